Context: an optimization exercise on an open-source flow, tuned for small area. The choices shown serve that exercise and are no tape-out recipe.
In this exercise RTL edits were held to simulation tests only and were not proved equivalent to the original.
The runs stand in the order in which they began. Some may have run side by side, so a run need not build on the results above it, and the first need not be the original design.
The series may have gaps, and a smaller design here may also do less where the tests do not look.
No driver is modelled on the clock port, so clocking that relies on it looks cheaper here than on a real chip.
Power is estimated from default activity; no workload was simulated.

===== run.sh =====
#!/bin/bash
# synth_recipe.tcl (not shown) runs the flow's synth.tcl, then flattens the netlist and writes it again
# the make line also repeats each setting of config.mk as NAME=value (left out here)
make -C /OpenROAD-flow-scripts/flow DESIGN_CONFIG=/design/flow/config.mk WORK_HOME=/design/flow/orfs CLKGATE_MAP_FILE= SYNTH_SCRIPT=/design/flow/synth_recipe.tcl finish

===== config.mk =====
export PLATFORM = sky130hd
export DESIGN_NAME = hdlc_framer
export DESIGN_NICKNAME = hdlc_framer
export VERILOG_FILES = /design/flow/design.v
export SDC_FILE = /design/flow/constraint.sdc
export NUM_CORES = 4
export LEC_CHECK = 0
export CAP_MARGIN = 20
export CORE_MARGIN = 2
export CORE_UTILIZATION = 40
export SLEW_MARGIN = 20

===== constraint.sdc =====
create_clock -name core_clock -period 6.0 [get_ports {clk}]
set_input_delay 1.2000 -clock core_clock [delete_from_list [all_inputs] [get_ports {clk}]]
set_output_delay 1.2000 -clock core_clock [all_outputs]
set_load 0.01 [all_outputs]

===== design.v =====
module fcs16_table (
    input  wire [7:0]  idx,
    output reg  [15:0] val
);
    always @(*) begin
        case (idx)
            8'h00: val = 16'h0000;
            8'h01: val = 16'h1189;
            8'h02: val = 16'h2312;
            8'h03: val = 16'h329B;
            8'h04: val = 16'h4624;
            8'h05: val = 16'h57AD;
            8'h06: val = 16'h6536;
            8'h07: val = 16'h74BF;
            8'h08: val = 16'h8C48;
            8'h09: val = 16'h9DC1;
            8'h0A: val = 16'hAF5A;
            8'h0B: val = 16'hBED3;
            8'h0C: val = 16'hCA6C;
            8'h0D: val = 16'hDBE5;
            8'h0E: val = 16'hE97E;
            8'h0F: val = 16'hF8F7;
            8'h10: val = 16'h1081;
            8'h11: val = 16'h0108;
            8'h12: val = 16'h3393;
            8'h13: val = 16'h221A;
            8'h14: val = 16'h56A5;
            8'h15: val = 16'h472C;
            8'h16: val = 16'h75B7;
            8'h17: val = 16'h643E;
            8'h18: val = 16'h9CC9;
            8'h19: val = 16'h8D40;
            8'h1A: val = 16'hBFDB;
            8'h1B: val = 16'hAE52;
            8'h1C: val = 16'hDAED;
            8'h1D: val = 16'hCB64;
            8'h1E: val = 16'hF9FF;
            8'h1F: val = 16'hE876;
            8'h20: val = 16'h2102;
            8'h21: val = 16'h308B;
            8'h22: val = 16'h0210;
            8'h23: val = 16'h1399;
            8'h24: val = 16'h6726;
            8'h25: val = 16'h76AF;
            8'h26: val = 16'h4434;
            8'h27: val = 16'h55BD;
            8'h28: val = 16'hAD4A;
            8'h29: val = 16'hBCC3;
            8'h2A: val = 16'h8E58;
            8'h2B: val = 16'h9FD1;
            8'h2C: val = 16'hEB6E;
            8'h2D: val = 16'hFAE7;
            8'h2E: val = 16'hC87C;
            8'h2F: val = 16'hD9F5;
            8'h30: val = 16'h3183;
            8'h31: val = 16'h200A;
            8'h32: val = 16'h1291;
            8'h33: val = 16'h0318;
            8'h34: val = 16'h77A7;
            8'h35: val = 16'h662E;
            8'h36: val = 16'h54B5;
            8'h37: val = 16'h453C;
            8'h38: val = 16'hBDCB;
            8'h39: val = 16'hAC42;
            8'h3A: val = 16'h9ED9;
            8'h3B: val = 16'h8F50;
            8'h3C: val = 16'hFBEF;
            8'h3D: val = 16'hEA66;
            8'h3E: val = 16'hD8FD;
            8'h3F: val = 16'hC974;
            8'h40: val = 16'h4204;
            8'h41: val = 16'h538D;
            8'h42: val = 16'h6116;
            8'h43: val = 16'h709F;
            8'h44: val = 16'h0420;
            8'h45: val = 16'h15A9;
            8'h46: val = 16'h2732;
            8'h47: val = 16'h36BB;
            8'h48: val = 16'hCE4C;
            8'h49: val = 16'hDFC5;
            8'h4A: val = 16'hED5E;
            8'h4B: val = 16'hFCD7;
            8'h4C: val = 16'h8868;
            8'h4D: val = 16'h99E1;
            8'h4E: val = 16'hAB7A;
            8'h4F: val = 16'hBAF3;
            8'h50: val = 16'h5285;
            8'h51: val = 16'h430C;
            8'h52: val = 16'h7197;
            8'h53: val = 16'h601E;
            8'h54: val = 16'h14A1;
            8'h55: val = 16'h0528;
            8'h56: val = 16'h37B3;
            8'h57: val = 16'h263A;
            8'h58: val = 16'hDECD;
            8'h59: val = 16'hCF44;
            8'h5A: val = 16'hFDDF;
            8'h5B: val = 16'hEC56;
            8'h5C: val = 16'h98E9;
            8'h5D: val = 16'h8960;
            8'h5E: val = 16'hBBFB;
            8'h5F: val = 16'hAA72;
            8'h60: val = 16'h6306;
            8'h61: val = 16'h728F;
            8'h62: val = 16'h4014;
            8'h63: val = 16'h519D;
            8'h64: val = 16'h2522;
            8'h65: val = 16'h34AB;
            8'h66: val = 16'h0630;
            8'h67: val = 16'h17B9;
            8'h68: val = 16'hEF4E;
            8'h69: val = 16'hFEC7;
            8'h6A: val = 16'hCC5C;
            8'h6B: val = 16'hDDD5;
            8'h6C: val = 16'hA96A;
            8'h6D: val = 16'hB8E3;
            8'h6E: val = 16'h8A78;
            8'h6F: val = 16'h9BF1;
            8'h70: val = 16'h7387;
            8'h71: val = 16'h620E;
            8'h72: val = 16'h5095;
            8'h73: val = 16'h411C;
            8'h74: val = 16'h35A3;
            8'h75: val = 16'h242A;
            8'h76: val = 16'h16B1;
            8'h77: val = 16'h0738;
            8'h78: val = 16'hFFCF;
            8'h79: val = 16'hEE46;
            8'h7A: val = 16'hDCDD;
            8'h7B: val = 16'hCD54;
            8'h7C: val = 16'hB9EB;
            8'h7D: val = 16'hA862;
            8'h7E: val = 16'h9AF9;
            8'h7F: val = 16'h8B70;
            8'h80: val = 16'h8408;
            8'h81: val = 16'h9581;
            8'h82: val = 16'hA71A;
            8'h83: val = 16'hB693;
            8'h84: val = 16'hC22C;
            8'h85: val = 16'hD3A5;
            8'h86: val = 16'hE13E;
            8'h87: val = 16'hF0B7;
            8'h88: val = 16'h0840;
            8'h89: val = 16'h19C9;
            8'h8A: val = 16'h2B52;
            8'h8B: val = 16'h3ADB;
            8'h8C: val = 16'h4E64;
            8'h8D: val = 16'h5FED;
            8'h8E: val = 16'h6D76;
            8'h8F: val = 16'h7CFF;
            8'h90: val = 16'h9489;
            8'h91: val = 16'h8500;
            8'h92: val = 16'hB79B;
            8'h93: val = 16'hA612;
            8'h94: val = 16'hD2AD;
            8'h95: val = 16'hC324;
            8'h96: val = 16'hF1BF;
            8'h97: val = 16'hE036;
            8'h98: val = 16'h18C1;
            8'h99: val = 16'h0948;
            8'h9A: val = 16'h3BD3;
            8'h9B: val = 16'h2A5A;
            8'h9C: val = 16'h5EE5;
            8'h9D: val = 16'h4F6C;
            8'h9E: val = 16'h7DF7;
            8'h9F: val = 16'h6C7E;
            8'hA0: val = 16'hA50A;
            8'hA1: val = 16'hB483;
            8'hA2: val = 16'h8618;
            8'hA3: val = 16'h9791;
            8'hA4: val = 16'hE32E;
            8'hA5: val = 16'hF2A7;
            8'hA6: val = 16'hC03C;
            8'hA7: val = 16'hD1B5;
            8'hA8: val = 16'h2942;
            8'hA9: val = 16'h38CB;
            8'hAA: val = 16'h0A50;
            8'hAB: val = 16'h1BD9;
            8'hAC: val = 16'h6F66;
            8'hAD: val = 16'h7EEF;
            8'hAE: val = 16'h4C74;
            8'hAF: val = 16'h5DFD;
            8'hB0: val = 16'hB58B;
            8'hB1: val = 16'hA402;
            8'hB2: val = 16'h9699;
            8'hB3: val = 16'h8710;
            8'hB4: val = 16'hF3AF;
            8'hB5: val = 16'hE226;
            8'hB6: val = 16'hD0BD;
            8'hB7: val = 16'hC134;
            8'hB8: val = 16'h39C3;
            8'hB9: val = 16'h284A;
            8'hBA: val = 16'h1AD1;
            8'hBB: val = 16'h0B58;
            8'hBC: val = 16'h7FE7;
            8'hBD: val = 16'h6E6E;
            8'hBE: val = 16'h5CF5;
            8'hBF: val = 16'h4D7C;
            8'hC0: val = 16'hC60C;
            8'hC1: val = 16'hD785;
            8'hC2: val = 16'hE51E;
            8'hC3: val = 16'hF497;
            8'hC4: val = 16'h8028;
            8'hC5: val = 16'h91A1;
            8'hC6: val = 16'hA33A;
            8'hC7: val = 16'hB2B3;
            8'hC8: val = 16'h4A44;
            8'hC9: val = 16'h5BCD;
            8'hCA: val = 16'h6956;
            8'hCB: val = 16'h78DF;
            8'hCC: val = 16'h0C60;
            8'hCD: val = 16'h1DE9;
            8'hCE: val = 16'h2F72;
            8'hCF: val = 16'h3EFB;
            8'hD0: val = 16'hD68D;
            8'hD1: val = 16'hC704;
            8'hD2: val = 16'hF59F;
            8'hD3: val = 16'hE416;
            8'hD4: val = 16'h90A9;
            8'hD5: val = 16'h8120;
            8'hD6: val = 16'hB3BB;
            8'hD7: val = 16'hA232;
            8'hD8: val = 16'h5AC5;
            8'hD9: val = 16'h4B4C;
            8'hDA: val = 16'h79D7;
            8'hDB: val = 16'h685E;
            8'hDC: val = 16'h1CE1;
            8'hDD: val = 16'h0D68;
            8'hDE: val = 16'h3FF3;
            8'hDF: val = 16'h2E7A;
            8'hE0: val = 16'hE70E;
            8'hE1: val = 16'hF687;
            8'hE2: val = 16'hC41C;
            8'hE3: val = 16'hD595;
            8'hE4: val = 16'hA12A;
            8'hE5: val = 16'hB0A3;
            8'hE6: val = 16'h8238;
            8'hE7: val = 16'h93B1;
            8'hE8: val = 16'h6B46;
            8'hE9: val = 16'h7ACF;
            8'hEA: val = 16'h4854;
            8'hEB: val = 16'h59DD;
            8'hEC: val = 16'h2D62;
            8'hED: val = 16'h3CEB;
            8'hEE: val = 16'h0E70;
            8'hEF: val = 16'h1FF9;
            8'hF0: val = 16'hF78F;
            8'hF1: val = 16'hE606;
            8'hF2: val = 16'hD49D;
            8'hF3: val = 16'hC514;
            8'hF4: val = 16'hB1AB;
            8'hF5: val = 16'hA022;
            8'hF6: val = 16'h92B9;
            8'hF7: val = 16'h8330;
            8'hF8: val = 16'h7BC7;
            8'hF9: val = 16'h6A4E;
            8'hFA: val = 16'h58D5;
            8'hFB: val = 16'h495C;
            8'hFC: val = 16'h3DE3;
            8'hFD: val = 16'h2C6A;
            8'hFE: val = 16'h1EF1;
            8'hFF: val = 16'h0F78;
            default: val = 16'h0000;
        endcase
    end
endmodule
module hdlc_tx #(
    parameter MAX_FRAME = 1500
) (
    input  wire       clk,
    input  wire       rst,
    input  wire       tx_valid,
    output wire       tx_ready,
    input  wire [1:0] tx_op,
    input  wire [7:0] tx_data,
    output reg        ts_valid,
    output reg  [1:0] ts_code,
    output wire       wo_valid,
    output wire [7:0] wo_data,
    input  wire       wo_ready
);
    localparam [1:0] OP_BYTE  = 2'd0;
    localparam [1:0] OP_BEGIN = 2'd1;
    localparam [1:0] OP_END   = 2'd2;
    localparam [1:0] OP_ABORT = 2'd3;
    localparam [1:0] ST_OK            = 2'd0;
    localparam [1:0] ST_INVALID_STATE = 2'd1;
    localparam [1:0] ST_NO_BUFS       = 2'd2;
    localparam [7:0] FLAG = 8'h7E;
    localparam [7:0] ESC  = 8'h7D;
    localparam [7:0] XON  = 8'h11;
    localparam [7:0] XOFF = 8'h13;
    reg        open;
    reg [15:0] fcs;
    reg [10:0] count;
    reg [7:0]  obuf [0:4];
    reg [2:0]  ocnt;
    assign tx_ready = (ocnt == 3'd0);
    assign wo_valid = (ocnt != 3'd0);
    assign wo_data  = obuf[0];
    wire accept = tx_valid && tx_ready;
    wire [15:0] tab_val;
    fcs16_table u_tab (.idx(fcs[7:0] ^ tx_data), .val(tab_val));
    wire [15:0] fcs_next = {8'h00, fcs[15:8]} ^ tab_val;
    wire [15:0] fcs_out = fcs ^ 16'hFFFF;
    wire [7:0]  f_lo    = fcs_out[7:0];
    wire [7:0]  f_hi    = fcs_out[15:8];
    wire d_res  = (tx_data == FLAG) || (tx_data == ESC) || (tx_data == XON) || (tx_data == XOFF);
    wire lo_res = (f_lo == FLAG) || (f_lo == ESC) || (f_lo == XON) || (f_lo == XOFF);
    wire hi_res = (f_hi == FLAG) || (f_hi == ESC) || (f_hi == XON) || (f_hi == XOFF);
    integer i;
    always @(posedge clk) begin
        if (rst) begin
            open     <= 1'b0;
            fcs      <= 16'hFFFF;
            count    <= 11'd0;
            ocnt     <= 3'd0;
            ts_valid <= 1'b0;
            ts_code  <= ST_OK;
            for (i = 0; i < 5; i = i + 1)
                obuf[i] <= 8'h00;
        end else begin
            ts_valid <= 1'b0;
            if (accept) begin
                ts_valid <= 1'b1;
                case (tx_op)
                    OP_BEGIN: begin
                        if (open) begin
                            ts_code <= ST_INVALID_STATE;
                        end else begin
                            ts_code <= ST_OK;
                            obuf[0] <= FLAG;
                            ocnt    <= 3'd1;
                            fcs     <= 16'hFFFF;
                            count   <= 11'd0;
                            open    <= 1'b1;
                        end
                    end
                    OP_BYTE: begin
                        if (!open) begin
                            ts_code <= ST_INVALID_STATE;
                        end else if (count == MAX_FRAME) begin
                            ts_code <= ST_NO_BUFS;
                        end else begin
                            ts_code <= ST_OK;
                            if (d_res) begin
                                obuf[0] <= ESC;
                                obuf[1] <= tx_data ^ 8'h20;
                                ocnt    <= 3'd2;
                            end else begin
                                obuf[0] <= tx_data;
                                ocnt    <= 3'd1;
                            end
                            fcs   <= fcs_next;
                            count <= count + 11'd1;
                        end
                    end
                    OP_END: begin
                        if (!open) begin
                            ts_code <= ST_INVALID_STATE;
                        end else begin
                            ts_code <= ST_OK;
                            case ({lo_res, hi_res})
                                2'b00: begin
                                    obuf[0] <= f_lo;
                                    obuf[1] <= f_hi;
                                    obuf[2] <= FLAG;
                                    ocnt    <= 3'd3;
                                end
                                2'b10: begin
                                    obuf[0] <= ESC;
                                    obuf[1] <= f_lo ^ 8'h20;
                                    obuf[2] <= f_hi;
                                    obuf[3] <= FLAG;
                                    ocnt    <= 3'd4;
                                end
                                2'b01: begin
                                    obuf[0] <= f_lo;
                                    obuf[1] <= ESC;
                                    obuf[2] <= f_hi ^ 8'h20;
                                    obuf[3] <= FLAG;
                                    ocnt    <= 3'd4;
                                end
                                default: begin
                                    obuf[0] <= ESC;
                                    obuf[1] <= f_lo ^ 8'h20;
                                    obuf[2] <= ESC;
                                    obuf[3] <= f_hi ^ 8'h20;
                                    obuf[4] <= FLAG;
                                    ocnt    <= 3'd5;
                                end
                            endcase
                            fcs   <= 16'hFFFF;
                            count <= 11'd0;
                            open  <= 1'b0;
                        end
                    end
                    default: begin  
                        if (!open) begin
                            ts_code <= ST_INVALID_STATE;
                        end else begin
                            ts_code <= ST_OK;
                            obuf[0] <= ESC;
                            obuf[1] <= FLAG;
                            ocnt    <= 3'd2;
                            fcs     <= 16'hFFFF;
                            count   <= 11'd0;
                            open    <= 1'b0;
                        end
                    end
                endcase
            end else if (wo_valid && wo_ready) begin
                obuf[0] <= obuf[1];
                obuf[1] <= obuf[2];
                obuf[2] <= obuf[3];
                obuf[3] <= obuf[4];
                ocnt    <= ocnt - 3'd1;
            end
        end
    end
endmodule
module hdlc_rx #(
    parameter MAX_FRAME = 1500
) (
    input  wire       clk,
    input  wire       rst,
    input  wire       ri_valid,
    input  wire [7:0] ri_data,
    output reg        ro_valid,
    output reg        ro_event,
    output reg  [7:0] ro_data
);
    localparam RX_CAP = MAX_FRAME + 2;
    localparam [1:0] RX_HUNT = 2'd0;
    localparam [1:0] RX_DATA = 2'd1;
    localparam [1:0] RX_ESC  = 2'd2;
    localparam [7:0] EV_FRAME    = 8'd0;
    localparam [7:0] EV_FCS_BAD  = 8'd1;
    localparam [7:0] EV_SHORT    = 8'd2;
    localparam [7:0] EV_ABORT    = 8'd3;
    localparam [7:0] EV_OVERFLOW = 8'd4;
    localparam [7:0] FLAG = 8'h7E;
    localparam [7:0] ESC  = 8'h7D;
    reg [1:0]  state;
    reg [10:0] len;      
    reg [7:0]  h0, h1;   
    reg [15:0] fcs;      
    wire [15:0] tab_val;
    fcs16_table u_tab (.idx(fcs[7:0] ^ h0), .val(tab_val));
    wire [15:0] fcs_next = {8'h00, fcs[15:8]} ^ tab_val;
    wire fcs_ok = ((fcs ^ 16'hFFFF) == {h1, h0});
    wire [7:0] app_val = (state == RX_ESC) ? (ri_data ^ 8'h20) : ri_data;
    always @(posedge clk) begin
        if (rst) begin
            state    <= RX_HUNT;
            len      <= 11'd0;
            h0       <= 8'h00;
            h1       <= 8'h00;
            fcs      <= 16'hFFFF;
            ro_valid <= 1'b0;
            ro_event <= 1'b0;
            ro_data  <= 8'h00;
        end else begin
            ro_valid <= 1'b0;
            if (ri_valid) begin
                case (state)
                    RX_HUNT: begin
                        if (ri_data == FLAG) begin
                            len   <= 11'd0;
                            fcs   <= 16'hFFFF;
                            state <= RX_DATA;
                        end
                    end
                    default: begin  
                        if (ri_data == FLAG) begin
                            if (state == RX_ESC) begin
                                ro_valid <= 1'b1;
                                ro_event <= 1'b1;
                                ro_data  <= EV_ABORT;
                            end else if (len == 11'd1) begin
                                ro_valid <= 1'b1;
                                ro_event <= 1'b1;
                                ro_data  <= EV_SHORT;
                            end else if (len != 11'd0) begin
                                ro_valid <= 1'b1;
                                ro_event <= 1'b1;
                                ro_data  <= fcs_ok ? EV_FRAME : EV_FCS_BAD;
                            end
                            len   <= 11'd0;
                            fcs   <= 16'hFFFF;
                            state <= RX_DATA;
                        end else if (state == RX_DATA && ri_data == ESC) begin
                            state <= RX_ESC;
                        end else if (len < RX_CAP) begin
                            if (len == 11'd0) begin
                                h0 <= app_val;
                            end else if (len == 11'd1) begin
                                h1 <= app_val;
                            end else begin
                                ro_valid <= 1'b1;
                                ro_event <= 1'b0;
                                ro_data  <= h0;
                                fcs      <= fcs_next;
                                h0       <= h1;
                                h1       <= app_val;
                            end
                            len   <= len + 11'd1;
                            state <= RX_DATA;
                        end else begin
                            ro_valid <= 1'b1;
                            ro_event <= 1'b1;
                            ro_data  <= EV_OVERFLOW;
                            len      <= 11'd0;
                            fcs      <= 16'hFFFF;
                            state    <= RX_HUNT;
                        end
                    end
                endcase
            end
        end
    end
endmodule
module flen_tx #(
    parameter FLEN_MAX = 1500
) (
    input  wire        clk,
    input  wire        rst,
    input  wire        ft_valid,
    output wire        ft_ready,
    input  wire        ft_op,       
    input  wire [15:0] ft_len,
    input  wire [7:0]  ft_data,
    output reg         fs_valid,
    output reg  [1:0]  fs_code,
    output wire        fo_valid,
    output wire [7:0]  fo_data,
    input  wire        fo_ready
);
    localparam [1:0] ST_OK            = 2'd0;
    localparam [1:0] ST_INVALID_STATE = 2'd1;
    localparam [1:0] ST_NO_BUFS       = 2'd2;
    reg [10:0] remaining;    
    reg [7:0]  obuf0, obuf1;
    reg [1:0]  ocnt;
    assign ft_ready = (ocnt == 2'd0);
    assign fo_valid = (ocnt != 2'd0);
    assign fo_data  = obuf0;
    wire accept = ft_valid && ft_ready;
    always @(posedge clk) begin
        if (rst) begin
            remaining <= 11'd0;
            obuf0     <= 8'h00;
            obuf1     <= 8'h00;
            ocnt      <= 2'd0;
            fs_valid  <= 1'b0;
            fs_code   <= ST_OK;
        end else begin
            fs_valid <= 1'b0;
            if (accept) begin
                fs_valid <= 1'b1;
                if (ft_op) begin
                    if (remaining != 11'd0) begin
                        fs_code <= ST_INVALID_STATE;
                    end else if (ft_len > FLEN_MAX) begin
                        fs_code <= ST_NO_BUFS;
                    end else begin
                        fs_code   <= ST_OK;
                        obuf0     <= ft_len[7:0];
                        obuf1     <= ft_len[15:8];
                        ocnt      <= 2'd2;
                        remaining <= ft_len[10:0];
                    end
                end else begin
                    if (remaining == 11'd0) begin
                        fs_code <= ST_INVALID_STATE;
                    end else begin
                        fs_code   <= ST_OK;
                        obuf0     <= ft_data;
                        ocnt      <= 2'd1;
                        remaining <= remaining - 11'd1;
                    end
                end
            end else if (fo_valid && fo_ready) begin
                obuf0 <= obuf1;
                ocnt  <= ocnt - 2'd1;
            end
        end
    end
endmodule
module flen_rx #(
    parameter FLEN_MAX = 1500
) (
    input  wire       clk,
    input  wire       rst,
    input  wire       fi_valid,
    input  wire       fi_abort,
    input  wire [7:0] fi_data,
    output reg        fr_valid,
    output reg  [7:0] fr_data,
    output reg        fe_valid,
    output reg  [2:0] fe_code
);
    localparam [1:0] FL_HDR  = 2'd0;
    localparam [1:0] FL_BODY = 2'd1;
    localparam [1:0] FL_SKIP = 2'd2;
    localparam [2:0] EV_FRAME    = 3'd0;
    localparam [2:0] EV_ABORT    = 3'd3;
    localparam [2:0] EV_OVERSIZE = 3'd5;
    reg [1:0]  state;
    reg        hcount;      
    reg [7:0]  hdr0;
    reg [15:0] len;
    reg [15:0] count;
    wire [15:0] hdr_len = {fi_data, hdr0};
    wire [15:0] count_n = count + 16'd1;
    always @(posedge clk) begin
        if (rst) begin
            state    <= FL_HDR;
            hcount   <= 1'b0;
            hdr0     <= 8'h00;
            len      <= 16'd0;
            count    <= 16'd0;
            fr_valid <= 1'b0;
            fr_data  <= 8'h00;
            fe_valid <= 1'b0;
            fe_code  <= EV_FRAME;
        end else begin
            fr_valid <= 1'b0;
            fe_valid <= 1'b0;
            if (fi_valid && fi_abort) begin
                if ((state == FL_HDR && hcount) || state == FL_BODY) begin
                    fe_valid <= 1'b1;
                    fe_code  <= EV_ABORT;
                end
                state  <= FL_HDR;
                hcount <= 1'b0;
                len    <= 16'd0;
                count  <= 16'd0;
            end else if (fi_valid) begin
                case (state)
                    FL_HDR: begin
                        if (!hcount) begin
                            hdr0   <= fi_data;
                            hcount <= 1'b1;
                        end else begin
                            hcount <= 1'b0;
                            count  <= 16'd0;
                            len    <= hdr_len;
                            if (hdr_len == 16'd0) begin
                                fe_valid <= 1'b1;
                                fe_code  <= EV_FRAME;
                            end else if (hdr_len > FLEN_MAX) begin
                                fe_valid <= 1'b1;
                                fe_code  <= EV_OVERSIZE;
                                state    <= FL_SKIP;
                            end else begin
                                state    <= FL_BODY;
                            end
                        end
                    end
                    FL_BODY: begin
                        fr_valid <= 1'b1;
                        fr_data  <= fi_data;
                        if (count_n == len) begin
                            fe_valid <= 1'b1;
                            fe_code  <= EV_FRAME;
                            count    <= 16'd0;
                            state    <= FL_HDR;
                        end else begin
                            count    <= count_n;
                        end
                    end
                    default: begin  
                        if (count_n == len) begin
                            count <= 16'd0;
                            state <= FL_HDR;
                        end else begin
                            count <= count_n;
                        end
                    end
                endcase
            end
        end
    end
endmodule
module hdlc_framer (
    input  wire        clk,
    input  wire        rst,
    input  wire        tx_valid,
    output wire        tx_ready,
    input  wire [1:0]  tx_op,
    input  wire [7:0]  tx_data,
    output wire        ts_valid,
    output wire [1:0]  ts_code,
    output wire        wo_valid,
    output wire [7:0]  wo_data,
    input  wire        wo_ready,
    input  wire        ri_valid,
    input  wire [7:0]  ri_data,
    output wire        ro_valid,
    output wire        ro_event,
    output wire [7:0]  ro_data,
    input  wire        ft_valid,
    output wire        ft_ready,
    input  wire        ft_op,
    input  wire [15:0] ft_len,
    input  wire [7:0]  ft_data,
    output wire        fs_valid,
    output wire [1:0]  fs_code,
    output wire        fo_valid,
    output wire [7:0]  fo_data,
    input  wire        fo_ready,
    input  wire        fi_valid,
    input  wire        fi_abort,
    input  wire [7:0]  fi_data,
    output wire        fr_valid,
    output wire [7:0]  fr_data,
    output wire        fe_valid,
    output wire [2:0]  fe_code
);
    hdlc_tx #(.MAX_FRAME(1500)) u_tx (
        .clk(clk), .rst(rst),
        .tx_valid(tx_valid), .tx_ready(tx_ready), .tx_op(tx_op), .tx_data(tx_data),
        .ts_valid(ts_valid), .ts_code(ts_code),
        .wo_valid(wo_valid), .wo_data(wo_data), .wo_ready(wo_ready)
    );
    hdlc_rx #(.MAX_FRAME(1500)) u_rx (
        .clk(clk), .rst(rst),
        .ri_valid(ri_valid), .ri_data(ri_data),
        .ro_valid(ro_valid), .ro_event(ro_event), .ro_data(ro_data)
    );
    flen_tx #(.FLEN_MAX(1500)) u_ftx (
        .clk(clk), .rst(rst),
        .ft_valid(ft_valid), .ft_ready(ft_ready), .ft_op(ft_op), .ft_len(ft_len),
        .ft_data(ft_data),
        .fs_valid(fs_valid), .fs_code(fs_code),
        .fo_valid(fo_valid), .fo_data(fo_data), .fo_ready(fo_ready)
    );
    flen_rx #(.FLEN_MAX(1500)) u_frx (
        .clk(clk), .rst(rst),
        .fi_valid(fi_valid), .fi_abort(fi_abort), .fi_data(fi_data),
        .fr_valid(fr_valid), .fr_data(fr_data),
        .fe_valid(fe_valid), .fe_code(fe_code)
    );
endmodule

==> results of run 1 <==
## power groups by stage
| stage | clock network [mW] | registers (mW) | logic [mW] |
|---|---|---|---|
| 6_report | 1.44 | 1.68 | 1.35 |
| 5_1_grt | 1.54 | 1.70 | 1.51 |
| 4_1_cts | 1.48 | 1.68 | 1.35 |
| 3_5_place_dp | 0 | 1.71 | 1.34 |
| 3_3_place_gp | 0 | 1.70 | 1.33 |
| 2_1_floorplan | 0 | 1.66 | 0.931 |
## routing by layer
layer,track usage [%],routed length [um]
met2,32.6,13100
met4,4.76,608
met3,3.22,1330
met5,0,0
met1,28.2,13900
## kinds of logic (layout without fill, tap and decap cells)
family	count (synthesis)	after routing	synth area share, %
fa+ha+maj	18	18	2.09
buf+inv	115	191	4.15
simple gates	555	555	23.7
compound gates	319	319	19.1
mux	41	41	3.83
xor+xnor	98	98	7.98
flops	210	210	39.1
## Yosys cell counts (all sizes together), types with 7 or more instances
master / instances / area [sq um]
o22ai: 7 / 43.8
o21ai: 63 / 315
nand2b: 14 / 87.6
dfxtp: 210 / 4200
clkbuf: 75 / 283
or3: 7 / 43.8
xnor2: 63 / 552
o211ai: 15 / 113
nand4: 28 / 175
o311ai: 7 / 61.3
nor4: 18 / 119
nor2b: 9 / 56.3
mux2i: 40 / 400
nor2: 179 / 672
xor2: 35 / 307
a31oi: 14 / 87.6
ha: 18 / 225
nor3: 44 / 220
and2: 14 / 87.6
o21bai: 8 / 60.1
a21oi: 106 / 538
buf: 11 / 55.1
and3: 18 / 113
a211oi: 22 / 165
inv: 28 / 105
nand3: 37 / 190
nand2: 166 / 623
a22o: 8 / 70.1
## stage by stage
step                      cells  power, mW  area, sq um  setup slack, ps
after floorplan            1356       2.59        10800             2760
after global placement     1731       3.03        12000             1670
after detailed placement   1731       3.05        12000             1600
after CTS                  1773       4.51        12800             2120
after global routing       1773       4.75        12800             1760
final                      1773       4.46        12800             2030
## final cells by class
cell class                 instances  share of cell area [%]
multi-input combinational       1031                    47.8
sequential                       210                    32.9
timing repair buffer             120                    9.14
clock buffer                      33                    5.44
tap                              341                    3.34
inverter                          29                   0.851
clock inverter                     9                   0.568
## sequential cells by signal, indices dropped and copies added, names as in the netlist, 11 cells and up
signal,flops
u_tx.obuf,33
u_frx.count,16
u_frx.len,16
u_rx.fcs,16
u_tx.fcs,16
u_ftx.remaining,11
u_rx.len,11
u_tx.count,11
## path summary, 6_finish.rpt
check                                       end  slack [ps]  depth (start not counted)           start
worst max-delay path            u_tx.obuf[0][1]        2030                          7        tx_op[1]
worst min-delay path              u_ftx.ocnt[1]         450                          2   u_ftx.ocnt[1]
worst min register to register    u_ftx.ocnt[1]         450                          2   u_ftx.ocnt[1]
worst max register to register   u_frx.count[5]        2600                          8  u_frx.count[0]
## worst max-delay path: stages
cell,delay [ps]
clkdlybuf4s50_1,610
or2_2,540
nor4_1,660
or3_1,630
nand2_1,400
o211ai_1,200
a21oi_1,80
==> notes.md, run 1 <==
* Clk_skew at 14.6 ps
* Leak pwr at 4.68 nW
* Synth Flop Type: dfxtp_1
* Comb power frac at 30.2%
* Drt initial violations at 734
* Hold-fix buffer count after cts at 0
* Commonest cells after routing, fill and taps aside: dfxtp_1, nor2_1, nand2_1, clkdlybuf4s50_1, a21oi_1
* Pin count of the biggest net entering global routing at 76
* Sw Pwr at 1.53 mW
* Quantity of gates resized following cts at 0
* Layout net count at 1,494
* First-pass GRT wire length at 47,600 um
* Ant. Diodes at 0
* Tightest Hold Check Type: register to register
* Core area at 26,700 sq um
* Die area at 28,200 sq um
* Library cells used by synthesis at 76
* Pint at 2.93 mW
* Final core occ at 48.0%
* Num Clock Sinks at 210
* Worst setup path category: input port to register
* Worst EP arrival at 4330 ps
* Final period util at 66.1%
* Data required time at the worst endpoint at 6360 ps
* CTS root buffer: clkbuf_16
* Synth warnings at 6
* Num rows at 60
* Max clock buf depth at 3
* Layout filler cell count at 2,601
* Router iterations before antenna repair at 5
* Max Cap Viol at 0
* Commonest non-fill, non-tap cell in the layout: dfxtp_1
* Worst-path clk slew at 60 ps
* Fmax at 252 MHz
* Final GP Congestion at 0.830
* Post-synth EDFFs at 0
* Congestion Overflow GR at 0
* #FFs+latches synth at 210
* Register area share after synthesis at 39.1%
* Syn_area_per_cell at 7.93 sq um
* Reg area at 4200 sq um
* CP endpoint kind: register
* Die Height at 168 um
* # H-tree levels at 1
* Post-detail-place hpwl at 20,000 um
* Clock latency (worst-skew pair) at 520 ps
* Reg power frac at 37.6%
* Critical path fanouts, max at 19
* Ys async rst share at 0%
* RSZ-0062 raised after global routing: false
* Headroom to the max-slew limit at 30.5%
* WL/cell at 16.3 um
* Worst vdd ir at 0.000192 V
* Fraction of layout cells with a size suffix above 1 at 4.75%
* Worst hold margin at 454 ps
* Crit path launch type: input port
* Switching Share at 34.3%
* Starting Density at 40.4%
* Total track usage at 20.2%
* Vias in the first global route at 9,145
* Final count of negative-setup-slack endpoints at 0
* CTS tree: done
* DRT antenna net count at 0
* Power per cell area at 349 nW/um^2
* Measured slew at the worst slew-check pin at 1040 ps
* Initial antenna violation count at 0
* Synthesized area at 10,800 sq um
* Setup Buffers After CTS at 0
* Final hold violations at 0
* Area Growth Syn to Fin at 18.9%
* PortBufs at 108
* Via count at 9,806
* Outcome: complete, no violations
* Total CTS buffers at 24
* I/O pin total at 109
* # DRC at 0
* Multi-input gate area at 6110 sq um
* Syn Inst Count at 1,356
* Synthesized Nets at 1,434
* Crit path time final at 3970 ps
* Die width at 168 um
* WL final at 29,000 um
* Via density at 5.53
* TNS Setup at 0 ps
* Clock power frac at 32.2%
* Final slew viol count at 0
==> run 2: changes to the inputs <==
==> design.v (replaced) <==
module fcs16_table (
    input  wire [15:0] fcs,
    input  wire [7:0]  d,
    output wire [15:0] fcs_out
);
    wire [7:0] x = fcs[7:0] ^ d;
    wire [7:0] t = {x[7:4] ^ x[3:0], x[3:0]};
    assign fcs_out = {8'h00, fcs[15:8]} ^ {t, 8'h00} ^ {5'h00, t, 3'h0} ^ {12'h000, t[7:4]};
endmodule
module hdlc_tx #(
    parameter MAX_FRAME = 1500
) (
    input  wire       clk,
    input  wire       rst,
    input  wire       tx_valid,
    output wire       tx_ready,
    input  wire [1:0] tx_op,
    input  wire [7:0] tx_data,
    output wire       ts_valid,
    output wire [1:0] ts_code,
    output wire       wo_valid,
    output wire [7:0] wo_data,
    input  wire       wo_ready
);
    localparam [1:0] OP_BYTE  = 2'd0;
    localparam [1:0] OP_BEGIN = 2'd1;
    localparam [1:0] OP_END   = 2'd2;
    localparam [1:0] OP_ABORT = 2'd3;
    localparam [7:0] FLAG = 8'h7E;
    localparam [7:0] ESC  = 8'h7D;
    localparam [2:0] P_IDLE = 3'd0;
    localparam [2:0] P_FLAG = 3'd1;    
    localparam [2:0] P_ESCD = 3'd2;    
    localparam [2:0] P_FXLO = 3'd3;    
    localparam [2:0] P_FHI  = 3'd4;    
    localparam [2:0] P_FXHI = 3'd5;    
    localparam [10:0] C_FULL = 11'd47;
    reg        open;
    reg [15:0] fcs;
    reg [10:0] count;
    reg [2:0]  pst;
    reg        e6, e1;     
    function automatic is_res(input [7:0] v);
        is_res = (v == 8'h7E) || (v == 8'h7D) || (v == 8'h11) || (v == 8'h13);
    endfunction
    wire idle  = (pst == P_IDLE);
    wire full  = (count == C_FULL);
    wire [7:0] f_lo = ~fcs[7:0];
    wire [7:0] f_hi = ~fcs[15:8];
    wire d_res  = is_res(tx_data);
    wire lo_res = is_res(f_lo);
    wire hi_res = is_res(f_hi);
    wire op_begin = (tx_op == OP_BEGIN);
    wire op_byte  = (tx_op == OP_BYTE);
    wire ok = op_begin ? !open : (open && !(op_byte && full));
    assign tx_ready = idle && wo_ready;
    assign ts_valid = tx_valid && tx_ready;
    assign ts_code  = {op_byte && open && full, ~(open ^ op_begin)};
    assign wo_valid = !idle || (tx_valid && ok);
    reg [7:0] first;
    always @(*) begin
        case (tx_op)
            OP_BEGIN: first = FLAG;
            OP_BYTE:  first = d_res ? ESC : tx_data;
            OP_END:   first = lo_res ? ESC : f_lo;
            default:  first = ESC;
        endcase
    end
    reg [7:0] wd;
    always @(*) begin
        case (pst)
            P_IDLE:  wd = first;
            P_FLAG:  wd = FLAG;
            P_ESCD:  wd = {1'b0, e6, ~e6, 1'b1, e6, e6, e1, ~(e6 & e1)};
            P_FXLO:  wd = f_lo ^ 8'h20;
            P_FHI:   wd = hi_res ? ESC : f_hi;
            default: wd = f_hi ^ 8'h20;
        endcase
    end
    assign wo_data = wd;
    wire [15:0] fcs_upd;
    fcs16_table u_fcs (.fcs(fcs), .d(tx_data), .fcs_out(fcs_upd));
    wire accept_ok = tx_valid && tx_ready && ok;
    always @(posedge clk) begin
        if (rst) begin
            open <= 1'b0;
            pst  <= P_IDLE;
        end else if (idle) begin
            if (accept_ok) begin
                case (tx_op)
                    OP_BEGIN: open <= 1'b1;
                    OP_BYTE:  if (d_res) pst <= P_ESCD;
                    OP_END:   begin open <= 1'b0; pst <= lo_res ? P_FXLO : P_FHI; end
                    default:  begin open <= 1'b0; pst <= P_FLAG; end
                endcase
            end
        end else if (wo_ready) begin
            case (pst)
                P_FXLO:  pst <= P_FHI;
                P_FHI:   pst <= hi_res ? P_FXHI : P_FLAG;
                P_FXHI:  pst <= P_FLAG;
                default: pst <= P_IDLE;
            endcase
        end
    end
    always @(posedge clk) begin
        if (accept_ok) begin
            if (op_begin) begin
                fcs   <= 16'hFFFF;
                count <= 11'd0;
            end else if (op_byte) begin
                fcs   <= fcs_upd;
                count <= {count[9:0], ~(count[10] ^ count[8])};
                e6    <= tx_data[6];
                e1    <= tx_data[1];
            end
        end
    end
endmodule
module hdlc_rx #(
    parameter MAX_FRAME = 1500
) (
    input  wire       clk,
    input  wire       rst,
    input  wire       ri_valid,
    input  wire [7:0] ri_data,
    output wire       ro_valid,
    output wire       ro_event,
    output wire [7:0] ro_data
);
    localparam [1:0] RX_HUNT = 2'd0;
    localparam [1:0] RX_DATA = 2'd1;
    localparam [1:0] RX_ESC  = 2'd2;
    localparam [7:0] FLAG = 8'h7E;
    localparam [7:0] ESC  = 8'h7D;
    localparam [10:0] N0    = 11'd0;
    localparam [10:0] N1    = 11'd1;
    localparam [10:0] NFULL = 11'd191;
    reg [1:0]  state;
    reg [10:0] n;        
    reg [7:0]  h0, h1;   
    reg [15:0] fcs;      
    wire is_flag = (ri_data == FLAG);
    wire is_esc  = (ri_data == ESC);
    wire in_esc  = (state == RX_ESC);
    wire hunt    = (state == RX_HUNT);
    wire n0      = (n == N0);
    wire n1      = (n == N1);
    wire nfull   = (n == NFULL);
    wire [7:0]  dec_val = {ri_data[7:6], ri_data[5] ^ in_esc, ri_data[4:0]};
    wire [15:0] fcs_upd;
    fcs16_table u_fcs (.fcs(fcs), .d(dec_val), .fcs_out(fcs_upd));
    wire fcs_good = (fcs == 16'hF0B8);
    wire decode = !hunt && !is_flag && !(is_esc && !in_esc);
    assign ro_valid = ri_valid && !hunt &&
                      (is_flag ? (in_esc || !n0) : (decode && !n0 && !n1));
    assign ro_event = is_flag || nfull;
    assign ro_data  = !ro_event ? h0 :
                      !is_flag  ? 8'd4 :
                      in_esc    ? 8'd3 :
                      n1        ? 8'd2 :
                      {7'd0, !fcs_good};
    always @(posedge clk) begin
        if (rst) begin
            state <= RX_HUNT;
        end else if (ri_valid) begin
            if (is_flag)
                state <= RX_DATA;
            else if (!hunt) begin
                if (is_esc && !in_esc)
                    state <= RX_ESC;
                else
                    state <= nfull ? RX_HUNT : RX_DATA;
            end
        end
    end
    always @(posedge clk) begin
        if (ri_valid) begin
            if (is_flag) begin
                n   <= N0;
                fcs <= 16'hFFFF;
            end else if (decode) begin
                n   <= {n[9:0], ~(n[10] ^ n[8])};
                fcs <= fcs_upd;
                h0  <= h1;
                h1  <= dec_val;
            end
        end
    end
endmodule
module flen_tx #(
    parameter FLEN_MAX = 1500
) (
    input  wire        clk,
    input  wire        rst,
    input  wire        ft_valid,
    output wire        ft_ready,
    input  wire        ft_op,       
    input  wire [15:0] ft_len,
    input  wire [7:0]  ft_data,
    output wire        fs_valid,
    output wire [1:0]  fs_code,
    output wire        fo_valid,
    output wire [7:0]  fo_data,
    input  wire        fo_ready
);
    reg [10:0] remaining;    
    reg        hi_pend;      
    wire rem_zero = (remaining == 11'd0);
    wire big      = (ft_len > FLEN_MAX);
    wire ok       = ft_op ? (rem_zero && !big) : !rem_zero;
    assign ft_ready = !hi_pend && fo_ready;
    assign fs_valid = ft_valid && ft_ready;
    assign fs_code  = {ft_op && rem_zero && big, ft_op ^ rem_zero};
    assign fo_valid = hi_pend || (ft_valid && ok);
    assign fo_data  = hi_pend ? {5'd0, remaining[10:8]} : ft_op ? ft_len[7:0] : ft_data;
    wire accept_ok = ft_valid && ft_ready && ok;
    always @(posedge clk) begin
        if (rst) begin
            remaining <= 11'd0;
            hi_pend   <= 1'b0;
        end else begin
            if (hi_pend && fo_ready)
                hi_pend <= 1'b0;
            if (accept_ok) begin
                if (ft_op) begin
                    remaining <= ft_len[10:0];
                    hi_pend   <= 1'b1;
                end else begin
                    remaining <= remaining - 11'd1;
                end
            end
        end
    end
endmodule
module flen_rx #(
    parameter FLEN_MAX = 1500
) (
    input  wire       clk,
    input  wire       rst,
    input  wire       fi_valid,
    input  wire       fi_abort,
    input  wire [7:0] fi_data,
    output wire       fr_valid,
    output wire [7:0] fr_data,
    output wire       fe_valid,
    output wire [2:0] fe_code
);
    localparam [1:0] FL_HDR0 = 2'd0;
    localparam [1:0] FL_HDR1 = 2'd1;
    localparam [1:0] FL_BODY = 2'd2;
    localparam [1:0] FL_SKIP = 2'd3;
    reg [1:0]  state;
    reg [15:0] cnt;         
    wire [15:0] hdr_len  = {fi_data, cnt[7:0]};
    wire        len_zero = (hdr_len == 16'd0);
    wire        len_big  = (hdr_len > FLEN_MAX);
    wire        last     = (cnt == 16'd1);
    wire        byte_in  = fi_valid && !fi_abort;
    assign fr_valid = byte_in && (state == FL_BODY);
    assign fr_data  = fi_data;
    assign fe_valid = fi_valid && (fi_abort ? (state == FL_HDR1 || state == FL_BODY)
                                            : ((state == FL_HDR1 && (len_zero || len_big)) ||
                                               (state == FL_BODY && last)));
    assign fe_code  = fi_abort ? 3'd3 : (state == FL_HDR1 && len_big) ? 3'd5 : 3'd0;
    always @(posedge clk) begin
        if (rst) begin
            state <= FL_HDR0;
        end else if (fi_valid) begin
            if (fi_abort) begin
                state <= FL_HDR0;
            end else begin
                case (state)
                    FL_HDR0: state <= FL_HDR1;
                    FL_HDR1: state <= len_zero ? FL_HDR0 : len_big ? FL_SKIP : FL_BODY;
                    default: if (last) state <= FL_HDR0;
                endcase
            end
        end
    end
    always @(posedge clk) begin
        if (byte_in) begin
            case (state)
                FL_HDR0: cnt[7:0] <= fi_data;
                FL_HDR1: cnt      <= hdr_len;
                default: cnt      <= cnt - 16'd1;
            endcase
        end
    end
endmodule
module hdlc_framer (
    input  wire        clk,
    input  wire        rst,
    input  wire        tx_valid,
    output wire        tx_ready,
    input  wire [1:0]  tx_op,
    input  wire [7:0]  tx_data,
    output wire        ts_valid,
    output wire [1:0]  ts_code,
    output wire        wo_valid,
    output wire [7:0]  wo_data,
    input  wire        wo_ready,
    input  wire        ri_valid,
    input  wire [7:0]  ri_data,
    output wire        ro_valid,
    output wire        ro_event,
    output wire [7:0]  ro_data,
    input  wire        ft_valid,
    output wire        ft_ready,
    input  wire        ft_op,
    input  wire [15:0] ft_len,
    input  wire [7:0]  ft_data,
    output wire        fs_valid,
    output wire [1:0]  fs_code,
    output wire        fo_valid,
    output wire [7:0]  fo_data,
    input  wire        fo_ready,
    input  wire        fi_valid,
    input  wire        fi_abort,
    input  wire [7:0]  fi_data,
    output wire        fr_valid,
    output wire [7:0]  fr_data,
    output wire        fe_valid,
    output wire [2:0]  fe_code
);
    hdlc_tx #(.MAX_FRAME(1500)) u_tx (
        .clk(clk), .rst(rst),
        .tx_valid(tx_valid), .tx_ready(tx_ready), .tx_op(tx_op), .tx_data(tx_data),
        .ts_valid(ts_valid), .ts_code(ts_code),
        .wo_valid(wo_valid), .wo_data(wo_data), .wo_ready(wo_ready)
    );
    hdlc_rx #(.MAX_FRAME(1500)) u_rx (
        .clk(clk), .rst(rst),
        .ri_valid(ri_valid), .ri_data(ri_data),
        .ro_valid(ro_valid), .ro_event(ro_event), .ro_data(ro_data)
    );
    flen_tx #(.FLEN_MAX(1500)) u_ftx (
        .clk(clk), .rst(rst),
        .ft_valid(ft_valid), .ft_ready(ft_ready), .ft_op(ft_op), .ft_len(ft_len),
        .ft_data(ft_data),
        .fs_valid(fs_valid), .fs_code(fs_code),
        .fo_valid(fo_valid), .fo_data(fo_data), .fo_ready(fo_ready)
    );
    flen_rx #(.FLEN_MAX(1500)) u_frx (
        .clk(clk), .rst(rst),
        .fi_valid(fi_valid), .fi_abort(fi_abort), .fi_data(fi_data),
        .fr_valid(fr_valid), .fr_data(fr_data),
        .fe_valid(fe_valid), .fe_code(fe_code)
    );
endmodule
--- a/config.mk
+++ b/config.mk
@@ -7,2 +7,3 @@
 export LEC_CHECK = 0
+export ABC_AREA = 1
 export CAP_MARGIN = 20
==> run 2 against run 1 <==
Non-clock buffer count shrank 7. Still clean on timing, DRC and antenna. Total power shrank 56%. Critical endpoint is now fo_data[1]. Die area shrank 36%.
==> notes.md, run 2 <==
* Outcome: complete, no violations
* DRT antenna net count at 0 (unchanged)
* Vias in the first global route at 5,643 (-38%)
* Max clock buf depth at 2 (-1)
* Final slew viol count at 0 (unchanged)
* Ant. Diodes at 0 (unchanged)
* Crit path time final at 4830 ps (+866 ps)
* Via count at 5,966 (-39%)
* Count leader, synth: nand2_1
* RSZ-0062 raised after global routing: false
* CTS root buffer: clkbuf_16
* Metal2 WL at 7730 um (-41%)
* # DRC at 0 (unchanged)
* Num rows at 47 (-22%)
* Hold path cells at 0 (-2)
* #FFs+latches synth at 108 (-49%)
* Worst vdd ir at 0.000135 V (-29%)
* FF-to-FF setup slack at 3240 ps (+640 ps)
* Worst EP arrival at 3630 ps (-700 ps)
* Crit path launch: ft_op
* Met1 Wirelength at 7850 um (-44%)
* Endpoint, Worst Hold: u_rx.h0[7]
* Leak pwr at 3.57 nW (-24%)
* PortBufs at 108 (unchanged)
* Post-synth EDFFs at 88 (+88)
* Fraction of layout cells with a size suffix above 1 at 5.38% (+0.64 points)
* Die width at 135 um (-20%)
* Congestion Overflow GR at 0 (unchanged)
* Top cell type's share of synthesized area at 38.8% (-0.34 points)
* Commonest non-fill, non-tap cell in the layout: nand2_1
* Uppermost layer routed: met4
* Die area at 18,100 sq um (-36%)
* Router iterations before antenna repair at 7 (+2)
* Synth warnings at 4 (-2)
* R2r endpoint: u_tx.fcs[0]
* Power per cell area at 236 nW/um^2 (-32%)
* Post-detail-place hpwl at 12,900 um (-35%)
* Worst hold path startpoint: u_rx.h1[7]
* Commonest cells after routing, fill and taps aside: nand2_1, inv_1, nor2_1, clkdlybuf4s50_1, edfxtp_1
* Register area share after synthesis at 44.6% (+5.5 points)
* Area Growth Syn to Fin at 23.2%
* Syn Inst Count at 901 (-34%)
* Layout filler cell count at 1,631 (-37%)
* Setup Buffers After CTS at 0 (unchanged)
* Final count of negative-setup-slack endpoints at 0 (unchanged)
* Headroom to the max-slew limit at 51.6% (+21 points)
* Library cells used by synthesis at 44 (-42%)
* Drt initial violations at 397 (-46%)
* Total track usage at 18.9% (-1.3 points)
* Initial antenna violation count at 0 (unchanged)
* Starting Density at 41.0% (+0.62 points)
* CP endpoint kind: primary output
* Via density at 4.88 (-12%)
* Clock latency (worst-skew pair) at 360 ps (-160 ps)
* Synth area leader: edfxtp_1
* Total CTS buffers at 9 (-63%)
* Core area at 16,600 sq um (-38%)
* Final hold violations at 0 (unchanged)
* Measured slew at the worst slew-check pin at 724 ps (-314 ps)
* Crit path launch type: input port
* Worst setup path category: input port to primary output
* Synthesized Nets at 969 (-32%)
* Top flop regs: u_frx.cnt: 16 flops, u_rx.fcs: 16 flops, u_tx.fcs: 16 flops
* Syn_area_per_cell at 7.57 sq um (-4.6%)
* Max Cap Viol at 0 (unchanged)
* Met3 WL at 824 um (-38%)
* Final instance area at 8400 sq um (-34%)
* Worst-path clk slew at 80 ps (+20 ps)
* # H-tree levels at 3 (+2)
* Commonest cells post-synth: nand2_1, inv_1, nor2_1, edfxtp_1, nand3_1
* WL/cell at 13.6 um (-17%)
* DP Area at 8060 sq um (-33%)
* First-pass GRT wire length at 27,400 um (-42%)
* Final period util at 80.5% (+14 points)
* Pin count of the biggest net entering global routing at 21 (-72%)
* Layout net count at 1,066 (-29%)
* R2r worst-path depth at 8 (unchanged)
* Final GP Congestion at 0.907 (+9.3%)
* CTS tree: done
* Quantity of gates resized following cts at 0 (unchanged)
* WL final at 16,700 um (-42%)
* Hold-fix buffer count after cts at 0 (unchanged)
* Dominant cells by area after synthesis: edfxtp_1, nand2_1, inv_1
* Synthesized area at 6820 sq um (-37%)
* Clk_skew at 8.29 ps (-6.35 ps)
* TNS Setup at 0 ps (unchanged)
* I/O pin total at 109 (unchanged)
* Tightest Hold Check Type: register to register
* Num Clock Sinks at 108 (-49%)
* Ys async rst share at 0% (unchanged)
* Fmax at 207 MHz (-18%)
* Die Height at 135 um (-20%)
* Worst r2r src: u_tx.pst[0]
* Synth Flop Type: edfxtp_1
* Critical path fanouts, max at 18 (-1)
* Data required time at the worst endpoint at 4800 ps (-1560 ps)
run 2: changes by cell type after synthesis, moves of 48 or more:
cell,delta
a21oi_1,-60
clkbuf_1,-66
dfxtp_1,-190
edfxtp_1,+88
inv_1,+107
nor2_1,-48
run 2: cell type report:
type / instances / area [sq um] / share of cell area (%)
clock buffers: 9 / 225 / 2.68
clock inverters: 7 / 111 / 1.33
inverters: 140 / 527 / 6.27
multi-input cells: 626 / 3100 / 36.9
flip-flops and latches: 108 / 3040 / 36.2
well taps: 220 / 275 / 3.28
repair buffers: 113 / 1120 / 13.3
run 2: cells by family after synthesis:
kind of cell,count (synthesis),synth area share (%)
flops,108,44.6
simple gates,476,30.3
fa+ha+maj,8,1.47
xor+xnor,39,5.12
buf+inv,167,10.1
compound gates,103,8.40
run 2: how the worst max path moves through the flow:
stage / endpoint / slack [ps] / cells past startpoint
after global placement: fo_data[1] / 1220 / 6
after floorplan: u_rx.fcs[0] / 2580 / 8
after global routing: fo_data[1] / 960 / 6
after detailed placement: fo_data[1] / 1150 / 6
final: fo_data[1] / 1170 / 6
after CTS: fo_data[1] / 1160 / 6
run 2: worst max-delay path, stage by stage:
cell             delay (ps)
clkdlybuf4s50_1         870
clkinv_1                480
buf_4                   300
a211oi_1                220
a21oi_1                  70
clkdlybuf4s50_1         490
run 2: metrics by stage:
step           hold slack, ps  std cells  utilization (%)  setup slack (ps)  power [mW]
3_5_place_dp              405       1207             48.5              1150        1.32
5_1_grt                   431       1223             50.5               965        2.08
6_report                  427       1223             50.5              1170        1.98
4_1_cts                   426       1223             50.5              1160        2.01
3_3_place_gp              403       1207             48.5              1220        1.32
2_1_floorplan             400        901                -              2580        1.14
run 2: per-layer routing:
layer	track usage, %	vias up
met5	0	-
met4	5.15	0
met3	3.49	22
met2	31.2	151
met1	25.6	2694
li1	-	3099
run 2: report_power, final:
part / switching (mW) / internal (mW) / leakage [nW]
registers: 0.0185 / 0.830 / 0.958
clock network: 0.299 / 0.378 / 0.166
logic: 0.253 / 0.205 / 2.45
total: 0.571 / 1.41 / 3.57
==> run 3: changes to the inputs <==
--- a/design.v
+++ b/design.v
@@ -3,5 +3,6 @@
     input  wire [7:0]  d,
+    input  wire        hold,
     output wire [15:0] fcs_out
 );
-    wire [7:0] x = fcs[7:0] ^ d;
+    wire [7:0] x = (fcs[7:0] ^ d) & {8{~hold}};
     wire [7:0] t = {x[7:4] ^ x[3:0], x[3:0]};
@@ -30,14 +31,13 @@
     localparam [7:0] ESC  = 8'h7D;
-    localparam [2:0] P_IDLE = 3'd0;
-    localparam [2:0] P_FLAG = 3'd1;    
-    localparam [2:0] P_ESCD = 3'd2;    
-    localparam [2:0] P_FXLO = 3'd3;    
-    localparam [2:0] P_FHI  = 3'd4;    
-    localparam [2:0] P_FXHI = 3'd5;    
+    localparam [3:0] S_IDLE_C = 4'b0000;
+    localparam [3:0] S_IDLE_O = 4'b0001;
+    localparam [3:0] S_FB_LO  = 4'b1000;    
+    localparam [3:0] S_FX_LO  = 4'b1010;    
+    localparam [3:0] S_FB_HI  = 4'b1100;    
+    localparam [3:0] S_FX_HI  = 4'b1110;    
+    localparam [3:0] S_FLAG   = 4'b1001;    
     localparam [10:0] C_FULL = 11'd47;
-    reg        open;
+    reg [3:0]  s;
     reg [15:0] fcs;
     reg [10:0] count;
-    reg [2:0]  pst;
-    reg        e6, e1;     
     function automatic is_res(input [7:0] v);
@@ -45,11 +45,15 @@
     endfunction
-    wire idle  = (pst == P_IDLE);
+    wire idle  = (s[3:2] == 2'b00);
+    wire escd  = (s[3:2] == 2'b01);
+    wire flag  = s[3] & s[0];
+    wire fx    = s[3] & s[1];
+    wire hi    = s[2];
+    wire open  = s[0];                     
     wire full  = (count == C_FULL);
-    wire [7:0] f_lo = ~fcs[7:0];
-    wire [7:0] f_hi = ~fcs[15:8];
-    wire d_res  = is_res(tx_data);
-    wire lo_res = is_res(f_lo);
-    wire hi_res = is_res(f_hi);
+    wire [7:0] b = ~fcs[7:0];
+    wire d_res = is_res(tx_data);
+    wire b_res = is_res(b);
     wire op_begin = (tx_op == OP_BEGIN);
     wire op_byte  = (tx_op == OP_BYTE);
+    wire op_end   = (tx_op == OP_END);
     wire ok = op_begin ? !open : (open && !(op_byte && full));
@@ -58,22 +62,15 @@
     assign ts_code  = {op_byte && open && full, ~(open ^ op_begin)};
-    assign wo_valid = !idle || (tx_valid && ok);
-    reg [7:0] first;
-    always @(*) begin
-        case (tx_op)
-            OP_BEGIN: first = FLAG;
-            OP_BYTE:  first = d_res ? ESC : tx_data;
-            OP_END:   first = lo_res ? ESC : f_lo;
-            default:  first = ESC;
-        endcase
-    end
+    assign wo_valid = !idle || (tx_valid && ok && !op_end);
     reg [7:0] wd;
     always @(*) begin
-        case (pst)
-            P_IDLE:  wd = first;
-            P_FLAG:  wd = FLAG;
-            P_ESCD:  wd = {1'b0, e6, ~e6, 1'b1, e6, e6, e1, ~(e6 & e1)};
-            P_FXLO:  wd = f_lo ^ 8'h20;
-            P_FHI:   wd = hi_res ? ESC : f_hi;
-            default: wd = f_hi ^ 8'h20;
-        endcase
+        if (idle)
+            wd = op_begin ? FLAG : (op_byte && !d_res) ? tx_data : ESC;
+        else if (escd)
+            wd = {1'b0, s[1], ~s[1], 1'b1, s[1], s[1], s[0], ~(s[1] & s[0])};
+        else if (flag)
+            wd = FLAG;
+        else if (fx)
+            wd = b ^ 8'h20;
+        else
+            wd = b_res ? ESC : b;
     end
@@ -81,8 +78,8 @@
     wire [15:0] fcs_upd;
-    fcs16_table u_fcs (.fcs(fcs), .d(tx_data), .fcs_out(fcs_upd));
+    fcs16_table u_fcs (.fcs(fcs), .d(tx_data), .hold(!idle), .fcs_out(fcs_upd));
     wire accept_ok = tx_valid && tx_ready && ok;
+    wire shift = wo_ready && s[3] && !flag && !hi && (fx || !b_res);
     always @(posedge clk) begin
         if (rst) begin
-            open <= 1'b0;
-            pst  <= P_IDLE;
+            s <= S_IDLE_C;
         end else if (idle) begin
@@ -90,6 +87,6 @@
                 case (tx_op)
-                    OP_BEGIN: open <= 1'b1;
-                    OP_BYTE:  if (d_res) pst <= P_ESCD;
-                    OP_END:   begin open <= 1'b0; pst <= lo_res ? P_FXLO : P_FHI; end
-                    default:  begin open <= 1'b0; pst <= P_FLAG; end
+                    OP_BEGIN: s <= S_IDLE_O;
+                    OP_BYTE:  s <= d_res ? {2'b01, tx_data[6], tx_data[1]} : S_IDLE_O;
+                    OP_END:   s <= S_FB_LO;
+                    default:  s <= S_FLAG;
                 endcase
@@ -97,8 +94,10 @@
         end else if (wo_ready) begin
-            case (pst)
-                P_FXLO:  pst <= P_FHI;
-                P_FHI:   pst <= hi_res ? P_FXHI : P_FLAG;
-                P_FXHI:  pst <= P_FLAG;
-                default: pst <= P_IDLE;
-            endcase
+            if (escd)
+                s <= S_IDLE_O;
+            else if (flag)
+                s <= S_IDLE_C;
+            else if (!fx && b_res)
+                s <= {s[3:2], 2'b10};             
+            else
+                s <= hi ? S_FLAG : S_FB_HI;
         end
@@ -106,13 +105,6 @@
     always @(posedge clk) begin
-        if (accept_ok) begin
-            if (op_begin) begin
-                fcs   <= 16'hFFFF;
-                count <= 11'd0;
-            end else if (op_byte) begin
-                fcs   <= fcs_upd;
-                count <= {count[9:0], ~(count[10] ^ count[8])};
-                e6    <= tx_data[6];
-                e1    <= tx_data[1];
-            end
-        end
+        if ((accept_ok && (op_begin || op_byte)) || shift)
+            fcs <= (idle && op_begin) ? 16'hFFFF : fcs_upd;
+        if (accept_ok && (op_begin || op_byte))
+            count <= op_begin ? 11'd0 : {count[9:0], ~(count[10] ^ count[8])};
     end
@@ -151,3 +143,3 @@
     wire [15:0] fcs_upd;
-    fcs16_table u_fcs (.fcs(fcs), .d(dec_val), .fcs_out(fcs_upd));
+    fcs16_table u_fcs (.fcs(fcs), .d(dec_val), .hold(1'b0), .fcs_out(fcs_upd));
     wire fcs_good = (fcs == 16'hF0B8);
@@ -206,6 +198,8 @@
 );
-    reg [10:0] remaining;    
-    reg        hi_pend;      
-    wire rem_zero = (remaining == 11'd0);
-    wire big      = (ft_len > FLEN_MAX);
+    reg [10:0] remaining;
+    reg        hi_pend;
+    reg        active;     
+    wire rem_zero = !active;
+    wire [15:0] x = ft_len;
+    wire big = |x[15:11] | (x[10] & (x[9] | (x[8] & x[7] & x[6] & (x[5] | (x[4] & x[3] & x[2] & (x[1] | x[0]))))));
     wire ok       = ft_op ? (rem_zero && !big) : !rem_zero;
@@ -217,5 +211,12 @@
     wire accept_ok = ft_valid && ft_ready && ok;
+    wire [10:0] low_zero;
+    assign low_zero[0] = 1'b1;
+    genvar i;
+    generate for (i = 1; i < 11; i = i + 1) begin : g_dec
+        assign low_zero[i] = low_zero[i-1] & ~remaining[i-1];
+    end endgenerate
+    wire [10:0] rem_dec = remaining ^ low_zero;
     always @(posedge clk) begin
         if (rst) begin
-            remaining <= 11'd0;
+            active    <= 1'b0;
             hi_pend   <= 1'b0;
@@ -226,6 +227,6 @@
                 if (ft_op) begin
-                    remaining <= ft_len[10:0];
+                    active    <= |ft_len[10:0];
                     hi_pend   <= 1'b1;
                 end else begin
-                    remaining <= remaining - 11'd1;
+                    active    <= (remaining != 11'd1);
                 end
@@ -234,2 +235,5 @@
     end
+    always @(posedge clk)
+        if (accept_ok)
+            remaining <= ft_op ? ft_len[10:0] : rem_dec;
 endmodule
@@ -253,14 +257,17 @@
     reg [1:0]  state;
-    reg [15:0] cnt;         
-    wire [15:0] hdr_len  = {fi_data, cnt[7:0]};
-    wire        len_zero = (hdr_len == 16'd0);
-    wire        len_big  = (hdr_len > FLEN_MAX);
-    wire        last     = (cnt == 16'd1);
-    wire        byte_in  = fi_valid && !fi_abort;
-    assign fr_valid = byte_in && (state == FL_BODY);
+    reg [15:0] cnt;
+    wire [15:0] x = {fi_data, cnt[7:0]};
+    wire len_zero = ~|x;
+    wire len_big  = |x[15:11] | (x[10] & (x[9] | (x[8] & x[7] & x[6] & (x[5] | (x[4] & x[3] & x[2] & (x[1] | x[0]))))));
+    wire last     = cnt[0] & ~|cnt[15:1];
+    wire byte_in  = fi_valid && !fi_abort;
+    wire hdr0 = (state == FL_HDR0);
+    wire hdr1 = (state == FL_HDR1);
+    wire body = (state == FL_BODY);
+    wire cnting = state[1];
+    assign fr_valid = byte_in && body;
     assign fr_data  = fi_data;
-    assign fe_valid = fi_valid && (fi_abort ? (state == FL_HDR1 || state == FL_BODY)
-                                            : ((state == FL_HDR1 && (len_zero || len_big)) ||
-                                               (state == FL_BODY && last)));
-    assign fe_code  = fi_abort ? 3'd3 : (state == FL_HDR1 && len_big) ? 3'd5 : 3'd0;
+    assign fe_valid = fi_valid && (fi_abort ? (hdr1 || body)
+                                            : ((hdr1 && (len_zero || len_big)) || (body && last)));
+    assign fe_code  = fi_abort ? 3'd3 : (hdr1 && len_big) ? 3'd5 : 3'd0;
     always @(posedge clk) begin
@@ -280,10 +287,14 @@
     end
+    wire [15:0] low_zero;
+    assign low_zero[0] = 1'b1;
+    genvar i;
+    generate for (i = 1; i < 16; i = i + 1) begin : g_dec
+        assign low_zero[i] = low_zero[i-1] & ~cnt[i-1];
+    end endgenerate
+    wire [15:0] dec = cnt ^ low_zero;
     always @(posedge clk) begin
-        if (byte_in) begin
-            case (state)
-                FL_HDR0: cnt[7:0] <= fi_data;
-                FL_HDR1: cnt      <= hdr_len;
-                default: cnt      <= cnt - 16'd1;
-            endcase
-        end
+        if (byte_in && (hdr0 || cnting))
+            cnt[7:0] <= cnting ? dec[7:0] : fi_data;
+        if (byte_in && (hdr1 || cnting))
+            cnt[15:8] <= cnting ? dec[15:8] : fi_data;
     end
==> flow/run.sh (new file) <==
#!/bin/bash
# Own layout flow: the standard synthesis unchanged, then the standard ORFS
# steps with these changes:
#  - ports are buffered with sky130_fd_sc_hd__buf_1 (still one buffer per port)
#  - CTS inserts no dummy loads
#  - before CTS, combinational cells are downsized to their smallest drive
#    strength, and repair_design fixes any slew/cap violation (flow/downsize.tcl)
#  - after CTS, clock buffers over the slew target are upsized (flow/clkfix.tcl)
# Each step's output goes to a log file of its own here.
set -euo pipefail
bash standard.sh synth > synth.log 2>&1
export BUFFER_PORTS_ARGS="-buffer_cell sky130_fd_sc_hd__buf_1"
export CTS_ARGS="-sink_clustering_enable -repair_clock_nets -dont_use_dummy_load -buf_list sky130_fd_sc_hd__clkbuf_4"
export PRE_CTS_TCL="$PWD/flow/downsize.tcl"
export POST_CTS_TCL="$PWD/flow/clkfix.tcl"
bash standard.sh floorplan > floorplan.log 2>&1
bash standard.sh place > place.log 2>&1
bash standard.sh cts > cts.log 2>&1
bash standard.sh route > route.log 2>&1
bash standard.sh finish > finish.log 2>&1
==> flow/clkfix.tcl (new file) <==
# After CTS: while some clock buffer's output slew is above the target, upsize
# a buffer (clkbuf_4 -> clkbuf_8 -> clkbuf_16): the one nearest the clock root
# among those whose own output or whose fanout's output is over the target,
# then legalize the placement again.
set cf_target 0.120
set cf_next [dict create sky130_fd_sc_hd__clkbuf_2 sky130_fd_sc_hd__clkbuf_4 \
                         sky130_fd_sc_hd__clkbuf_4 sky130_fd_sc_hd__clkbuf_8 \
                         sky130_fd_sc_hd__clkbuf_8 sky130_fd_sc_hd__clkbuf_16]
proc cf_level { inst } {
  # number of clock buffers between the clock port and inst
  set lvl 0
  set pin [get_pins [$inst getName]/A]
  while { 1 } {
    set net [get_nets -of_objects $pin]
    set drv [get_pins -of_objects $net -filter "direction==output"]
    if { [llength $drv] == 0 } { return $lvl }
    set inst2 [get_cells -of_objects $drv]
    set pin [get_pins [get_full_name $inst2]/A]
    incr lvl
    if { $lvl > 20 } { return $lvl }
  }
}
for {set cf_pass 0} {$cf_pass < 30} {incr cf_pass} {
  estimate_parasitics -placement
  set cf_pick ""
  set cf_pl 100
  foreach inst [[ord::get_db_block] getInsts] {
    set m [[$inst getMaster] getName]
    if { ![string match "sky130_fd_sc_hd__clkbuf_*" $m] } { continue }
    set s [get_property [get_pins [$inst getName]/X] slew_max]
    if { $s <= $cf_target } { continue }
    # walk up while the driver can still be upsized
    set cand $inst
    while { 1 } {
      set net [get_nets -of_objects [get_pins [$cand getName]/A]]
      set drv [get_pins -of_objects $net -filter "direction==output"]
      if { [llength $drv] == 0 } { break }
      set up [[ord::get_db_block] findInst [get_full_name [get_cells -of_objects $drv]]]
      if { ![dict exists $cf_next [[$up getMaster] getName]] } { break }
      set cand $up
    }
    if { ![dict exists $cf_next [[$cand getMaster] getName]] } { set cand $inst }
    if { ![dict exists $cf_next [[$cand getMaster] getName]] } { continue }
    set l [cf_level $cand]
    if { $l < $cf_pl } { set cf_pl $l; set cf_pick $cand }
  }
  if { $cf_pick eq "" } { break }
  set m [[$cf_pick getMaster] getName]
  puts "clkfix: [$cf_pick getName] $m -> [dict get $cf_next $m]"
  replace_cell [$cf_pick getName] [dict get $cf_next $m]
}
detailed_placement
check_placement -verbose
estimate_parasitics -placement
report_worst_slack -max
report_worst_slack -min
==> flow/downsize.tcl (new file) <==
# Downsize each combinational cell to the smallest cell of the same function
# (same name stem, other drive strength), then let repair_design fix any slew
# or capacitance violation this causes.
set ds_dont_use {}
if { [info exists ::env(DONT_USE_CELLS)] } { set ds_dont_use $::env(DONT_USE_CELLS) }
set ds_db [ord::get_db]
array set ds_best {}
foreach lib [$ds_db getLibs] {
  foreach m [$lib getMasters] {
    set n [$m getName]
    if { [lsearch -exact $ds_dont_use $n] >= 0 } { continue }
    if { [$m getType] ne "CORE" } { continue }
    if { ![regexp {^(sky130_fd_sc_hd__[a-z0-9]+)_([0-9]+)$} $n -> fam sz] } { continue }
    set a [expr { [$m getWidth] * [$m getHeight] }]
    if { ![info exists ds_best($fam)] || $a < [lindex $ds_best($fam) 1] } {
      set ds_best($fam) [list $n $a]
    }
  }
}
set ds_count 0
set ds_block [ord::get_db_block]
foreach inst [$ds_block getInsts] {
  set m [$inst getMaster]
  set n [$m getName]
  if { [$m getType] ne "CORE" } { continue }
  if { [$inst isFixed] } { continue }
  if { ![regexp {^(sky130_fd_sc_hd__[a-z0-9]+)_([0-9]+)$} $n -> fam sz] } { continue }
  if { [string match "*tap*" $fam] || [string match "*fill*" $fam] || [string match "*decap*" $fam] } { continue }
  if { ![info exists ds_best($fam)] } { continue }
  set target [lindex $ds_best($fam) 0]
  if { $target ne $n } {
    replace_cell [$inst getName] $target
    incr ds_count
  }
}
puts "downsize: replaced $ds_count cells"
estimate_parasitics -placement
repair_design
report_worst_slack -max
report_worst_slack -min
==> standard.sh (new file) <==
#!/bin/bash
# synth_recipe.tcl (not shown) runs the flow's synth.tcl, then flattens the netlist and writes it again
# the make line also repeats each setting of config.mk as NAME=value (left out here)
make -C /OpenROAD-flow-scripts/flow DESIGN_CONFIG=/design/flow/config.mk WORK_HOME=/design/flow/orfs CLKGATE_MAP_FILE= SYNTH_SCRIPT=/design/flow/synth_recipe.tcl "${@:-finish}"
--- a/config.mk
+++ b/config.mk
@@ -10,3 +10,3 @@
 export CORE_MARGIN = 2
-export CORE_UTILIZATION = 40
+export CORE_UTILIZATION = 70
 export SLEW_MARGIN = 20
removed: run.sh
==> run 3 against run 2 <==
Clock skew is 25 ps higher. Cell area shrank 21%. Non-clock buffer count decreased by 1. Die area down 47%. Clock power is 52% lower. Cell count fell by 26%. Hold slack better by 7.4 ps. Synthesized cell count fell by 23%. Area after synthesis is 8.6% lower. First-iteration DRC count fell by 37%. Sequential share of layout area rose by 11 points. Core utilization up 26 points.
==> notes.md, run 3 <==
* Outcome: complete, no violations
* Congestion Overflow GR at 0 (unchanged)
* Via density at 5.48 (+12%)
* Headroom to the max-slew limit at 35.9% (-16 points)
* Final core occ at 76.6% (+26 points)
* Fraction of layout cells with a size suffix above 1 at 1.50% (-3.9 points)
* Synth area leader: edfxtp_1
* R2r worst-path depth at 17 (+9)
* Die area at 9680 sq um (-47%)
* Endpoint, Worst Hold: u_rx.h0[7]
* Tightest Hold Check Type: register to register
* Pin count of the biggest net entering global routing at 27 (+29%)
* Synthesized Nets at 786 (-19%)
* Clock power frac at 18.9% (-15 points)
* Buffers and inverters on the worst path at 4 (unchanged)
* Pre-CTS setup slack at 1820 ps (+666 ps)
* Commonest non-fill, non-tap cell in the layout: nand2_1
* Total track usage at 26.7% (+7.7 points)
* Dominant cells by area after synthesis: edfxtp_1, nand2_1, inv_1
* Worst path top cell family by delay: buffers and inverters
* Router iterations before antenna repair at 5 (-2)
* Sw Pwr at 0.553 mW (-3.2%)
* Clock latency (worst-skew pair) at 330 ps (-30 ps)
* Layout filler cell count at 636 (-61%)
* #FFs+latches synth at 107 (-0.93%)
* Hold path cells at 0 (unchanged)
* Clk_skew at 33.3 ps (+25.0 ps)
* Pint at 1.16 mW (-18%)
* Vias in the first global route at 4,846 (-14%)
* Post-synth EDFFs at 97 (+10%)
* DRT antenna net count at 0 (unchanged)
* WL final at 12,700 um (-24%)
* Ys async rst share at 0% (unchanged)
* Synth warnings at 4 (unchanged)
* Num Clock Sinks at 107 (-0.93%)
* CTS tree: done
* Top flop regs: u_frx.cnt: 16 flops, u_rx.fcs: 16 flops, u_tx.fcs: 16 flops
* Syn Inst Count at 698 (-23%)
* Worst r2r src: u_frx.cnt[0]
* Measured slew at the worst slew-check pin at 962 ps (+238 ps)
* I/O pin total at 109 (unchanged)
* Synth Flop Type: edfxtp_1
* R2r endpoint: u_frx.cnt[15]
* Die Height at 98.4 um (-27%)
* Crit path time final at 4460 ps (-375 ps)
* FF-to-FF setup slack at 2170 ps (-1070 ps)
* Synthesized area at 6230 sq um (-8.6%)
* Final count of negative-setup-slack endpoints at 0 (unchanged)
* Critical path fanouts, max at 26 (+8)
* Area Growth Syn to Fin at 6.66%
* Commonest cells post-synth: nand2_1, inv_1, edfxtp_1, nor2_1, o21ai_0
* Final slew viol count at 0 (unchanged)
* Starting Density at 71.8% (+31 points)
* Ant. Diodes at 0 (unchanged)
* Final GP Congestion at 0.917 (+1.1%)
* Final hold violations at 0 (unchanged)
* Num rows at 34 (-28%)
* Initial antenna violation count at 0 (unchanged)
* RSZ-0062 raised after global routing: false
* Data required time at the worst endpoint at 4800 ps (about the same)
* Count leader, synth: nand2_1
* Worst EP arrival at 3260 ps (-370 ps)
* # DRC at 0 (unchanged)
* Max Cap Viol at 0 (unchanged)
* Switching Share at 32.2% (+3.4 points)
* Reg area at 3110 sq um (+2.3%)
* CP Cell Sequence: buf_1 -> buf_1 -> clkinv_1 -> nor2_1 -> nand3_1 -> nand2_1 -> nand2_1 -> nand2_1 -> buf_1
* Worst setup margin at 1540 ps (+375 ps)
* Comb power frac at 28.0% (+4.9 points)
* Die width at 98.4 um (-27%)
* Worst vdd ir at 0.000210 V (+55%)
* Crit path launch type: input port
* TNS Setup at 0 ps (unchanged)
* Worst hold path startpoint: u_rx.h1[7]
* CP endpoint kind: primary output
* Pwr Total at 1.72 mW (-13%)
* Post-detail-place hpwl at 9790 um (-24%)
* Multi-input gate area at 2450 sq um (-21%)
* Final period util at 74.3% (-6.2 points)
* Drt initial violations at 251 (-37%)
* First-pass GRT wire length at 21,000 um (-23%)
* Fmax at 224 MHz (+8.4%)
* WL/cell at 14.0 um (+2.8%)
* Crit-path slowest cell: buf_1
* Reg power frac at 53.1% (+10 points)
* Top cell type's share of synthesized area at 46.7% (+8.0 points)
* Library cells used by synthesis at 49 (+11%)
* Leak pwr at 2.83 nW (-21%)
* Layout net count at 888 (-17%)
* Core area at 8680 sq um (-48%)
* Syn_area_per_cell at 8.93 sq um (+18%)
* Register area share after synthesis at 49.9% (+5.3 points)
* Worst-path clk slew at 110 ps (+30 ps)
* CP peak stage delay at 720 ps (-150 ps)
* PortBufs at 108 (unchanged)
* Power per cell area at 258 nW/um^2 (+9.3%)
* Worst setup path category: input port to primary output
* Via count at 4,961 (-17%)
* Commonest cells after routing, fill and taps aside: nand2_1, buf_1, inv_1, edfxtp_1, nor2_1
[run 3: metal layers]
layer / GRT usage, % / routed length, um
met4: 9.17 / 254
met1: 34.5 / 5320
met5: 0 / 0
met3: 4.29 / 694
met2: 45.9 / 6420
[run 3: kinds of logic after synthesis]
group,Yosys count,synth area share [%]
and+or+nand+nor,308,22.4
buffers and inverters,131,8.83
DFF,107,49.9
AOI/OAI and AO/OA,89,7.67
xor gates and xnor gates,35,5.52
adders and majority gates,28,5.62
[run 3: how the worst max path moves through the flow]
stage,cells after the start,slack [ps],from,end
2_1_floorplan,17,2510,u_frx.cnt[0],u_frx.cnt[15]
6_report,9,1540,ft_op,fo_valid
5_1_grt,9,1300,ft_op,fo_valid
3_3_place_gp,9,1920,ri_data[1],ro_data[0]
3_5_place_dp,9,1820,ri_data[3],ro_data[0]
[run 3: worst register-to-register path: cells and delay by family (launching register included)]
kind | cells | cell delay, ps
AOI/OAI and AO/OA | 1 | 90
xor gates and xnor gates | 1 | 120
adders and majority gates | 14 | 2850
buffers and inverters | 1 | 60
DFF | 1 | 400
[run 3: metrics by stage]
stage	hold WS, ps	area, sq um	instances
3_3_place_gp	401	6670	896
5_1_grt	449	6650	906
3_5_place_dp	406	6670	896
6_report	435	6650	906
2_1_floorplan	400	6230	698
[run 3: layout make-up]
cell class / count / share of cell area, %
Inverter: 110 / 6.21
Timing Repair Buffer: 112 / 6.45
Sequential cell: 107 / 46.8
Multi-Input combinational cell: 460 / 36.8
Tap cell: 108 / 2.03
Clock buffer: 9 / 1.66
[run 3: power by group through the flow]
| stage | clock [mW] | combinational [mW] | sequential, mW |
|---|---|---|---|
| after global routing | 0.357 | 0.543 | 0.917 |
| after floorplan | 0 | 0.408 | 0.920 |
| final | 0.324 | 0.480 | 0.912 |
| after detailed placement | 0 | 0.530 | 0.929 |
| after global placement | 0 | 0.516 | 0.927 |
==> run 4: changes to the inputs <==
--- a/design.v
+++ b/design.v
@@ -38,3 +38,3 @@
     localparam [3:0] S_FLAG   = 4'b1001;    
-    localparam [10:0] C_FULL = 11'd47;
+    localparam [10:0] C_FULL = 11'd2000;
     reg [3:0]  s;
@@ -108,3 +108,3 @@
         if (accept_ok && (op_begin || op_byte))
-            count <= op_begin ? 11'd0 : {count[9:0], ~(count[10] ^ count[8])};
+            count <= op_begin ? 11'h7FF : {count[9:0], count[10] ^ count[8]};
     end
@@ -127,5 +127,5 @@
     localparam [7:0] ESC  = 8'h7D;
-    localparam [10:0] N0    = 11'd0;
-    localparam [10:0] N1    = 11'd1;
-    localparam [10:0] NFULL = 11'd191;
+    localparam [10:0] N0    = 11'd2047;
+    localparam [10:0] N1    = 11'd2046;
+    localparam [10:0] NFULL = 11'd1856;
     reg [1:0]  state;
@@ -174,3 +174,3 @@
             end else if (decode) begin
-                n   <= {n[9:0], ~(n[10] ^ n[8])};
+                n   <= {n[9:0], n[10] ^ n[8]};
                 fcs <= fcs_upd;
@@ -198,4 +198,4 @@
 );
-    reg [10:0] remaining;
-    reg        hi_pend;
+    reg [10:0] nrem;         
+    reg        hi_pend;      
     reg        active;     
@@ -209,11 +209,11 @@
     assign fo_valid = hi_pend || (ft_valid && ok);
-    assign fo_data  = hi_pend ? {5'd0, remaining[10:8]} : ft_op ? ft_len[7:0] : ft_data;
+    assign fo_data  = hi_pend ? {5'd0, ~nrem[10:8]} : ft_op ? ft_len[7:0] : ft_data;
     wire accept_ok = ft_valid && ft_ready && ok;
-    wire [10:0] low_zero;
-    assign low_zero[0] = 1'b1;
+    wire [10:0] carry;
+    assign carry[0] = 1'b1;
     genvar i;
-    generate for (i = 1; i < 11; i = i + 1) begin : g_dec
-        assign low_zero[i] = low_zero[i-1] & ~remaining[i-1];
+    generate for (i = 1; i < 11; i = i + 1) begin : g_inc
+        assign carry[i] = carry[i-1] & nrem[i-1];
     end endgenerate
-    wire [10:0] rem_dec = remaining ^ low_zero;
+    wire [10:0] nrem_inc = nrem ^ carry;
     always @(posedge clk) begin
@@ -230,3 +230,3 @@
                 end else begin
-                    active    <= (remaining != 11'd1);
+                    active    <= (nrem != 11'h7FE);
                 end
@@ -237,3 +237,3 @@
         if (accept_ok)
-            remaining <= ft_op ? ft_len[10:0] : rem_dec;
+            nrem <= ft_op ? ~ft_len[10:0] : nrem_inc;
 endmodule
@@ -257,12 +257,18 @@
     reg [1:0]  state;
-    reg [15:0] cnt;
-    wire [15:0] x = {fi_data, cnt[7:0]};
-    wire len_zero = ~|x;
-    wire len_big  = |x[15:11] | (x[10] & (x[9] | (x[8] & x[7] & x[6] & (x[5] | (x[4] & x[3] & x[2] & (x[1] | x[0]))))));
-    wire last     = cnt[0] & ~|cnt[15:1];
-    wire byte_in  = fi_valid && !fi_abort;
-    wire hdr0 = (state == FL_HDR0);
-    wire hdr1 = (state == FL_HDR1);
-    wire body = (state == FL_BODY);
-    wire cnting = state[1];
+    reg [15:0] ncnt;
+    wire hdr0   = (state == FL_HDR0);
+    wire hdr1   = (state == FL_HDR1);
+    wire body   = (state == FL_BODY);
+    wire [15:0] nx = {hdr1 ? ~fi_data : ncnt[15:8], ncnt[7:0]};
+    wire [16:0] carry;
+    assign carry[0] = 1'b1;
+    genvar i;
+    generate for (i = 1; i < 17; i = i + 1) begin : g_inc
+        assign carry[i] = carry[i-1] & nx[i-1];
+    end endgenerate
+    wire [15:0] ninc = nx ^ carry[15:0];
+    wire        zero = carry[16];         
+    wire [15:0] x = ~nx;
+    wire len_big = |x[15:11] | (x[10] & (x[9] | (x[8] & x[7] & x[6] & (x[5] | (x[4] & x[3] & x[2] & (x[1] | x[0]))))));
+    wire byte_in = fi_valid && !fi_abort;
     assign fr_valid = byte_in && body;
@@ -270,3 +276,3 @@
     assign fe_valid = fi_valid && (fi_abort ? (hdr1 || body)
-                                            : ((hdr1 && (len_zero || len_big)) || (body && last)));
+                                            : ((hdr1 && (zero || len_big)) || (body && zero)));
     assign fe_code  = fi_abort ? 3'd3 : (hdr1 && len_big) ? 3'd5 : 3'd0;
@@ -281,4 +287,4 @@
                     FL_HDR0: state <= FL_HDR1;
-                    FL_HDR1: state <= len_zero ? FL_HDR0 : len_big ? FL_SKIP : FL_BODY;
-                    default: if (last) state <= FL_HDR0;
+                    FL_HDR1: state <= zero ? FL_HDR0 : len_big ? FL_SKIP : FL_BODY;
+                    default: if (zero) state <= FL_HDR0;
                 endcase
@@ -287,14 +293,7 @@
     end
-    wire [15:0] low_zero;
-    assign low_zero[0] = 1'b1;
-    genvar i;
-    generate for (i = 1; i < 16; i = i + 1) begin : g_dec
-        assign low_zero[i] = low_zero[i-1] & ~cnt[i-1];
-    end endgenerate
-    wire [15:0] dec = cnt ^ low_zero;
     always @(posedge clk) begin
-        if (byte_in && (hdr0 || cnting))
-            cnt[7:0] <= cnting ? dec[7:0] : fi_data;
-        if (byte_in && (hdr1 || cnting))
-            cnt[15:8] <= cnting ? dec[15:8] : fi_data;
+        if (byte_in)
+            ncnt[7:0] <= hdr0 ? ~fi_data : ninc[7:0];
+        if (byte_in && !hdr0)
+            ncnt[15:8] <= ninc[15:8];
     end
--- a/flow/clkfix.tcl
+++ b/flow/clkfix.tcl
@@ -4,3 +4,3 @@
 # then legalize the placement again.
-set cf_target 0.120
+set cf_target 0.105
 set cf_next [dict create sky130_fd_sc_hd__clkbuf_2 sky130_fd_sc_hd__clkbuf_4 \
--- a/config.mk
+++ b/config.mk
@@ -10,3 +10,3 @@
 export CORE_MARGIN = 2
-export CORE_UTILIZATION = 70
+export CORE_UTILIZATION = 50
 export SLEW_MARGIN = 20
==> run 4 against run 3 <==
Still clean on timing, DRC and antenna. Core utilization down 21 points. Flip-flop and latch count unchanged. Synthesized cell count down 3.6%. Register-to-register slack worse by 100 ps. Fmax down 15%. Clock-buffer cell count unchanged. Sequential power about the same. Cell count up 1.5%. Clock skew down 9.3 ps. Hold slack worse by 3.4 ps. Setup slack worse by 780 ps. Via count down 5.3%. Largest power group unchanged.
==> notes.md, run 4 <==
* Starting Density at 51.2% (-21 points)
* Worst r2r src: u_frx.ncnt[0]
* DRT antenna net count at 0 (unchanged)
* TNS Setup at 0 ps (unchanged)
* Count leader, synth: nand2_1
* Hold path cells at 0 (unchanged)
* Post-detail-place hpwl at 9670 um (-1.2%)
* Fmax at 191 MHz (-15%)
* CP endpoint kind: primary output
* Most frequent CP cell: ha_1
* Switching Share at 31.8% (-0.43 points)
* First-pass GRT wire length at 20,900 um (-0.72%)
* Comb power frac at 27.4% (-0.6 points)
* Register area share after synthesis at 50.6% (+0.65 points)
* Layout net count at 864 (-2.7%)
* Headroom to the max-slew limit at 36.4% (+0.54 points)
* Top cell type's share of synthesized area at 47.3% (+0.61 points)
* Drt initial violations at 366 (+46%)
* Via density at 5.10 (-6.8%)
* Buffers and inverters on the worst path at 2 (-2)
* I/O pin total at 109 (unchanged)
* Post-synth EDFFs at 97 (unchanged)
* CTS tree: done
* Final hold violations at 0 (unchanged)
* RSZ-0062 raised after global routing: false
* Commonest non-fill, non-tap cell in the layout: nand2_1
* Sw Pwr at 0.560 mW (+1.3%)
* Library cells used by synthesis at 48 (-2.0%)
* Commonest cells after routing, fill and taps aside: nand2_1, buf_1, edfxtp_1, inv_1, nor2_1
* R2r endpoint: u_frx.state[0]
* #FFs+latches synth at 107 (unchanged)
* Synthesized Nets at 762 (-3.1%)
* Final period util at 87.3% (+13 points)
* CP peak stage delay at 410 ps (-310 ps)
* Total track usage at 19.8% (-6.9 points)
* Worst path top cell family by delay: adder cells
* Max Cap Viol at 0 (unchanged)
* Num rows at 40 (+18%)
* Core area at 12,000 sq um (+38%)
* Clock latency (worst-skew pair) at 330 ps (about the same)
* Num Clock Sinks at 107 (unchanged)
* WL/cell at 13.7 um (-2.3%)
* Ys async rst share at 0% (unchanged)
* Initial antenna violation count at 0 (unchanged)
* Worst setup path category: register to primary output
* Via count at 4,696 (-5.3%)
* R2r worst-path depth at 20 (+3)
* Worst hold margin at 431 ps (-3.44 ps)
* Die area at 13,200 sq um (+37%)
* Crit path time final at 5240 ps (+778 ps)
* Tightest Hold Check Type: register to register
* Pin count of the biggest net entering global routing at 26 (-3.7%)
* Worst vdd ir at 0.000201 V (-4.1%)
* Worst hold path startpoint: u_rx.h1[0]
* Outcome: complete, no violations
* CP Cell Sequence: ha_1 -> ha_1 -> ha_1 -> ha_1 -> ha_1 -> ha_1 -> ha_1 -> ha_1 -> ha_1 -> ha_1 -> ha_1 -> ha_1 -> ha_1 -> ha_1 -> ha_1 -> o21ai_0 -> nand3_1 -> nand2_1 -> inv_1 -> buf_1
* Commonest cells post-synth: nand2_1, edfxtp_1, inv_1, nor2_1, o21ai_0
* FF-to-FF setup slack at 2070 ps (-100 ps)
* Final core occ at 55.1% (-21 points)
* Leak pwr at 2.78 nW (-1.7%)
* Ant. Diodes at 0 (unchanged)
* Synth area leader: edfxtp_1
* Data required time at the worst endpoint at 4800 ps (about the same)
* Router iterations before antenna repair at 4 (-1)
* Worst-path clk slew at 90 ps (-20 ps)
* Die Height at 115 um (+17%)
* Synthesized area at 6150 sq um (-1.3%)
* Worst EP arrival at 4040 ps (+780 ps)
* Power per cell area at 266 nW/um^2 (+3.0%)
* Die width at 115 um (+17%)
* Synth warnings at 4 (unchanged)
* Syn_area_per_cell at 9.15 sq um (+2.4%)
* Measured slew at the worst slew-check pin at 950 ps (-11.6 ps)
* Clk_skew at 24.0 ps (-9.31 ps)
* Fraction of layout cells with a size suffix above 1 at 1.16% (-0.34 points)
* Endpoint, Worst Hold: u_rx.h0[0]
* PortBufs at 108 (unchanged)
* Top flop regs: u_frx.ncnt: 16 flops, u_rx.fcs: 16 flops, u_tx.fcs: 16 flops
* Congestion Overflow GR at 0 (unchanged)
* Area Growth Syn to Fin at 7.62%
* WL final at 12,600 um (-0.79%)
* Vias in the first global route at 4,560 (-5.9%)
* Final GP Congestion at 0.817 (-11%)
* Final count of negative-setup-slack endpoints at 0 (unchanged)
* Crit path launch type: register
* Critical path fanouts, max at 3 (-88%)
* Clock power frac at 20.7% (+1.8 points)
* Final slew viol count at 0 (unchanged)
* Pint at 1.20 mW (+3.3%)
* Pwr Total at 1.76 mW (+2.6%)
* # DRC at 0 (unchanged)
* Crit-path slowest cell: edfxtp_1
* Syn Inst Count at 673 (-3.6%)
* Synth Flop Type: edfxtp_1
* Reg power frac at 51.9% (-1.2 points)
* Dominant cells by area after synthesis: edfxtp_1, nand2_1, ha_1
[run 4: power groups by stage]
| stage | clock (mW) | combinational, mW | sequential, mW |
|---|---|---|---|
| 2_1_floorplan | 0 | 0.426 | 0.923 |
| 3_3_place_gp | 0 | 0.542 | 0.931 |
| 3_5_place_dp | 0 | 0.546 | 0.932 |
| 5_1_grt | 0.406 | 0.557 | 0.919 |
| 6_report | 0.366 | 0.482 | 0.914 |
[run 4: final cells by class]
cell class	instances	area (sq um)
Multi-Input combinational cell	460	2450
Sequential cell	107	3110
Timing Repair Buffer	112	420
Fill cell	1136	5390
Clock buffer	9	135
Inverter	85	319
Tap cell	147	184
[run 4: per-stage QoR]
step	area [sq um]	setup WS, ps	std cells
after global placement	6640	1170	910
after global routing	6620	439	920
after floorplan	6150	1430	673
final	6620	764	920
after detailed placement	6650	1100	911
[run 4: worst max-delay path by stage]
stage                to  slack [ps]  depth (start not counted)           from
5_1_grt        fe_valid         440                         20  u_frx.ncnt[0]
3_5_place_dp   fe_valid        1100                         20  u_frx.ncnt[0]
3_3_place_gp   fe_valid        1170                         20  u_frx.ncnt[0]
2_1_floorplan  fe_valid        1430                         19  u_frx.ncnt[0]
6_report       fe_valid         760                         20  u_frx.ncnt[0]
[run 4: routing by layer]
metal,global-route usage (%),share of wire (%),vias to the layer above
met3,2.90,3.5,7
li1,-,-,2432
met4,6.91,1.0,0
met2,33.4,48,81
met5,0,0,-
met1,26.2,47,2176
[run 4: kinds of logic after synthesis]
group                    count (synthesis)  synth area share (%)
buffers and inverters                  106                  7.40
XOR/XNOR                                37                  5.88
adder cells (fa/ha/maj)                 29                  5.90
multiplexers                             1                 0.163
AND/OR/NAND/NOR                        311                  22.6
AO/OA/AOI/OAI                           82                  7.44
flip-flops                             107                  50.6
==> run 5: changes to the inputs <==
--- a/design.v
+++ b/design.v
@@ -200,4 +200,2 @@
     reg        hi_pend;      
-    reg        active;     
-    wire rem_zero = !active;
     wire [15:0] x = ft_len;
@@ -218,6 +216,7 @@
     wire [10:0] nrem_inc = nrem ^ carry;
+    wire        rem_zero = carry[10] & nrem[10];     
     always @(posedge clk) begin
         if (rst) begin
-            active    <= 1'b0;
-            hi_pend   <= 1'b0;
+            nrem    <= 11'h7FF;
+            hi_pend <= 1'b0;
         end else begin
@@ -227,6 +226,6 @@
                 if (ft_op) begin
-                    active    <= |ft_len[10:0];
-                    hi_pend   <= 1'b1;
+                    nrem    <= ~ft_len[10:0];
+                    hi_pend <= 1'b1;
                 end else begin
-                    active    <= (nrem != 11'h7FE);
+                    nrem    <= nrem_inc;
                 end
@@ -235,5 +234,2 @@
     end
-    always @(posedge clk)
-        if (accept_ok)
-            nrem <= ft_op ? ~ft_len[10:0] : nrem_inc;
 endmodule
==> run 5 against run 4 <==
Still clean. Die area about the same. Total power increased by 17%. Flip-flop and latch count decreased by 1. Hold slack got worse by 13 ps. Clock-buffer cell count unchanged. Global-route usage increased by 0.22 points. Non-clock buffer count unchanged. Sequential power increased by 4.5%. First-iteration DRC count decreased by 21%. Critical path type unchanged. Largest power group unchanged. Highest routed layer unchanged.
==> notes.md, run 5 <==
* Post-synth EDFFs at 86 (-11%)
* Outcome: complete, no violations
* Final GP Congestion at 0.871 (+6.6%)
* Die Height at 115 um (about the same)
* CP peak stage delay at 400 ps (about the same)
* Library cells used by synthesis at 43 (-10%)
* Crit path launch: u_frx.ncnt[0]
* Synth warnings at 4 (unchanged)
* Met3 WL at 503 um (+13%)
* Synthesized Nets at 787 (+3.3%)
* Die area at 13,200 sq um (about the same)
* CTS tree: done
* Worst hold path startpoint: u_rx.h1[0]
* Worst vdd ir at 0.000119 V (-41%)
* Reg power frac at 46.5% (-5.4 points)
* Switching Share at 35.6% (+3.8 points)
* Initial antenna violation count at 0 (unchanged)
* Layout filler cell count at 1,151 (+1.3%)
* Uppermost layer routed: met4
* Sw Pwr at 0.730 mW (+30%)
* Num Clock Sinks at 106 (-0.93%)
* Final slew viol count at 0 (unchanged)
* Worst-path clk slew at 90 ps (about the same)
* Synthesized area at 6160 sq um (about the same)
* Syn Inst Count at 698 (+3.7%)
* Worst r2r src: u_frx.ncnt[0]
* Drt initial violations at 288 (-21%)
* Num rows at 40 (unchanged)
* Tightest Hold Check Type: register to register
* Ys async rst share at 0% (unchanged)
* Worst setup path category: register to primary output
* Via density at 5.18 (+1.4%)
* Critical path fanouts, max at 3 (unchanged)
* Vias in the first global route at 4,661 (+2.2%)
* Clock latency (worst-skew pair) at 330 ps (about the same)
* Register area share after synthesis at 48.4% (-2.1 points)
* WL final at 12,800 um (+1.9%)
* Post-detail-place hpwl at 9640 um (-0.26%)
* Fmax at 189 MHz (-0.87%)
* Commonest cells after routing, fill and taps aside: nand2_1, buf_1, edfxtp_1, inv_1, nor2_1
* Final core occ at 55.0% (-0.12 points)
* Router iterations before antenna repair at 5 (+1)
* Headroom to the max-slew limit at 36.6% (+0.15 points)
* Syn_area_per_cell at 8.82 sq um (-3.5%)
* Max Cap Viol at 0 (unchanged)
* Comb power frac at 34.9% (+7.5 points)
* Crit-path slowest cell: edfxtp_1
* TNS Setup at 0 ps (unchanged)
* Synth Flop Type: edfxtp_1
* Pint at 1.32 mW (+10%)
* CP Cell Sequence: ha_1 -> ha_1 -> ha_1 -> ha_1 -> ha_1 -> ha_1 -> ha_1 -> ha_1 -> ha_1 -> ha_1 -> ha_1 -> ha_1 -> ha_1 -> ha_1 -> ha_1 -> inv_1 -> a21oi_1 -> o21bai_1 -> inv_1 -> buf_1
* Congestion Overflow GR at 0 (unchanged)
* Dominant cells by area after synthesis: edfxtp_1, nand2_1, dfxtp_1
* # DRC at 0 (unchanged)
* Core area at 12,000 sq um (unchanged)
* Pin count of the biggest net entering global routing at 29 (+12%)
* Total track usage at 20.0% (+0.22 points)
* Power per cell area at 311 nW/um^2 (+17%)
* Leak pwr at 2.75 nW (-1.0%)
* Commonest non-fill, non-tap cell in the layout: nand2_1
* Met1 Wirelength at 6270 um (+5.2%)
* RSZ-0062 raised after global routing: false
* Fraction of layout cells with a size suffix above 1 at 1.26% (+0.098 points)
* Metal2 WL at 5880 um (-2.9%)
* WL/cell at 13.7 um (-0.14%)
* PortBufs at 108 (unchanged)
* Worst EP arrival at 4080 ps (+40 ps)
* #FFs+latches synth at 106 (-0.93%)
* Most frequent CP cell: ha_1
* Data required time at the worst endpoint at 4800 ps (about the same)
* Crit path launch type: register
* Starting Density at 51.3% (about the same)
* Via count at 4,861 (+3.5%)
* Clock power frac at 18.6% (-2.1 points)
* Area Growth Syn to Fin at 7.34%
* I/O pin total at 109 (unchanged)
* Top flop regs: u_frx.ncnt: 16 flops, u_rx.fcs: 16 flops, u_tx.fcs: 16 flops
* Final hold violations at 0 (unchanged)
* Layout net count at 883 (+2.2%)
* DRT antenna net count at 0 (unchanged)
* Measured slew at the worst slew-check pin at 948 ps (-2.27 ps)
* Commonest cells post-synth: nand2_1, edfxtp_1, inv_1, nor2_1, nand3_1
* Final period util at 88.0% (+0.76 points)
* Ant. Diodes at 0 (unchanged)
* Crit path time final at 5280 ps (+45.8 ps)
* Top cell type's share of synthesized area at 41.9% (-5.4 points)
* CP endpoint kind: primary output
* First-pass GRT wire length at 21,200 um (+1.8%)
* Clk_skew at 17.1 ps (-6.93 ps)
* Count leader, synth: nand2_1
* Synth area leader: edfxtp_1
* Final count of negative-setup-slack endpoints at 0 (unchanged)
* Die width at 115 um (about the same)
==> run 5: changes by cell type in the layout (fill, tap and decap cells not counted), moves of 4 or more <==
cell      change
nand4_1       -4
nand2_1      +12
edfxtp_1     -11
inv_1         -5
dfxtp_1      +10
nand3_1      +21
==> run 5: metal layers <==
metal  GRT usage [%]  vias to the layer above
li1                -                     2483
met3            2.42                       15
met2            32.5                      129
met5               0                        -
met1            27.7                     2234
met4            7.55                        0
==> run 5: kinds of logic (layout without fill, tap and decap cells) <==
logic type	after synthesis	after routing	share of synthesized area [%]
AND/OR/NAND/NOR	335	335	24.3
buffers and inverters	108	202	7.76
flip-flops	106	106	48.4
AO/OA/AOI/OAI	83	83	7.74
XOR/XNOR	37	37	5.87
adder cells (fa/ha/maj)	29	29	5.89
==> run 5: worst max-delay path: cells and delay by family (launching register included) <==
family / cells / cell delay (ps)
fa+ha+maj: 15 / 2920
flops: 1 / 400
buf+inv: 3 / 250
compound gates: 2 / 190
==> run 5: final timing paths <==
check | end | slack, ps | cells past startpoint
worst max-delay path | fe_valid | 720 | 20
worst min-delay path | u_rx.h0[0] | 420 | 0
worst max register to register | u_frx.state[0] | 2050 | 18
worst min register to register | u_rx.h0[0] | 420 | 0
==> run 5: final cells by class <==
cell class,instances,area [sq um],share of cell area [%]
clock buffer,9,146,2.22
inverter,81,304,4.60
multi-input combinational,484,2550,38.5
sequential,106,2980,45.1
tap,147,184,2.78
timing repair buffer,112,444,6.72
==> run 5: through the flow <==
stage	instance area, sq um	cells	power, mW	setup WS, ps	hold WS [ps]
after floorplan	6160	698	1.57	1390	400
after detailed placement	6600	929	1.76	1070	410
final	6610	939	2.05	719	418
after global placement	6600	929	1.75	1180	401
after global routing	6610	939	2.21	477	427
==> run 5: power groups by stage <==
stage,clock (mW),sequential [mW],combinational [mW]
6_report,0.382,0.955,0.715
5_1_grt,0.425,0.962,0.826
3_5_place_dp,0,0.971,0.789
3_3_place_gp,0,0.970,0.778
2_1_floorplan,0,0.956,0.618
==> run 6: changes to the inputs <==
--- a/design.v
+++ b/design.v
@@ -266,3 +266,3 @@
     wire        zero = carry[16];         
-    wire [15:0] x = ~nx;
+    wire [15:0] x = {fi_data, ~ncnt[7:0]};
     wire len_big = |x[15:11] | (x[10] & (x[9] | (x[8] & x[7] & x[6] & (x[5] | (x[4] & x[3] & x[2] & (x[1] | x[0]))))));
==> run 6 against run 5 <==
Still clean. Non-clock buffer count grew 1. Clock-buffer cell count is the same. Sequential power shrank 2.9%. First-iteration DRC count shrank 14%. Area after synthesis shrank 1.0%. Cell area is the same. Flip-flop and latch count is the same. Total power shrank 7.2%. Largest cell class unchanged.
==> notes.md, run 6 <==
* Outcome: complete, no violations
* Uppermost layer routed: met4
* Vias in the first global route at 4,391 (-5.8%)
* Final GP Congestion at 0.887 (+1.9%)
* Congestion Overflow GR at 0 (unchanged)
* Reg area at 2980 sq um (unchanged)
* Synth Flop Type: edfxtp_1
* Drt initial violations at 249 (-14%)
* Clock latency (worst-skew pair) at 330 ps (about the same)
* #FFs+latches synth at 106 (unchanged)
* Final period util at 89.6% (+1.6 points)
* Area Growth Syn to Fin at 8.44%
* Worst vdd ir at 0.000144 V (+21%)
* Top cell type's share of synthesized area at 42.4% (+0.43 points)
* Post-synth EDFFs at 86 (unchanged)
* Die area at 13,100 sq um (-0.98%)
* CP endpoint kind: primary output
* Worst EP arrival at 4170 ps (+90 ps)
* Crit path time final at 5370 ps (+93.5 ps)
* Top flop regs: u_frx.ncnt: 16 flops, u_rx.fcs: 16 flops, u_tx.fcs: 16 flops
* Synth area leader: edfxtp_1
* Worst path top cell family by delay: adder cells
* Headroom to the max-slew limit at 34.8% (-1.7 points)
* Die Height at 114 um (-0.49%)
* Via density at 5.18 (about the same)
* Layout filler cell count at 1,150 (-0.087%)
* Dpl cells at 923 (-0.65%)
* I/O pin total at 109 (unchanged)
* Commonest cells post-synth: nand2_1, edfxtp_1, inv_1, o21ai_0
* Commonest non-fill, non-tap cell in the layout: nand2_1
* Crit-path slowest cell: edfxtp_1
* Num Clock Sinks at 106 (unchanged)
* Final core occ at 55.3% (+0.23 points)
* Met1 Wirelength at 5900 um (-5.9%)
* Ys async rst share at 0% (unchanged)
* PortBufs at 108 (unchanged)
* Worst setup path category: register to primary output
* Clk_skew at 16.0 ps (-1.09 ps)
* Pin count of the biggest net entering global routing at 29 (unchanged)
* Most frequent CP cell: ha_1
* Count leader, synth: nand2_1
* Syn_area_per_cell at 8.79 sq um (-0.30%)
* Power per cell area at 288 nW/um^2 (-7.2%)
* Critical path fanouts, max at 3 (unchanged)
* Synthesized Nets at 782 (-0.64%)
* Data required time at the worst endpoint at 4800 ps (about the same)
* CP Cell Sequence: ha_1 -> ha_1 -> ha_1 -> ha_1 -> ha_1 -> ha_1 -> ha_1 -> ha_1 -> ha_1 -> ha_1 -> ha_1 -> ha_1 -> ha_1 -> ha_1 -> ha_1 -> o21a_1 -> o21ai_0 -> inv_1 -> buf_1
* Total track usage at 19.5% (-0.49 points)
* Leak pwr at 2.78 nW (+1.1%)
* Worst-path clk slew at 90 ps (about the same)
* Post-detail-place hpwl at 9180 um (-4.8%)
* First-pass GRT wire length at 20,200 um (-4.7%)
* Fraction of layout cells with a size suffix above 1 at 1.77% (+0.51 points)
* Final slew viol count at 0 (unchanged)
* Layout net count at 880 (-0.34%)
* Synthesized area at 6090 sq um (-1.0%)
* DRT antenna net count at 0 (unchanged)
* # DRC at 0 (unchanged)
* Max Cap Viol at 0 (unchanged)
* Multi-input gate area at 2540 sq um (-0.25%)
* WL/cell at 13.1 um (-4.2%)
* CTS tree: done
* Final hold violations at 0 (unchanged)
* Ant. Diodes at 0 (unchanged)
* Num rows at 40 (unchanged)
* Starting Density at 51.0% (-0.31 points)
* Measured slew at the worst slew-check pin at 974 ps (+26.1 ps)
* Library cells used by synthesis at 41 (-4.7%)
* Core area at 12,000 sq um (-0.42%)
* Syn Inst Count at 693 (-0.72%)
* Synth warnings at 4 (unchanged)
* Finished Layout Cells at 936 (-0.32%)
* Dominant cells by area after synthesis: edfxtp_1, nand2_1, dfxtp_1
* Commonest cells after routing, fill and taps aside: nand2_1, buf_1, edfxtp_1, inv_1, o21ai_0
* Met3 WL at 476 um (-5.4%)
* Crit path launch type: register
* Via count at 4,850 (-0.23%)
* Final count of negative-setup-slack endpoints at 0 (unchanged)
* Buffers and inverters on the worst path at 2 (-1)
* Die width at 114 um (-0.49%)
* WL final at 12,300 um (-4.5%)
* Tightest Hold Check Type: register to register
* Fmax at 186 MHz (-1.7%)
* Register area share after synthesis at 48.9% (+0.50 points)
* CP peak stage delay at 400 ps (about the same)
* TNS Setup at 0 ps (unchanged)
* Metal2 WL at 5760 um (-2.1%)
* RSZ-0062 raised after global routing: false
* Initial antenna violation count at 0 (unchanged)
* Router iterations before antenna repair at 4 (-1)
## run 6: path summary, 6_finish.rpt
path	slack, ps	from	cells after the start	to
min	420	u_rx.h1[6]	0	u_rx.h0[6]
max	630	u_frx.ncnt[0]	19	fe_valid
max reg2reg	1970	u_frx.ncnt[0]	20	u_frx.state[0]
min reg2reg	420	u_rx.h1[6]	0	u_rx.h0[6]
## run 6: cells by family after synthesis
logic type / after synthesis / synth area share [%]
flip-flops: 106 / 48.9
XOR/XNOR: 33 / 4.99
buffers and inverters: 108 / 7.66
AO/OA/AOI/OAI: 86 / 7.43
AND/OR/NAND/NOR: 331 / 25.0
adder cells (fa/ha/maj): 29 / 5.95
## run 6: per-layer routing
layer  global-route usage [%]  vias up
met3                     4.98        7
met4                     5.77        0
met2                     31.2      105
li1                         -     2492
met1                     26.3     2246
met5                        0        -
## run 6: area by class of cell
| class | instances | share of cell area [%] |
|---|---|---|
| inverter | 82 | 4.66 |
| tap | 147 | 2.78 |
| clock buffer | 9 | 2.04 |
| multi-input combinational | 479 | 38.5 |
| timing repair buffer | 113 | 6.93 |
| sequential | 106 | 45.1 |
## run 6: stage by stage
stage / instance area (sq um) / setup WS (ps) / hold WS (ps) / total power [mW]
6_report: 6610 / 625 / 424 / 1.91
5_1_grt: 6610 / 364 / 435 / 2.05
2_1_floorplan: 6090 / 1250 / 400 / 1.43
3_3_place_gp: 6540 / 1020 / 402 / 1.57
3_5_place_dp: 6540 / 982 / 405 / 1.58
## run 6: power breakdown
part	switching, mW	total [mW]	leakage (nW)	internal, mW
clock network	0.222	0.372	0.0698	0.151
registers	0.0404	0.927	0.944	0.887
logic	0.389	0.605	1.77	0.216

-- static timing again, ports no longer ideal --
The flow's constraints put no driver on any port. The routed layouts listed below were extracted and timed again, unchanged, in two steps.
Step 1 sets driving cells, clkbuf_16 on the clock port and buf_2 on the other inputs (assumed; they add their load-dependent delay and slew).
Step 2 also shifts input and output timing later by t, the mid clock arrival at the registers, as if the neighbouring blocks saw the same clock.
Slacks: no drivers / after step 1 / after step 2; pairs: no drivers / after step 1.
run | t, ns | setup WS [ns] | worst setup path after step 2 | worst slew at a driven data input, ns | cell pins on the clock port's net
run 1 | 0.558 | 2.034 / 2.051 / 1.492 | input to register | 0.05 | 1
run 2 | 0.395 | 1.168 / 1.142 / 1.142 | input to output | 0.04 | 1
run 3 | 0.354 | 1.542 / 1.513 / 1.513 | input to output | 0.04 | 1
run 4 | 0.358 | 0.764 / 0.722 / 1.080 | register to output | 0.05 | 1
run 5 | 0.360 | 0.719 / 0.681 / 1.041 | register to output | 0.04 | 1
run 6 | 0.361 | 0.625 / 0.588 / 0.949 | register to output | 0.04 | 1
After both steps setup and hold are still met in every run listed. For run 1, which loses most, drivers alone change the setup slack by +0.017 ns; drivers and shift together by -0.542 ns.
